What follows belongs to an exercise in optimizing a design on an open flow for small area; a production flow would make more cautious choices. The RTL was checked by simulation tests, not by an equivalence proof against the original design. Runs are listed by start time; runs that overlapped did not see each other's results, and the first one shown may already differ from the original design. The series may have gaps, and a smaller design here may also do less where the tests do not look. No activity file was given, so power comes from the tool's default toggle rates.

==> design.v <==
module rbfc (
    input  logic        clk,
    input  logic        rst,
    input  logic        rx_valid,
    input  logic [7:0]  rx_data,
    input  logic        cmd_valid,
    input  logic [31:0] cmd_data,
    output logic        cmd_ready,
    output logic        rsp_valid,
    output logic [31:0] rsp_data,
    output logic        out_valid,
    output logic [7:0]  out_data,
    output logic        out_last,
    output logic        msg_avail,
    output logic [3:0]  led
);
    localparam logic [7:0] CR = 8'h0D;
    localparam logic [7:0] LF = 8'h0A;
    logic [63:0][7:0] ring;                
    logic [5:0]     head, tail;
    logic [6:0]     occ;
    logic [1:0]     mode;
    logic [15:0]    partial;
    logic [15:0]    exp_len;
    logic [7:0]     pending;
    logic [7:0]     last;
    logic           wait_init;
    logic [3:0]          pfx_valid;
    logic [3:0][4:0]     pfx_len;
    logic [63:0][7:0]    pfx;              
    logic           f_ovf, f_ill, f_psat;
    logic [2:0]     led_q;
    logic           ph_drain;
    logic           pd;                    
    logic [4:0]     pi;                    
    logic [4:0]     lim;                   
    logic [3:0]     pm;                    
    logic [3:0]     pdn;                   
    logic [3:0] op;
    logic       illegal;
    logic       fire;
    assign op   = cmd_data[3:0];
    assign cmd_ready = ~rst & ~ph_drain;
    assign fire = cmd_valid & ~ph_drain & ~illegal;
    always_comb begin
        case (op)
            4'h0: illegal = |cmd_data[31:4];
            4'h1: illegal = |cmd_data[31:5];
            4'h2: illegal = (|cmd_data[31:6]) | (cmd_data[5:4] == 2'd3);
            4'h3: illegal = (|cmd_data[15:6]) | (cmd_data[5:4] == 2'd3);
            4'h4: illegal = |cmd_data[15:4];
            4'h5: illegal = (|cmd_data[31:24]) | (|cmd_data[15:12]) | (|cmd_data[7:6]);
            4'h6: illegal = (|cmd_data[31:13]) | cmd_data[7]
                            | (cmd_data[12] & (|cmd_data[11:8]));
            4'h7: illegal = (|cmd_data[31:7]);
            4'h8: illegal = |cmd_data[31:7];
            default: illegal = 1'b1;
        endcase
    end
    logic c_proc, c_mode, c_len, c_pdata, c_pset, c_read, c_clr;
    assign c_proc  = fire & (op == 4'h1);
    assign c_mode  = fire & ((op == 4'h2) | (op == 4'h3));
    assign c_len   = fire & ((op == 4'h3) | (op == 4'h4));
    assign c_pdata = fire & (op == 4'h5);
    assign c_pset  = fire & (op == 4'h6);
    assign c_read  = fire & (op == 4'h7);
    assign c_clr   = fire & (op == 4'h8);
    logic [1:0]  n_mode;
    logic [15:0] n_exp;
    assign n_mode = c_mode ? cmd_data[5:4] : mode;
    assign n_exp  = c_len ? cmd_data[31:16] : exp_len;
    logic       take;
    logic [7:0] rbyte, v;
    logic       vnz;
    assign take  = ph_drain & (occ != 7'd0);
    assign rbyte = ring[tail];
    assign v     = take ? rbyte : 8'd0;
    assign vnz   = |v;
    logic [3:0] pm_n, pdn_n, hit;
    logic       pin_lim;
    assign pin_lim = (pi < lim);
    always_comb begin
        for (int s = 0; s < 4; s++) begin
            logic [7:0] pb;
            logic       ended;
            pb    = pfx[{2'(s), pi[3:0]}];
            ended = pdn[s] | pi[4] | (pi >= pfx_len[s]) | (pb == 8'd0);
            pdn_n[s] = ended;
            pm_n[s] = pm[s] & (ended | ((v == pb) & pin_lim));
            hit[s]  = pfx_valid[s] & pm_n[s];
        end
    end
    logic [2:0] kind;
    always_comb begin
        if (pi == 5'd0)                 kind = 3'd6;
        else if (wait_init & hit[2])    kind = 3'd1;
        else if (hit[0])                kind = 3'd2;
        else if (hit[1])                kind = 3'd3;
        else if (hit[3])                kind = 3'd4;
        else                            kind = 3'd5;
    end
    logic drain_end;
    assign drain_end = ph_drain & ~vnz;
    logic late;
    assign late = c_mode & (cmd_data[5:4] == 2'd2) & (partial >= n_exp);
    logic [15:0] inc1, inc2;
    assign inc1 = (partial == 16'hFFFF) ? partial : partial + 16'd1;
    assign inc2 = (inc1 == 16'hFFFF) ? inc1 : inc1 + 16'd1;
    logic lastCR, bCR, bLF;
    assign lastCR = (last == CR);
    assign bCR    = (rx_data == CR);
    assign bLF    = (rx_data == LF);
    logic rx_cr, rx_b, rx_close;
    logic len_ge;
    assign len_ge = late ? (n_exp <= 16'd1) : (inc1 >= n_exp);
    always_comb begin
        rx_cr = 1'b0; rx_b = 1'b0; rx_close = 1'b0;
        if (rx_valid) begin
            if (n_mode[1]) begin
                rx_b = 1'b1;
                rx_close = len_ge;
            end else if (n_mode[0]) begin
                rx_b = ~bLF;
                rx_close = bLF;
            end else begin
                rx_cr    = lastCR & ~bCR & ~bLF;
                rx_b     = bCR ? lastCR : ~(bLF & lastCR);
                rx_close = bLF & lastCR;
            end
        end
    end
    logic [1:0] nput;
    assign nput = 2'(late) + 2'(rx_cr) + 2'(rx_b) + 2'(rx_close);
    logic [6:0] occ_h;
    assign occ_h = occ - 7'(take);
    logic f1, f2, f3;
    assign f1 = (occ_h <= 7'd63);
    assign f2 = (occ_h <= 7'd62);
    assign f3 = (occ_h <= 7'd61);
    logic e1, e2, e3;
    assign e1 = (nput >= 2'd1) & f1;
    assign e2 = (nput >= 2'd2) & f2;
    assign e3 = (nput == 2'd3) & f3;
    logic ovf_set;
    assign ovf_set = ((nput >= 2'd1) & ~f1) | ((nput >= 2'd2) & ~f2) | ((nput == 2'd3) & ~f3);
    logic [1:0] pos_cr, pos_b;
    assign pos_cr = head[1:0] + 2'(late);
    assign pos_b  = head[1:0] + 2'(late) + 2'(rx_cr);
    logic [3:0][7:0] bus;
    always_comb begin
        for (int j = 0; j < 4; j++) begin
            if (rx_b && pos_b == 2'(j))        bus[j] = rx_data;
            else if (rx_cr && pos_cr == 2'(j)) bus[j] = CR;
            else                               bus[j] = 8'd0;
        end
    end
    logic [63:0] hdec, we;
    always_comb begin
        for (int i = 0; i < 64; i++) hdec[i] = (head == 6'(i));
        for (int i = 0; i < 64; i++)
            we[i] = (hdec[i] & e1) | (hdec[(i + 63) % 64] & e2) | (hdec[(i + 62) % 64] & e3);
    end
    always_ff @(posedge clk) begin
        for (int i = 0; i < 64; i++)
            if (we[i]) ring[i] <= bus[i % 4];
    end
    logic [5:0] paddr;
    assign paddr = {cmd_data[5:4], cmd_data[11:8]};
    always_ff @(posedge clk) begin
        for (int j = 0; j < 64; j++)
            if (rst | (c_pdata & (paddr == 6'(j))))
                pfx[j] <= rst ? 8'd0 : cmd_data[23:16];
    end
    logic [31:0] rdata;
    always_comb begin
        case (cmd_data[6:4])
            3'd0: rdata = {8'd0, last, 4'd0, 1'b0, led_q, 2'd0,
                           f_psat, f_ill, f_ovf, wait_init, mode};
            3'd1: rdata = {8'd0, pending, 9'd0, occ};
            3'd2: rdata = {partial, exp_len};
            3'd3: rdata = {10'd0, tail, 10'd0, head};
            default: rdata = {26'd0, pfx_valid[cmd_data[5:4]], pfx_len[cmd_data[5:4]]};
        endcase
    end
    logic [7:0] pend1, pend2, pend3;
    logic       psat_set;
    always_comb begin
        psat_set = 1'b0;
        pend1 = pending - 8'(c_proc & (pending != 8'd0));
        pend2 = pend1;
        if (late) begin
            if (pend1 == 8'hFF) psat_set = 1'b1;
            else                pend2 = pend1 + 8'd1;
        end
        pend3 = pend2;
        if (rx_close) begin
            if (pend2 == 8'hFF) psat_set = 1'b1;
            else                pend3 = pend2 + 8'd1;
        end
    end
    always_ff @(posedge clk) begin
        rsp_data <= ph_drain ? {29'd0, kind} : (cmd_data[1] ? rdata : 32'd0);
        out_data <= v;
        if (c_proc) begin
            pd  <= cmd_data[4];
            lim <= occ[6:4] != 3'd0 ? 5'd16 : {1'b0, occ[3:0]};
            pm  <= 4'hF;
            pdn <= 4'h0;
            pi  <= 5'd0;
        end else if (ph_drain) begin
            pm  <= pm_n;
            pdn <= pdn_n;
            if (vnz & ~pi[4]) pi <= pi + 5'd1;
        end
    end
    always_ff @(posedge clk) begin
        if (rst) begin
            head      <= '0;
            tail      <= '0;
            occ       <= '0;
            mode      <= 2'd0;
            partial   <= '0;
            exp_len   <= '0;
            pending   <= '0;
            last      <= '0;
            wait_init <= 1'b0;
            pfx_valid <= '0;
            pfx_len   <= '0;
            f_ovf     <= 1'b0;
            f_ill     <= 1'b0;
            f_psat    <= 1'b0;
            led_q     <= '0;
            ph_drain  <= 1'b0;
            rsp_valid <= 1'b0;
            out_valid <= 1'b0;
        end else begin
            head <= head + 6'(e1) + 6'(e2) + 6'(e3);
            tail <= tail + 6'(take);
            occ  <= occ_h + 7'(e1) + 7'(e2) + 7'(e3);
            mode <= n_mode;
            exp_len <= n_exp;
            if (rx_close)     partial <= 16'd0;
            else if (late)    partial <= 16'(rx_b);
            else if (rx_cr)   partial <= inc2;
            else if (rx_b)    partial <= inc1;
            pending <= pend3;
            if (rx_valid) last <= rx_data;
            if (c_pset & (cmd_data[5:4] == 2'd2)) wait_init <= 1'b1;
            else if (drain_end & wait_init & hit[2]) wait_init <= 1'b0;
            if (c_pset) begin
                pfx_valid[cmd_data[5:4]] <= cmd_data[6];
                pfx_len[cmd_data[5:4]]   <= cmd_data[12:8];
            end
            f_ill  <= (cmd_valid & ~ph_drain & illegal) | (f_ill & ~(c_clr & cmd_data[5]));
            f_ovf  <= ovf_set  | (f_ovf  & ~(c_clr & cmd_data[4]));
            f_psat <= psat_set | (f_psat & ~(c_clr & cmd_data[6]));
            led_q[0] <= led_q[0] ^ rx_valid;
            led_q[1] <= led_q[1] ^ rx_close;
            led_q[2] <= led_q[2] ^ (rx_valid & (rx_data == 8'd0));
            if (c_proc & (pending != 8'd0)) ph_drain <= 1'b1;
            else if (drain_end)             ph_drain <= 1'b0;
            rsp_valid <= drain_end | c_read | (c_proc & (pending == 8'd0));
            out_valid <= ph_drain & pd;
        end
    end
    assign msg_avail = (pending != 8'd0);
    assign led       = {1'b0, led_q};
    assign out_last  = (out_data == 8'd0);
endmodule
==> run.sh <==
#!/bin/bash
# synth_recipe.tcl (not shown) runs the flow's synth.tcl, then flattens the netlist and writes it again
# the make line also repeats each setting of config.mk as NAME=value (left out here)
make -C /OpenROAD-flow-scripts/flow DESIGN_CONFIG=/design/flow/config.mk WORK_HOME=/design/flow/orfs CLKGATE_MAP_FILE= SYNTH_SCRIPT=/design/flow/synth_recipe.tcl finish
==> config.mk <==
export PLATFORM = sky130hd
export DESIGN_NAME = rbfc
export DESIGN_NICKNAME = rbfc
export VERILOG_FILES = /design/flow/design.v
export SDC_FILE = /design/flow/constraint.sdc
export NUM_CORES = 4
export LEC_CHECK = 0
export CAP_MARGIN = 20
export CORE_MARGIN = 2
export CORE_UTILIZATION = 40
export SLEW_MARGIN = 20
==> constraint.sdc <==
create_clock -name core_clock -period 12.0 [get_ports {clk}]
set_input_delay 2.4000 -clock core_clock [delete_from_list [all_inputs] [get_ports {clk}]]
set_output_delay 2.4000 -clock core_clock [all_outputs]
set_load 0.01 [all_outputs]
==> flow_summary.ini, run 1 <==
[drt]
wl_per_cell_um = 28.6
vias_per_cell = 5.92
via_count = 31200
drc_errors = 0
drtIter0Drc = 3716
firstDrtPassIters = 6
final_antenna_net_count = 0
routed_wl_um = 151000

[sta]
maxSlewViolCount = 0
finalSetupTns_ps = 0
timing.hold.ws_ps = 468
max_freq_mhz = 94.1
finalHoldViolCount = 0
setup_violations = 0
slew_headroom_pct = 22.0
grt_setup_unrepaired = false
min_period_over_period_pct = 88.6
tightest_slew_ps = 1170
min_period_ps = 10630
skew_ps = 41.9

[run_status]
outcome = timing/DRC/antenna clean

[cells_and_area]
drive_gt1_share_pct = 16.5
ff_latch_area_mm2 = 0.0341
final_area_mm2 = 0.0588
multi_input_area_mm2 = 0.0168
final_cell_mix = edfxtp_1 (1030), mux4_2 (233), nand2_1 (185)
final_common_cell = edfxtp_1
nets = 3561
num-fill-cells = 11300
area_growth_pct = 12.9

[place]
dpl.hpwl_um = 97400
gp_congestion = 0.923
port_buffers = 91
placed_cell_area_mm2 = 0.0550

[die]
start_util_pct = 40.3
rows = 132
coreArea_mm2 = 0.129
die_area_mm2 = 0.133
ios = 93
chipWidth_um = 365
die_h_um = 365

[pwr]
swShare_pct = 24.6
power_mw = 9.68
ir_drop_mv = 0.151
power_switching_mw = 2.38
power.density_mw_per_mm2 = 165
seqPwrFrac_pct = 49.1
p_leak_nw = 19.4
clockPowerShare_pct = 37.3
combPwrFrac_pct = 13.7
internal-power_mw = 7.29

[synth]
ys_warn_count = 1
ys_ff_latch = 1186
ys_seq_area_share_pct = 65.4
yosys.area.top_type = edfxtp_1
synth_edf_count = 1030
async_flop_share_pct = 0
synth.top_cell.area_share_pct = 59.4
syn-cell-area_mm2 = 0.0521
synth_ff_type = edfxtp_1
synth_cell_type_count = 102
yosys-top-cells-area = edfxtp_1 (59%), mux4_2 (10%), dfxtp_1 (6.0%), mux2i_1 (2.7%), ha_1 (1.9%)
synth.avg_cell_area_um2 = 15.6
synthCells = 3335

[clocking]
cts_tree = done
clkSinkCount = 1186
cts_resized = 0
numCtsBuffers = 116
htreeDepth = 3
ctsHoldBuffers = 0
clk-insertion-delay-late_ps = 750
clkTransAtPathRegs_ps = 60
cts-root-buf = clkbuf_16
post-cts-setup-buffers = 0
ctsLongestPathBuffers = 3

[worst_setup_path]
critPathBufInv = 8
worstSetupEndpointType = flip-flop
critPathLaunchType = primary input
critPathTopFamily = compound AO/OA/AOI/OAI gates
slowest_stage = clkdlybuf4s50_1
max_stage_delay_ps = 670
cp.arrival_ps = 11200
cp.required_ps = 12570
crit_type = primary input to flip-flop
crit_fanout = 65
cp_common_cell = ha_1

[grt]
grt_pass1_vias = 30400
grt_usage_pct = 22.6
grt_max_degree = 120
grt_first_pass_wirelength_um = 218000
antenna_found_initial = 5
grt-ovfl-total = 0

[run]
cap_violations = 0

[min_path]
hp-class = flip-flop to flip-flop
## layout make-up
class	count	area share, %
Sequential cell	1186	58.0
Multi-Input combinational cell	1861	28.7
Clock buffer	146	5.27
Tap cell	1742	3.71
Timing Repair Buffer	190	2.81
Clock inverter	68	1.06
Inverter	78	0.498
Antenna cell	3	0.0128
## cell families (layout without fill, tap and decap cells)
| group | count (synthesis) | in the layout | synth area share (%) |
|---|---|---|---|
| xor+xnor | 80 | 80 | 1.35 |
| fa+ha+maj | 87 | 87 | 2.15 |
| buf+inv | 288 | 482 | 2.64 |
| simple gates | 785 | 785 | 7.58 |
| other cells | 1 | 4 | 0.00720 |
| mux | 396 | 396 | 13.6 |
| compound gates | 512 | 512 | 7.27 |
| flops | 1186 | 1186 | 65.4 |
## synthesized netlist by cell type (9+ instances only)
| library cell | number |
|---|---|
| nor2b_1 | 40 |
| o22ai_1 | 9 |
| nor4_1 | 32 |
| ha_1 | 79 |
| a22oi_1 | 103 |
| mux4_2 | 233 |
| o21bai_1 | 66 |
| buf_4 | 13 |
| edfxtp_1 | 1030 |
| clkbuf_1 | 126 |
| buf_1 | 28 |
| a211oi_1 | 9 |
| buf_6 | 15 |
| a21oi_1 | 89 |
| a21o_1 | 22 |
| mux2i_1 | 141 |
| and2_1 | 47 |
| mux4_1 | 11 |
| nand4_1 | 25 |
| buf_2 | 17 |
| o221ai_1 | 65 |
| dfxtp_1 | 156 |
| nor3_1 | 58 |
| xor2_1 | 27 |
| or4_1 | 17 |
| mux2_2 | 9 |
| nor2_1 | 171 |
| xnor2_1 | 53 |
| nand3_1 | 113 |
| nand2b_1 | 27 |
| inv_1 | 76 |
| nand2_1 | 185 |
| and3_1 | 18 |
| o21ai_0 | 36 |
## path summary, 6_finish.rpt
| path | from | endpoint | slack [ps] | depth (start not counted) |
|---|---|---|---|---|
| setup / recovery | cmd_data[5] | head[4]$_SDFF_PP0_ | 1370 | 32 |
| hold / removal | pm[1]$_SDFFE_PP1P_ | pm[1]$_SDFFE_PP1P_ | 470 | 2 |
| setup reg to reg | partial[0]$_SDFFE_PP0P_ | head[4]$_SDFF_PP0_ | 3580 | 30 |
| hold reg to reg | pm[1]$_SDFFE_PP1P_ | pm[1]$_SDFFE_PP1P_ | 470 | 2 |
## power groups by stage
stage | Sequential [mW] | Combinational [mW] | Clock, mW
floorplan | 4.78 | 0.967 | 0
global placement | 4.83 | 1.33 | 0
detailed placement | 4.84 | 1.34 | 0
CTS | 4.75 | 1.34 | 3.65
global route | 4.77 | 1.41 | 3.81
finish | 4.75 | 1.32 | 3.61
## state kept, by name, summed over array words and instances, names as in the netlist, 8 cells and up
| name | flops |
|---|---|
| pfx_len | 20 |
| last | 8 |
| exp_len | 16 |
| pending | 8 |
| partial | 16 |
| ring | 512 |
| out_data | 8 |
| pfx | 512 |
| rsp_data | 32 |
## worst reg2reg max path: cells and delay by family (launching register included)
| kind | cells | cell delay (ps) |
|---|---|---|
| AOI/OAI and AO/OA | 7 | 1380 |
| xor gates and xnor gates | 3 | 840 |
| adders and majority gates | 7 | 2440 |
| buffers and inverters | 5 | 1020 |
| DFF | 1 | 580 |
| and+or+nand+nor | 8 | 2020 |
## through the flow
stage          worst slack [ps]  utilization (%)  cells
2_1_floorplan              1770                -   3335
3_3_place_gp                855             42.5   5053
3_5_place_dp                671             42.5   5054
4_1_cts                    1470             45.4   5268
5_1_grt                     873             45.4   5271
6_report                   1370             45.4   5274
## metal layers
| layer | track usage [%] | vias to the layer above | routed length (µm) |
|---|---|---|---|
| met2 | 36.5 | 1465 | 71500 |
| li1 | - | 13500 | - |
| met3 | 3.91 | 255 | 11800 |
| met5 | 0 | - | 0 |
| met4 | 6.90 | 0 | 4330 |
| met1 | 31.2 | 16000 | 63300 |
==> run 2, diff against run 1 <==
--- a/design.v
+++ b/design.v
@@ -1,2 +1,50 @@
+module rbfc_ao222n (
+    input  logic a0, s0, a1, s1, a2, s2,
+    output logic y
+);
+    assign y = ~((a0 & s0) | (a1 & s1) | (a2 & s2));
+endmodule
+module rbfc_ao22n (
+    input  logic a0, s0, a1, s1,
+    output logic y
+);
+    assign y = ~((a0 & s0) | (a1 & s1));
+endmodule
+module rbfc_o22ai (
+    input  logic a0, a1, b0, b1,
+    output logic y
+);
+    assign y = ~((a0 | a1) & (b0 | b1));
+endmodule
+module rbfc_o21ai (
+    input  logic a0, a1, b,
+    output logic y
+);
+    assign y = ~((a0 | a1) & b);
+endmodule
+module rbfc_aor #(
+    parameter int N = 2
+) (
+    input  logic [N-1:0] d,
+    input  logic [N-1:0] s,
+    output logic         y
+);
+    localparam int M = (N + 2) / 3 + ((N % 3) == 2 ? 1 : 0);
+    if (M == 1) begin : g_flat
+        assign y = |(d & s);
+    end else begin : g_tree
+        logic [M-1:0] t;
+        for (genvar m = 0; m < M; m++) begin : g_leaf
+            if (3 * m + 2 < N && !((N % 3) == 2 && m >= M - 2)) begin : g3
+                rbfc_ao222n u (.a0(d[3*m]), .s0(s[3*m]), .a1(d[3*m+1]), .s1(s[3*m+1]),
+                               .a2(d[3*m+2]), .s2(s[3*m+2]), .y(t[m]));
+            end else begin : g1
+                localparam int K = ((N % 3) == 2 && m == M - 1) ? N - 1 : 3 * m;
+                assign t[m] = ~(d[K] & s[K]);
+            end
+        end
+        assign y = ~&t;
+    end
+endmodule
 module rbfc (
     input  logic        clk,
@@ -71,10 +119,31 @@
     assign n_exp  = c_len ? cmd_data[31:16] : exp_len;
     logic       take;
-    logic [7:0] rbyte, v;
+    logic [7:0] v;
     logic       vnz;
-    assign take  = ph_drain & (occ != 7'd0);
-    assign rbyte = ring[tail];
-    assign v     = take ? rbyte : 8'd0;
-    assign vnz   = |v;
+    logic [63:0] tsel;
+    assign take = ph_drain & (occ != 7'd0);
+    always_comb
+        for (int i = 0; i < 64; i++) tsel[i] = take & (tail == 6'(i));
+    for (genvar k = 0; k < 8; k++) begin : g_rd
+        logic [63:0] col;
+        for (genvar i = 0; i < 64; i++) begin : g_col
+            assign col[i] = ring[i][k];
+        end
+        rbfc_aor #(64) u_rd (.d(col), .s(tsel), .y(v[k]));
+    end
+    assign vnz = |v;
+    logic [15:0] psel;
+    logic [3:0][7:0] pb;
+    always_comb
+        for (int j = 0; j < 16; j++) psel[j] = (pi[3:0] == 4'(j));
+    for (genvar s = 0; s < 4; s++) begin : g_ps
+        for (genvar k = 0; k < 8; k++) begin : g_pk
+            logic [15:0] col;
+            for (genvar j = 0; j < 16; j++) begin : g_col
+                assign col[j] = pfx[16*s+j][k];
+            end
+            rbfc_aor #(16) u_pr (.d(col), .s(psel), .y(pb[s][k]));
+        end
+    end
     logic [3:0] pm_n, pdn_n, hit;
     logic       pin_lim;
@@ -82,10 +151,8 @@
     always_comb begin
         for (int s = 0; s < 4; s++) begin
-            logic [7:0] pb;
-            logic       ended;
-            pb    = pfx[{2'(s), pi[3:0]}];
-            ended = pdn[s] | pi[4] | (pi >= pfx_len[s]) | (pb == 8'd0);
+            logic ended;
+            ended = pdn[s] | pi[4] | (pi >= pfx_len[s]) | (pb[s] == 8'd0);
             pdn_n[s] = ended;
-            pm_n[s] = pm[s] & (ended | ((v == pb) & pin_lim));
+            pm_n[s] = pm[s] & (ended | ((v == pb[s]) & pin_lim));
             hit[s]  = pfx_valid[s] & pm_n[s];
         end
@@ -104,7 +171,4 @@
     logic late;
     assign late = c_mode & (cmd_data[5:4] == 2'd2) & (partial >= n_exp);
-    logic [15:0] inc1, inc2;
-    assign inc1 = (partial == 16'hFFFF) ? partial : partial + 16'd1;
-    assign inc2 = (inc1 == 16'hFFFF) ? inc1 : inc1 + 16'd1;
     logic lastCR, bCR, bLF;
     assign lastCR = (last == CR);
@@ -113,5 +177,9 @@
     logic rx_cr, rx_b, rx_close;
     logic len_ge;
-    assign len_ge = late ? (n_exp <= 16'd1) : (inc1 >= n_exp);
+    logic [16:0] psum;
+    logic [15:0] pnew;
+    assign psum = {1'b0, late ? 16'd0 : partial} + 17'(rx_b) + 17'(rx_cr);
+    assign pnew = psum[16] ? 16'hFFFF : psum[15:0];
+    assign len_ge = (pnew >= n_exp);
     always_comb begin
         rx_cr = 1'b0; rx_b = 1'b0; rx_close = 1'b0;
@@ -142,4 +210,8 @@
     assign e2 = (nput >= 2'd2) & f2;
     assign e3 = (nput == 2'd3) & f3;
+    logic [1:0] nsucc;
+    logic [2:0] odelta;
+    assign nsucc  = {e2, e1 ^ e2 ^ e3};
+    assign odelta = {1'b0, nsucc} - 3'(take);
     logic ovf_set;
     assign ovf_set = ((nput >= 2'd1) & ~f1) | ((nput >= 2'd2) & ~f2) | ((nput == 2'd3) & ~f3);
@@ -155,9 +227,21 @@
         end
     end
-    logic [63:0] hdec, we;
+    logic [15:0] bdec;
+    logic [3:0]  lane_cur, lane_nxt;
+    logic [63:0] we;
     always_comb begin
-        for (int i = 0; i < 64; i++) hdec[i] = (head == 6'(i));
-        for (int i = 0; i < 64; i++)
-            we[i] = (hdec[i] & e1) | (hdec[(i + 63) % 64] & e2) | (hdec[(i + 62) % 64] & e3);
+        for (int b = 0; b < 16; b++) bdec[b] = (head[5:2] == 4'(b));
+        for (int j = 0; j < 4; j++) begin
+            logic [1:0] k;
+            logic       en;
+            k  = 2'(j) - head[1:0];
+            en = (k == 2'd0) ? e1 : (k == 2'd1) ? e2 : (k == 2'd2) ? e3 : 1'b0;
+            lane_cur[j] = en & (2'(j) >= head[1:0]);
+            lane_nxt[j] = en & (2'(j) <  head[1:0]);
+        end
+    end
+    for (genvar i = 0; i < 64; i++) begin : g_we
+        rbfc_o22ai u (.a0(~bdec[i / 4]), .a1(~lane_cur[i % 4]),
+                      .b0(~bdec[(i / 4 + 15) % 16]), .b1(~lane_nxt[i % 4]), .y(we[i]));
     end
     always_ff @(posedge clk) begin
@@ -167,38 +251,70 @@
     logic [5:0] paddr;
     assign paddr = {cmd_data[5:4], cmd_data[11:8]};
+    logic [63:0] pwe;
+    for (genvar j = 0; j < 64; j++) begin : g_pwe
+        rbfc_o21ai u (.a0(~(c_pdata & (paddr[5:4] == 2'(j / 16)))), .a1(~(paddr[3:0] == 4'(j % 16))),
+                      .b(~rst), .y(pwe[j]));
+    end
+    logic [7:0] pdata;
+    assign pdata = rst ? 8'd0 : cmd_data[23:16];
     always_ff @(posedge clk) begin
         for (int j = 0; j < 64; j++)
-            if (rst | (c_pdata & (paddr == 6'(j))))
-                pfx[j] <= rst ? 8'd0 : cmd_data[23:16];
+            if (pwe[j]) pfx[j] <= pdata;
     end
-    logic [31:0] rdata;
-    always_comb begin
-        case (cmd_data[6:4])
-            3'd0: rdata = {8'd0, last, 4'd0, 1'b0, led_q, 2'd0,
-                           f_psat, f_ill, f_ovf, wait_init, mode};
-            3'd1: rdata = {8'd0, pending, 9'd0, occ};
-            3'd2: rdata = {partial, exp_len};
-            3'd3: rdata = {10'd0, tail, 10'd0, head};
-            default: rdata = {26'd0, pfx_valid[cmd_data[5:4]], pfx_len[cmd_data[5:4]]};
-        endcase
-    end
-    logic [7:0] pend1, pend2, pend3;
+    logic sk, sr, sr0, sr1, sr2, sr3;
+    logic [3:0] sp;
+    assign sk  = ph_drain;
+    assign sr  = ~ph_drain & cmd_data[1];
+    assign sr0 = sr & (cmd_data[6:4] == 3'd0);
+    assign sr1 = sr & (cmd_data[6:4] == 3'd1);
+    assign sr2 = sr & (cmd_data[6:4] == 3'd2);
+    assign sr3 = sr & (cmd_data[6:4] == 3'd3);
+    always_comb
+        for (int s = 0; s < 4; s++) sp[s] = sr & cmd_data[6] & (cmd_data[5:4] == 2'(s));
+    logic [31:0] rsp_n;
+    rbfc_aor #(9) u_rsp0 (.d({pfx_len[3][0], pfx_len[2][0], pfx_len[1][0], pfx_len[0][0], head[0], exp_len[0], occ[0], mode[0], kind[0]}), .s({sp[3], sp[2], sp[1], sp[0], sr3, sr2, sr1, sr0, sk}), .y(rsp_n[0]));
+    rbfc_aor #(9) u_rsp1 (.d({pfx_len[3][1], pfx_len[2][1], pfx_len[1][1], pfx_len[0][1], head[1], exp_len[1], occ[1], mode[1], kind[1]}), .s({sp[3], sp[2], sp[1], sp[0], sr3, sr2, sr1, sr0, sk}), .y(rsp_n[1]));
+    rbfc_aor #(9) u_rsp2 (.d({pfx_len[3][2], pfx_len[2][2], pfx_len[1][2], pfx_len[0][2], head[2], exp_len[2], occ[2], wait_init, kind[2]}), .s({sp[3], sp[2], sp[1], sp[0], sr3, sr2, sr1, sr0, sk}), .y(rsp_n[2]));
+    rbfc_aor #(8) u_rsp3 (.d({pfx_len[3][3], pfx_len[2][3], pfx_len[1][3], pfx_len[0][3], head[3], exp_len[3], occ[3], f_ovf}), .s({sp[3], sp[2], sp[1], sp[0], sr3, sr2, sr1, sr0}), .y(rsp_n[3]));
+    rbfc_aor #(8) u_rsp4 (.d({pfx_len[3][4], pfx_len[2][4], pfx_len[1][4], pfx_len[0][4], head[4], exp_len[4], occ[4], f_ill}), .s({sp[3], sp[2], sp[1], sp[0], sr3, sr2, sr1, sr0}), .y(rsp_n[4]));
+    rbfc_aor #(8) u_rsp5 (.d({pfx_valid[3], pfx_valid[2], pfx_valid[1], pfx_valid[0], head[5], exp_len[5], occ[5], f_psat}), .s({sp[3], sp[2], sp[1], sp[0], sr3, sr2, sr1, sr0}), .y(rsp_n[5]));
+    rbfc_aor #(2) u_rsp6 (.d({exp_len[6], occ[6]}), .s({sr2, sr1}), .y(rsp_n[6]));
+    rbfc_aor #(1) u_rsp7 (.d({exp_len[7]}), .s({sr2}), .y(rsp_n[7]));
+    rbfc_aor #(2) u_rsp8 (.d({exp_len[8], led_q[0]}), .s({sr2, sr0}), .y(rsp_n[8]));
+    rbfc_aor #(2) u_rsp9 (.d({exp_len[9], led_q[1]}), .s({sr2, sr0}), .y(rsp_n[9]));
+    rbfc_aor #(2) u_rsp10 (.d({exp_len[10], led_q[2]}), .s({sr2, sr0}), .y(rsp_n[10]));
+    rbfc_aor #(1) u_rsp11 (.d({exp_len[11]}), .s({sr2}), .y(rsp_n[11]));
+    rbfc_aor #(1) u_rsp12 (.d({exp_len[12]}), .s({sr2}), .y(rsp_n[12]));
+    rbfc_aor #(1) u_rsp13 (.d({exp_len[13]}), .s({sr2}), .y(rsp_n[13]));
+    rbfc_aor #(1) u_rsp14 (.d({exp_len[14]}), .s({sr2}), .y(rsp_n[14]));
+    rbfc_aor #(1) u_rsp15 (.d({exp_len[15]}), .s({sr2}), .y(rsp_n[15]));
+    rbfc_aor #(4) u_rsp16 (.d({tail[0], partial[0], pending[0], last[0]}), .s({sr3, sr2, sr1, sr0}), .y(rsp_n[16]));
+    rbfc_aor #(4) u_rsp17 (.d({tail[1], partial[1], pending[1], last[1]}), .s({sr3, sr2, sr1, sr0}), .y(rsp_n[17]));
+    rbfc_aor #(4) u_rsp18 (.d({tail[2], partial[2], pending[2], last[2]}), .s({sr3, sr2, sr1, sr0}), .y(rsp_n[18]));
+    rbfc_aor #(4) u_rsp19 (.d({tail[3], partial[3], pending[3], last[3]}), .s({sr3, sr2, sr1, sr0}), .y(rsp_n[19]));
+    rbfc_aor #(4) u_rsp20 (.d({tail[4], partial[4], pending[4], last[4]}), .s({sr3, sr2, sr1, sr0}), .y(rsp_n[20]));
+    rbfc_aor #(4) u_rsp21 (.d({tail[5], partial[5], pending[5], last[5]}), .s({sr3, sr2, sr1, sr0}), .y(rsp_n[21]));
+    rbfc_aor #(3) u_rsp22 (.d({partial[6], pending[6], last[6]}), .s({sr2, sr1, sr0}), .y(rsp_n[22]));
+    rbfc_aor #(3) u_rsp23 (.d({partial[7], pending[7], last[7]}), .s({sr2, sr1, sr0}), .y(rsp_n[23]));
+    rbfc_aor #(1) u_rsp24 (.d({partial[8]}), .s({sr2}), .y(rsp_n[24]));
+    rbfc_aor #(1) u_rsp25 (.d({partial[9]}), .s({sr2}), .y(rsp_n[25]));
+    rbfc_aor #(1) u_rsp26 (.d({partial[10]}), .s({sr2}), .y(rsp_n[26]));
+    rbfc_aor #(1) u_rsp27 (.d({partial[11]}), .s({sr2}), .y(rsp_n[27]));
+    rbfc_aor #(1) u_rsp28 (.d({partial[12]}), .s({sr2}), .y(rsp_n[28]));
+    rbfc_aor #(1) u_rsp29 (.d({partial[13]}), .s({sr2}), .y(rsp_n[29]));
+    rbfc_aor #(1) u_rsp30 (.d({partial[14]}), .s({sr2}), .y(rsp_n[30]));
+    rbfc_aor #(1) u_rsp31 (.d({partial[15]}), .s({sr2}), .y(rsp_n[31]));
+    logic [8:0] psum9;
+    logic [7:0] pend3;
     logic       psat_set;
-    always_comb begin
-        psat_set = 1'b0;
-        pend1 = pending - 8'(c_proc & (pending != 8'd0));
-        pend2 = pend1;
-        if (late) begin
-            if (pend1 == 8'hFF) psat_set = 1'b1;
-            else                pend2 = pend1 + 8'd1;
-        end
-        pend3 = pend2;
-        if (rx_close) begin
-            if (pend2 == 8'hFF) psat_set = 1'b1;
-            else                pend3 = pend2 + 8'd1;
-        end
-    end
+    logic       pdec;
+    logic [8:0] pdelta;
+    assign pdec     = c_proc & msg_avail;
+    assign pdelta   = pdec ? (rx_close ? 9'd0 : 9'h1FF) : 9'(late) + 9'(rx_close);
+    assign psum9    = {1'b0, pending} + pdelta;
+    assign psat_set = psum9[8];
+    assign pend3    = psat_set ? 8'hFF : psum9[7:0];
     always_ff @(posedge clk) begin
-        rsp_data <= ph_drain ? {29'd0, kind} : (cmd_data[1] ? rdata : 32'd0);
+        rsp_data <= rsp_n;
         out_data <= v;
         if (c_proc) begin
@@ -235,13 +351,10 @@
             out_valid <= 1'b0;
         end else begin
-            head <= head + 6'(e1) + 6'(e2) + 6'(e3);
+            head <= head + 6'(nsucc);
             tail <= tail + 6'(take);
-            occ  <= occ_h + 7'(e1) + 7'(e2) + 7'(e3);
+            occ  <= occ + {{5{odelta[2]}}, odelta[1:0]};
             mode <= n_mode;
             exp_len <= n_exp;
-            if (rx_close)     partial <= 16'd0;
-            else if (late)    partial <= 16'(rx_b);
-            else if (rx_cr)   partial <= inc2;
-            else if (rx_b)    partial <= inc1;
+            partial <= rx_close ? 16'd0 : pnew;
             pending <= pend3;
             if (rx_valid) last <= rx_data;
==> flow/run.sh (new file) <==
#!/bin/bash
set -euo pipefail
cd "$(dirname "$0")/.."
bash standard.sh \
  "CTS_ARGS=-sink_clustering_enable -repair_clock_nets -dont_use_dummy_load -buf_list sky130_fd_sc_hd__clkbuf_16 -sink_clustering_size 30 -sink_clustering_max_diameter 60" \
  "BUFFER_PORTS_ARGS=-buffer_cell sky130_fd_sc_hd__buf_1" \
  finish > standard.log 2>&1
==> standard.sh (new file) <==
#!/bin/bash
# synth_recipe.tcl (not shown) runs the flow's synth.tcl, then flattens the netlist and writes it again
# the make line also repeats each setting of config.mk as NAME=value (left out here)
make -C /OpenROAD-flow-scripts/flow DESIGN_CONFIG=/design/flow/config.mk WORK_HOME=/design/flow/orfs CLKGATE_MAP_FILE= SYNTH_SCRIPT=/design/flow/synth_recipe.tcl "${@:-finish}"
--- a/config.mk
+++ b/config.mk
@@ -8,4 +8,6 @@
 export CAP_MARGIN = 20
 export CORE_MARGIN = 2
-export CORE_UTILIZATION = 40
+export CORE_UTILIZATION = 70
+export GPL_TIMING_DRIVEN = 0
 export SLEW_MARGIN = 20
+export SYNTH_HIERARCHICAL = 1
removed: run.sh
==> flow_summary.ini, run 2 <==
[run_status]
outcome = complete, but fails checks
violatedChecks = negative setup slack

[place]
port_buffers = 86
gp_congestion = 1.02
place_ws_ps = -2840
placed_cell_area_mm2 = 0.0480
placedCellCount = 3882
dpl.hpwl_um = 87200

[cells_and_area]
area_growth_pct = 10.8
n_antenna_cell = 0
final_cell_mix = edfxtp_1 (1030), a222oi_1 (351), nor2_1 (163)
reg_top3 = pfx: 512 flops, ring: 512 flops, rsp_data: 32 flops
final_area_mm2 = 0.0510
drive_gt1_share_pct = 9.92
fin_util_pct = 77.9
layoutNonFillerInstCount = 3978
final_common_cell = edfxtp_1
nets = 3257

[sta]
timing.hold.ws_ps = 456
min_period_ps = 12140
max_freq_mhz = 82.4
maxSlewViolCount = 0
tightest_slew_ps = 1290
grt_setup_unrepaired = true
setup_ws_ps = -136
skew_ps = 73.3
setup_violations = 2
min_period_over_period_pct = 101
slew_headroom_pct = 14.0
finalSetupTns_ps = -176
finalHoldViolCount = 0

[synth]
synth_mux_area_share_pct = 0.592
synth_adder_area_share_pct = 2.72
yosys.area_share.simple_pct = 7.46
synth_comb_area_leader = compound AO/OA/AOI/OAI gates
synth.avg_cell_area_um2 = 16.0
yosys.area.top_type = edfxtp_1
synthCells = 2885
ys_warn_count = 7
synth_cell_type_count = 81
synth_compound_area_share_pct = 12.8
synth.top_cell.area_share_pct = 67.1
yosys.cell_count.top_type = edfxtp_1
synth_edf_count = 1030
synth_common_cells = edfxtp_1 (1030), a222oi_1 (351), nor2_1 (166)
synth_ff_type = edfxtp_1
syn-cell-area_mm2 = 0.0461
synth_xor_xnor_area_share_pct = 1.42
ys_ff_latch = 1186
async_flop_share_pct = 0
yosys-top-cells-area = edfxtp_1 (67%), a222oi_1 (7.6%), dfxtp_1 (6.8%), ha_1 (2.5%), nor2_1 (1.4%)
ys_seq_area_share_pct = 73.9

[grt]
grt-ovfl-total = 0
grt_pass1_vias = 29000
antenna_found_initial = 0
grt_first_pass_wirelength_um = 189000
grt_max_degree = 74
grt_usage_pct = 38.6

[worst_setup_path]
crit_start = cmd_data[8]
worstSetupEndpointType = flip-flop
max_stage_delay_ps = 620
cp_common_cell = ha_4
critPathLaunchType = primary input
slowest_stage = or4_4
cp.arrival_ps = 12610
crit_type = primary input to flip-flop
cp.required_ps = 12470
r2r_setup_slack_ps = 2480
reg2reg_to = occ[6]$_SDFF_PP0_
rr_startpoint = ph_drain$_SDFFE_PP0P_
crit_fanout = 4
endpoint = occ[6]$_SDFF_PP0_
r2r_cells = 46

[pwr]
power.density_mw_per_mm2 = 146
seqPwrFrac_pct = 63.2
internal-power_mw = 5.69
combPwrFrac_pct = 10.5
p_leak_nw = 16.9
ir_drop_mv = 0.188
power_mw = 7.47
clockPowerShare_pct = 26.3
swShare_pct = 23.8
power_switching_mw = 1.78

[die]
chipWidth_um = 261
start_util_pct = 70.3
coreArea_mm2 = 0.0655
rows = 94
ios = 93
die_h_um = 261
die_area_mm2 = 0.0679

[drt]
wl_per_cell_um = 33.8
drc_errors = 0
via_count = 30600
routed_wl_um = 135000
drtIter0Drc = 6509
vias_per_cell = 7.68
firstDrtPassIters = 15
final_antenna_net_count = 0

[run]
cap_violations = 0

[clocking]
htreeDepth = 2
clkTransAtPathRegs_ps = 70
clk-insertion-delay-late_ps = 670
clkSinkCount = 1186
ctsLongestPathBuffers = 3
numCtsBuffers = 54
cts_tree = done
cts-root-buf = clkbuf_16

[min_path]
hp-class = flip-flop to flip-flop
==> run 2: what timing repair did <==
| item | CTS | global route |
|---|---|---|
| cloned | 1 | 0 |
| gates resized for setup | 82 | 142 |
| setup buffers | 21 | 23 |
| setup endpoints to repair | 535 | 532 |
| hold buffers | 0 | 0 |
| pin swaps | 22 | 50 |
==> run 2: power by group through the flow <==
stage,combinational (mW),sequential [mW],clock (mW)
finish,0.785,4.72,1.97
global route,0.826,4.73,2.09
CTS,0.735,4.72,1.96
detailed placement,0.723,4.81,0
global placement,0.684,4.80,0
floorplan,0.427,4.78,0
==> run 2: worst max-delay path: cells and delay by family <==
family,cells,cell delay (ps)
xor gates and xnor gates,2,340
adders and majority gates,9,2530
buffers and inverters,7,760
muxes,1,320
AOI/OAI and AO/OA,17,3570
and+or+nand+nor,14,2660
==> run 2: final cells by class <==
type	instances	area, µm²
buffer	54	231
clock buffer	54	1350
fill	3565	14500
inverter	64	240
multi-input combinational	1609	13000
sequential	1186	34100
tap	864	1080
timing repair buffer	147	1040
==> run 2: worst min-delay path by stage <==
stage                                      start              endpoint  slack, ps  cells after the start
final                      exp_len[7]$_SDFF_PP0_   rsp_data[7]$_DFF_P_        460                      1
after global routing       exp_len[7]$_SDFF_PP0_   rsp_data[7]$_DFF_P_        470                      1
after CTS                  exp_len[7]$_SDFF_PP0_   rsp_data[7]$_DFF_P_        460                      1
after detailed placement      pm[3]$_SDFFE_PP1P_    pm[3]$_SDFFE_PP1P_        440                      1
after global placement    exp_len[11]$_SDFF_PP0_  rsp_data[11]$_DFF_P_        440                      1
after floorplan               pm[3]$_SDFFE_PP1P_    pm[3]$_SDFFE_PP1P_        430                      1
==> run 2: modules after synthesis, one instance, submodules excluded, excerpt <==
module | copies in the design | cell area [µm²] | cells | flip-flops and latches
rbfc_o22ai | 64 | 6.26 | 1 | 0
rbfc | 1 | 40700 | 2203 | 1186
rbfc_o21ai | 64 | 5.00 | 1 | 0
rbfc_ao222n | 349 | 10.0 | 1 | 0
==> run 2: cells by family (layout without fill, tap and decap cells) <==
family | count (synthesis) | after routing
other cells | 2 | 33
simple gates | 664 | 664
flops | 1186 | 1186
mux | 27 | 27
buf+inv | 121 | 319
fa+ha+maj | 97 | 97
xor+xnor | 74 | 74
compound gates | 714 | 714
==> run 2: layer usage <==
layer	up-vias	routed length (µm)	track usage [%]
met4	0	9480	21.3
met3	539	16600	6.73
met2	2575	62900	61.5
met1	14900	45500	51.3
met5	-	0	0
li1	12600	-	-
==> run 3, diff against run 2 <==
--- a/design.v
+++ b/design.v
@@ -170,5 +170,7 @@
     assign drain_end = ph_drain & ~vnz;
     logic late;
-    assign late = c_mode & (cmd_data[5:4] == 2'd2) & (partial >= n_exp);
+    logic [15:0] late_exp;
+    assign late_exp = cmd_data[0] ? cmd_data[31:16] : exp_len;
+    assign late = c_mode & (cmd_data[5:4] == 2'd2) & (partial >= late_exp);
     logic lastCR, bCR, bLF;
     assign lastCR = (last == CR);
@@ -178,8 +180,9 @@
     logic len_ge;
     logic [16:0] psum;
-    logic [15:0] pnew;
-    assign psum = {1'b0, late ? 16'd0 : partial} + 17'(rx_b) + 17'(rx_cr);
-    assign pnew = psum[16] ? 16'hFFFF : psum[15:0];
-    assign len_ge = (pnew >= n_exp);
+    logic [15:0] pnew_nl, pnew;
+    assign psum    = {1'b0, partial} + 17'(rx_b) + 17'(rx_cr);
+    assign pnew_nl = psum[16] ? 16'hFFFF : psum[15:0];
+    assign pnew    = late ? 16'(rx_b) : pnew_nl;
+    assign len_ge  = late ? (n_exp[15:1] == 15'd0) : (pnew_nl >= n_exp);
     always_comb begin
         rx_cr = 1'b0; rx_b = 1'b0; rx_close = 1'b0;
@@ -236,5 +239,5 @@
             logic       en;
             k  = 2'(j) - head[1:0];
-            en = (k == 2'd0) ? e1 : (k == 2'd1) ? e2 : (k == 2'd2) ? e3 : 1'b0;
+            en = (k == 2'd0) ? f1 : (k == 2'd1) ? f2 : (k == 2'd2) ? f3 : 1'b0;
             lane_cur[j] = en & (2'(j) >= head[1:0]);
             lane_nxt[j] = en & (2'(j) <  head[1:0]);
@@ -331,16 +334,21 @@
     end
     always_ff @(posedge clk) begin
+        if (rst | c_mode)   mode    <= rst ? 2'd0  : cmd_data[5:4];
+        if (rst | c_len)    exp_len <= rst ? 16'd0 : cmd_data[31:16];
+        if (rst | rx_valid) last    <= rst ? 8'd0  : rx_data;
+        for (int s = 0; s < 4; s++)
+            if (rst | (c_pset & (cmd_data[5:4] == 2'(s)))) begin
+                pfx_valid[s] <= rst ? 1'b0 : cmd_data[6];
+                pfx_len[s]   <= rst ? 5'd0 : cmd_data[12:8];
+            end
+    end
+    always_ff @(posedge clk) begin
         if (rst) begin
             head      <= '0;
             tail      <= '0;
             occ       <= '0;
-            mode      <= 2'd0;
             partial   <= '0;
-            exp_len   <= '0;
             pending   <= '0;
-            last      <= '0;
             wait_init <= 1'b0;
-            pfx_valid <= '0;
-            pfx_len   <= '0;
             f_ovf     <= 1'b0;
             f_ill     <= 1'b0;
@@ -354,15 +362,8 @@
             tail <= tail + 6'(take);
             occ  <= occ + {{5{odelta[2]}}, odelta[1:0]};
-            mode <= n_mode;
-            exp_len <= n_exp;
             partial <= rx_close ? 16'd0 : pnew;
             pending <= pend3;
-            if (rx_valid) last <= rx_data;
             if (c_pset & (cmd_data[5:4] == 2'd2)) wait_init <= 1'b1;
             else if (drain_end & wait_init & hit[2]) wait_init <= 1'b0;
-            if (c_pset) begin
-                pfx_valid[cmd_data[5:4]] <= cmd_data[6];
-                pfx_len[cmd_data[5:4]]   <= cmd_data[12:8];
-            end
             f_ill  <= (cmd_valid & ~ph_drain & illegal) | (f_ill & ~(c_clr & cmd_data[5]));
             f_ovf  <= ovf_set  | (f_ovf  & ~(c_clr & cmd_data[4]));
--- a/config.mk
+++ b/config.mk
@@ -6,8 +6,8 @@
 export NUM_CORES = 4
 export LEC_CHECK = 0
-export CAP_MARGIN = 20
+export CAP_MARGIN = 10
 export CORE_MARGIN = 2
 export CORE_UTILIZATION = 70
 export GPL_TIMING_DRIVEN = 0
-export SLEW_MARGIN = 20
+export SLEW_MARGIN = 10
 export SYNTH_HIERARCHICAL = 1
==> flow_summary.ini, run 3 <==
[drt]
routed_wl_um = 131000
wl_per_cell_um = 32.9
vias_per_cell = 7.71
via_count = 30800
firstDrtPassIters = 13
drc_errors = 0
final_antenna_net_count = 0
drtIter0Drc = 6393

[synth]
synth.avg_cell_area_um2 = 16.0
synth.top_cell.area_share_pct = 69.2
yosys-top-cells-area = edfxtp_1 (69%), a222oi_1 (7.5%), dfxtp_1 (4.5%), ha_1 (2.3%), nand2_1 (1.4%)
async_flop_share_pct = 0
synth_ff_type = edfxtp_1
synth_adder_area_share_pct = 2.54
ys_seq_area_share_pct = 73.7
ys_ff_latch = 1186
synth_common_cells = edfxtp_1 (1080), a222oi_1 (351), nand2_1 (170)
synth_comb_area_leader = compound AO/OA/AOI/OAI gates
yosys.area.top_type = edfxtp_1
synth_edf_count = 1080
ys_warn_count = 7
synth_compound_area_share_pct = 12.1
yosys.area_share.simple_pct = 8.40
synth_xor_xnor_area_share_pct = 1.36
yosys.cell_count.top_type = edfxtp_1
synth_cell_type_count = 78
syn-cell-area_mm2 = 0.0469
synthCells = 2934
synth_mux_area_share_pct = 0.857

[worst_setup_path]
critPathTopFamily = simple AND/OR/NAND/NOR gates
rr_startpoint = ph_drain$_SDFFE_PP0P_
cp.required_ps = 12470
max_stage_delay_ps = 490
critPathLaunchType = primary input
cp.arrival_ps = 12160
crit_start = cmd_data[27]
slowest_stage = fa_1
cp_common_cell = ha_1
worstSetupEndpointType = flip-flop
crit_type = primary input to flip-flop
critPathBufInv = 6
crit_fanout = 10

[place]
port_buffers = 84
gp_congestion = 0.949
placedCellCount = 3927
dpl.hpwl_um = 87600

[clocking]
clk-insertion-delay-late_ps = 680
ctsLongestPathBuffers = 3
clkTransAtPathRegs_ps = 80
clkSinkCount = 1186
ctsHoldBuffers = 0
htreeDepth = 2
cts_tree = done
numCtsBuffers = 59
cts-root-buf = clkbuf_16

[min_path]
hp-start = pm[3]$_SDFFE_PP1P_
hp-class = flip-flop to flip-flop

[pwr]
ir_drop_mv = 0.199
power.density_mw_per_mm2 = 151
p_leak_nw = 17.3

[die]
chipWidth_um = 263
die_h_um = 263
coreArea_mm2 = 0.0660
ios = 93
start_util_pct = 71.0
die_area_mm2 = 0.0690
rows = 94

[grt]
grt-ovfl-total = 0
antenna_found_initial = 5
grt_first_pass_wirelength_um = 191000
grt_usage_pct = 37.6
grt_max_degree = 65
grt_pass1_vias = 29400

[sta]
finalSetupTns_ps = 0
maxSlewViolCount = 0
setup_violations = 0
tightest_slew_ps = 1370
min_period_ps = 11680
skew_ps = 88.1
max_freq_mhz = 85.6
slew_headroom_pct = 8.26
min_period_over_period_pct = 97.4
finalHoldViolCount = 0

[cells_and_area]
nets = 3267
area_growth_pct = 7.43
reg_top3 = pfx: 512 flops, ring: 512 flops, rsp_data: 32 flops
layoutNonFillerInstCount = 3995
final_cell_mix = edfxtp_1 (1080), a222oi_1 (351), nand2_1 (170)
drive_gt1_share_pct = 4.86
final_common_cell = edfxtp_1

[run]
cap_violations = 0

[run_status]
outcome = timing/DRC/antenna clean
==> run 3: metrics by stage <==
| stage | hold slack [ps] | total power [mW] | utilization (%) | setup WS (ps) | area [µm²] |
|---|---|---|---|---|---|
| detailed placement | 444 | 5.61 | 73.9 | -534 | 48800 |
| global route | 490 | 7.78 | 76.3 | -4.04 | 50400 |
| CTS | 463 | 7.57 | 76.1 | 22.9 | 50200 |
| global placement | 441 | 5.55 | 73.3 | -398 | 48400 |
| floorplan | 426 | 5.29 | - | 1280 | 47000 |
| finish | 467 | 7.59 | 76.3 | 317 | 50400 |
==> run 3: worst paths after layout <==
check | end | slack (ps) | depth (start not counted)
setup / recovery | occ[6]$_SDFF_PP0_ | 320 | 43
hold / removal | pm[3]$_SDFFE_PP1P_ | 470 | 1
setup reg to reg | occ[6]$_SDFF_PP0_ | 2240 | 42
hold reg to reg | pm[3]$_SDFFE_PP1P_ | 470 | 1
==> run 3: layer usage <==
metal | track usage (%) | part of all wire (%)
met1 | 51.4 | 35
met2 | 59.8 | 47
met3 | 7.16 | 13
met4 | 16.6 | 5.2
met5 | 0 | 0
==> run 3: cells by family (layout without fill, tap and decap cells) <==
kind of cell | count (synthesis) | count (layout)
adder cells (fa/ha/maj) | 92 | 92
buffers and inverters | 118 | 282
flip-flops | 1186 | 1186
other | 2 | 35
AO/OA/AOI/OAI | 680 | 680
XOR/XNOR | 73 | 73
AND/OR/NAND/NOR | 745 | 745
multiplexers | 38 | 38
==> run 3: worst reg2reg max path, delay by kind of cell (launching register included) <==
family	cells	cell delay, ps
xor+xnor	2	310
fa+ha+maj	8	2510
compound gates	10	2280
buf+inv	6	990
flops	1	350
mux	2	460
simple gates	14	2730
==> run 3: report_power, final <==
part           switching [mW]  internal, mW
registers              0.0820          4.71
clock network            1.17         0.872
logic                   0.527         0.227
total                    1.78          5.81
==> run 3: final cells by class <==
class / instances / area [µm²]
Sequential cell: 1186 / 34600
Fill cell: 3886 / 15600
Multi-Input combinational cell: 1661 / 12100
Clock buffer: 59 / 1480
Tap cell: 864 / 1080
Timing Repair Buffer: 105 / 669
Buffer: 60 / 262
Inverter: 58 / 219
Antenna cell: 2 / 5.00
==> run 3: timing repair <==
item                                    in CTS  in global routing
resized for setup                            0                  7
setup buffers                                0                  6
endpoints found under the setup margin       0                 13
==> run 3: per-module statistics from Yosys, one instance, submodules excluded, excerpt <==
| module | cells inside | flip-flops and latches |
|---|---|---|
| rbfc_ao222n | 1 | 0 |
| rbfc_o22ai | 1 | 0 |
| rbfc | 2252 | 1186 |
| rbfc_o21ai | 1 | 0 |
==> run 4, diff against run 3 <==
--- a/design.v
+++ b/design.v
@@ -148,9 +148,9 @@
     logic [3:0] pm_n, pdn_n, hit;
     logic       pin_lim;
-    assign pin_lim = (pi < lim);
+    assign pin_lim = (pi != lim);
     always_comb begin
         for (int s = 0; s < 4; s++) begin
             logic ended;
-            ended = pdn[s] | pi[4] | (pi >= pfx_len[s]) | (pb[s] == 8'd0);
+            ended = pdn[s] | (pi == pfx_len[s]) | (pb[s] == 8'd0);
             pdn_n[s] = ended;
             pm_n[s] = pm[s] & (ended | ((v == pb[s]) & pin_lim));
@@ -170,7 +170,5 @@
     assign drain_end = ph_drain & ~vnz;
     logic late;
-    logic [15:0] late_exp;
-    assign late_exp = cmd_data[0] ? cmd_data[31:16] : exp_len;
-    assign late = c_mode & (cmd_data[5:4] == 2'd2) & (partial >= late_exp);
+    assign late = c_mode & (cmd_data[5:4] == 2'd2) & (partial >= n_exp);
     logic lastCR, bCR, bLF;
     assign lastCR = (last == CR);
@@ -245,6 +243,10 @@
     end
     for (genvar i = 0; i < 64; i++) begin : g_we
-        rbfc_o22ai u (.a0(~bdec[i / 4]), .a1(~lane_cur[i % 4]),
-                      .b0(~bdec[(i / 4 + 15) % 16]), .b1(~lane_nxt[i % 4]), .y(we[i]));
+        if (i % 4 == 3) begin : g_l3    
+            assign we[i] = bdec[i / 4] & lane_cur[3];
+        end else begin : g_l
+            rbfc_o22ai u (.a0(~bdec[i / 4]), .a1(~lane_cur[i % 4]),
+                          .b0(~bdec[(i / 4 + 15) % 16]), .b1(~lane_nxt[i % 4]), .y(we[i]));
+        end
     end
     always_ff @(posedge clk) begin
==> flow_summary.ini, run 4 <==
[run_status]
outcome = timing/DRC/antenna clean

[synth]
yosys.area.top_type = edfxtp_1
synth.avg_cell_area_um2 = 16.4
syn-cell-area_mm2 = 0.0459
synth_edf_count = 1080
synth.top_cell.area_share_pct = 70.6
async_flop_share_pct = 0
ys_ff_latch = 1186
synth_ff_type = edfxtp_1
synthCells = 2804
synth_cell_type_count = 79
synth_common_cells = edfxtp_1 (1080), a222oi_1 (351), nand2_1 (145), nor2_1 (145), dfxtp_1 (106)
ys_warn_count = 7
yosys-top-cells-area = edfxtp_1 (71%), a222oi_1 (7.7%), dfxtp_1 (4.6%), ha_1 (1.7%), nand2_1 (1.2%)
yosys.cell_count.top_type = edfxtp_1
ys_seq_area_share_pct = 75.3

[sta]
grt_setup_unrepaired = false
slew_headroom_pct = 12.4
finalHoldViolCount = 0
setup_violations = 0
timing.hold.ws_ps = 455
min_period_ps = 11540
min_period_over_period_pct = 96.2
tightest_slew_ps = 1310
max_freq_mhz = 86.7
skew_ps = 60.9
maxSlewViolCount = 0

[place]
gp_congestion = 1.01
placedCellCount = 3777
dpl.hpwl_um = 84300
placed_cell_area_mm2 = 0.0478
port_buffers = 85

[grt]
grt_first_pass_wirelength_um = 184000
grt-ovfl-total = 0
grt_max_degree = 65
grt_pass1_vias = 28300
antenna_found_initial = 2
grt_usage_pct = 37.6

[drt]
wl_per_cell_um = 33.0
final_antenna_net_count = 0
via_count = 29500
drtIter0Drc = 6591
drc_errors = 0
firstDrtPassIters = 14
routed_wl_um = 127000
vias_per_cell = 7.68

[cells_and_area]
final_area_mm2 = 0.0493
drive_gt1_share_pct = 4.90
final_cell_mix = edfxtp_1 (1080), a222oi_1 (351), nand2_1 (145)
nets = 3095
final_common_cell = edfxtp_1
area_growth_pct = 7.46
reg_top3 = pfx: 512 flops, ring: 512 flops, rsp_data: 32 flops
layoutNonFillerInstCount = 3837

[worst_setup_path]
cp_common_cell = ha_1
slowest_stage = or4_4
crit_type = primary input to flip-flop
critPathLaunchType = primary input
crit_fanout = 10
max_stage_delay_ps = 700
cp.required_ps = 12470
critPathTopFamily = simple AND/OR/NAND/NOR gates
critPathBufInv = 5
worstSetupEndpointType = flip-flop
cp.arrival_ps = 12010

[die]
chipWidth_um = 260
start_util_pct = 71.0
die_h_um = 260
coreArea_mm2 = 0.0647
die_area_mm2 = 0.0677
ios = 93
rows = 93

[clocking]
clkSinkCount = 1186
clk-insertion-delay-late_ps = 670
cts-root-buf = clkbuf_16
numCtsBuffers = 58
htreeDepth = 2
cts_tree = done
ctsLongestPathBuffers = 3
clkTransAtPathRegs_ps = 60
ctsHoldBuffers = 0

[min_path]
hp-class = flip-flop to flip-flop

[pwr]
power.density_mw_per_mm2 = 151
p_leak_nw = 16.7
ir_drop_mv = 0.153

[run]
cap_violations = 0
## run 4: changes by cell type after synthesis, moves of 13 or more
cell,delta
o21ai_0,-17
nand2_1,-25
xor2_1,+16
inv_1,-25
o22ai_1,-14
nor2_1,-13
ha_1,-24
mux2i_1,-15
## run 4: power breakdown
group	leakage [nW]	switching (mW)	internal [mW]
clock	0.715	1.17	0.857
combinational	4.64	0.472	0.196
sequential	11.4	0.0674	4.70
## run 4: metrics by stage
stage / worst slack, ps / util, % / power, mW / setup TNS (ps)
after detailed placement: -244 / 73.9 / 5.50 / -329
final: 460 / 76.3 / 7.46 / 0
after global placement: -108 / 73.2 / 5.45 / -108
after global routing: 32.4 / 76.3 / 7.64 / 0
after floorplan: 1250 / - / 5.21 / 0
after CTS: 375 / 76.2 / 7.45 / 0
## run 4: kinds of logic (layout without fill, tap and decap cells)
| logic type | Yosys count | after routing | share of synthesized area [%] |
|---|---|---|---|
| flops | 1186 | 1186 | 75.3 |
| fa+ha+maj | 68 | 68 | 1.93 |
| other cells | 2 | 18 | 0.0164 |
| xor+xnor | 101 | 101 | 1.94 |
| compound gates | 643 | 643 | 11.8 |
| simple gates | 694 | 694 | 7.84 |
| mux | 21 | 21 | 0.474 |
| buf+inv | 89 | 251 | 0.768 |
## run 4: layout make-up
type	count	area (µm²)
inverters	34	128
multi-input cells	1544	11200
clock buffers	58	1450
fillers	3785	15400
diodes	1	2.50
plain buffers	55	225
well taps	855	1070
repair buffers	104	713
flip-flops and latches	1186	34600
## run 4: layer usage
layer	track usage [%]	part of all wire (%)	vias up	wire [µm]
li1	-	-	12100	-
met1	54.8	35	14400	44500
met2	56.8	46	2597	57800
met3	9.80	16	318	20100
met4	11.7	3.4	2	4320
met5	0	0.010	-	13
## run 4: per-module statistics from Yosys (local to each module, per instance), a selection
module | flip-flops and latches | area [µm²] | cells | times used
rbfc_ao222n | 0 | 10.0 | 1 | 349
rbfc | 1186 | 40600 | 2138 | 1
rbfc_o22ai | 0 | 6.26 | 1 | 48
rbfc_o21ai | 0 | 5.00 | 1 | 64
## run 4: repair_timing
| action | 4_1_cts | 5_1_grt |
|---|---|---|
| endpoints found under the setup margin | 0 | 2 |
| hold endpoints to repair | 0 | 0 |
| setup buffers | 0 | 1 |
| gates resized for setup | 0 | 3 |
## run 4: path summary, 6_finish.rpt
path	from	endpoint	slack, ps	cells after the start
worst max-delay path	cmd_data[9]	occ[6]$_SDFF_PP0_	460	41
worst min-delay path	pm[1]$_SDFFE_PP1P_	pm[1]$_SDFFE_PP1P_	460	1
worst max register to register	ph_drain$_SDFFE_PP0P_	occ[6]$_SDFF_PP0_	2740	39
worst min register to register	pm[1]$_SDFFE_PP1P_	pm[1]$_SDFFE_PP1P_	460	1
## run 4: worst reg2reg max path, delay by kind of cell (launching register included)
kind / cells / cell delay (ps)
compound gates: 11 / 2320
simple gates: 12 / 2560
flops: 1 / 620
fa+ha+maj: 8 / 2300
buf+inv: 4 / 470
xor+xnor: 2 / 310
mux: 2 / 560
==> run 5, diff against run 4 <==
==> flow/run.sh (replaced) <==
#!/bin/bash
set -euo pipefail
cd "$(dirname "$0")/.."
bash standard.sh \
  "CTS_ARGS=-sink_clustering_enable -repair_clock_nets -dont_use_dummy_load -buf_list sky130_fd_sc_hd__buf_12 -sink_clustering_size 30 -sink_clustering_max_diameter 60" \
  "BUFFER_PORTS_ARGS=-buffer_cell sky130_fd_sc_hd__buf_1" \
  finish > standard.log 2>&1
==> flow_summary.ini, run 5 <==
[synth]
synth_edf_count = 1080
ys_seq_area_share_pct = 75.3
async_flop_share_pct = 0
synth_common_cells = edfxtp_1 (1080), a222oi_1 (351), nand2_1 (145), nor2_1 (145), dfxtp_1 (106)
synth_cell_type_count = 79
synthCells = 2804
synth.top_cell.area_share_pct = 70.6
synth_ff_type = edfxtp_1
yosys.cell_count.top_type = edfxtp_1
ys_warn_count = 7
ys_ff_latch = 1186
syn-cell-area_mm2 = 0.0459
synth.avg_cell_area_um2 = 16.4
yosys-top-cells-area = edfxtp_1 (71%), a222oi_1 (7.7%), dfxtp_1 (4.6%), ha_1 (1.7%), nand2_1 (1.2%)
yosys.area.top_type = edfxtp_1

[worst_setup_path]
crit_type = primary input to flip-flop
critPathTopFamily = simple AND/OR/NAND/NOR gates
worstSetupEndpointType = flip-flop
slowest_stage = or4_4
cp.required_ps = 12420
cp.arrival_ps = 11940
r2r_cells = 39
critPathLaunchType = primary input
max_stage_delay_ps = 650
path_depth = 41
crit_fanout = 10
cp_common_cell = ha_1
critPathBufInv = 5

[pwr]
internal-power_mw = 5.64
power_switching_mw = 1.73
ir_drop_mv = 0.140
clockPowerShare_pct = 26.3
seqPwrFrac_pct = 64.6
combPwrFrac_pct = 9.1
p_leak_nw = 16.5
swShare_pct = 23.5
power.density_mw_per_mm2 = 150

[min_path]
holdPathStages = 1
hp-class = flip-flop to flip-flop

[die]
start_util_pct = 71.0
rows = 93
chipWidth_um = 260
ios = 93
die_h_um = 260
coreArea_mm2 = 0.0647
die_area_mm2 = 0.0677

[sta]
finalSetupTns_ps = 0
setup_ws_ps = 481
finalHoldViolCount = 0
max_freq_mhz = 86.8
skew_ps = 66.1
tightest_slew_ps = 1340
maxSlewViolCount = 0
slew_headroom_pct = 10.8
min_period_ps = 11520
timing.hold.ws_ps = 456
min_period_over_period_pct = 96.0
setup_violations = 0
grt_setup_unrepaired = false

[cells_and_area]
nets = 3096
area_growth_pct = 6.85
final_cell_mix = edfxtp_1 (1080), a222oi_1 (351), nand2_1 (145)
drive_gt1_share_pct = 4.93
fin_util_pct = 75.8
final_common_cell = edfxtp_1
num-fill-cells = 3839
ff_latch_area_mm2 = 0.0346
reg_top3 = pfx: 512 flops, ring: 512 flops, rsp_data: 32 flops
multi_input_area_mm2 = 0.0112

[drt]
routed_wl_um = 126000
drc_errors = 0
via_count = 29300
vias_per_cell = 7.63
final_antenna_net_count = 0
drtIter0Drc = 6507
wl_per_cell_um = 32.8
firstDrtPassIters = 13

[clocking]
htreeDepth = 2
clkSinkCount = 1186
cts_tree = done
clk-insertion-delay-late_ps = 620
clkTransAtPathRegs_ps = 60
numCtsBuffers = 58
ctsLongestPathBuffers = 3
cts-root-buf = buf_12

[place]
gp_congestion = 1.01
place_ws_ps = -244
port_buffers = 85
dpl.hpwl_um = 84300

[grt]
grt_pass1_vias = 28200
grt_usage_pct = 37.3
antenna_found_initial = 3
grt-ovfl-total = 0
grt_max_degree = 65
grt_first_pass_wirelength_um = 183000

[run_status]
outcome = timing/DRC/antenna clean

[run]
cap_violations = 0
==> run 5: logic make-up (layout without fill, tap and decap cells) <==
| logic type | count (synthesis) | count (layout) | synth area share, % |
|---|---|---|---|
| compound gates | 643 | 643 | 11.8 |
| xor+xnor | 101 | 101 | 1.94 |
| fa+ha+maj | 68 | 68 | 1.93 |
| buf+inv | 89 | 252 | 0.768 |
| flops | 1186 | 1186 | 75.3 |
| mux | 21 | 21 | 0.474 |
| other cells | 2 | 18 | 0.0164 |
| simple gates | 694 | 694 | 7.84 |
==> run 5: power groups by stage <==
| stage | sequential, mW | clock [mW] | combinational (mW) |
|---|---|---|---|
| 3_5_place_dp | 4.86 | 0 | 0.645 |
| 5_1_grt | 4.78 | 2.06 | 0.701 |
| 4_1_cts | 4.77 | 1.94 | 0.648 |
| 2_1_floorplan | 4.83 | 0 | 0.377 |
| 6_report | 4.77 | 1.94 | 0.667 |
| 3_3_place_gp | 4.85 | 0 | 0.599 |
==> run 5: area by class of cell <==
| cell class | count | area share [%] |
|---|---|---|
| diodes | 1 | 0.00510 |
| plain buffers | 55 | 0.459 |
| clock buffers | 58 | 2.37 |
| inverters | 34 | 0.260 |
| multi-input cells | 1544 | 22.8 |
| flip-flops and latches | 1186 | 70.4 |
| well taps | 855 | 2.18 |
| repair buffers | 105 | 1.47 |
==> run 5: per-stage QoR <==
step	power (mW)	cell area (µm²)	cells
6_report	7.37	49100	3838
5_1_grt	7.55	49100	3837
4_1_cts	7.36	49000	3835
3_5_place_dp	5.50	47800	3777
3_3_place_gp	5.45	47400	3759
2_1_floorplan	5.21	46000	2819
==> run 5: path summary, 6_finish.rpt <==
| path | startpoint | to | slack, ps |
|---|---|---|---|
| setup / recovery | cmd_data[9] | occ[6]$_SDFF_PP0_ | 480 |
| hold / removal | pm[1]$_SDFFE_PP1P_ | pm[1]$_SDFFE_PP1P_ | 460 |
| setup reg to reg | ph_drain$_SDFFE_PP0P_ | occ[6]$_SDFF_PP0_ | 2760 |
| hold reg to reg | pm[1]$_SDFFE_PP1P_ | pm[1]$_SDFFE_PP1P_ | 460 |
==> run 5: Yosys stat by module, one instance, submodules excluded, excerpt <==
module       cells  cell area [µm²]
rbfc          2138            40600
rbfc_ao222n      1             10.0
rbfc_o22ai       1             6.26
rbfc_o21ai       1             5.00
==> run 5: layer usage <==
metal	GRT usage [%]	vias up	part of all wire [%]
met3	9.61	298	16
li1	-	12100	-
met4	11.1	4	3.3
met1	54.7	14300	35
met5	0	-	0.029
met2	56.3	2556	45
==> run 5: what timing repair did <==
item | 4_1_cts | 5_1_grt
endpoints found under the setup margin | 0 | 2
setup buffers | 0 | 2
hold buffers | 0 | 0
gates resized for setup | 0 | 3
==> run 5: worst reg2reg max path: cells and delay by family (launching register included) <==
| kind | cells | cell delay, ps |
|---|---|---|
| compound gates | 11 | 2320 |
| xor+xnor | 2 | 310 |
| fa+ha+maj | 8 | 2310 |
| buf+inv | 4 | 460 |
| flops | 1 | 610 |
| mux | 2 | 560 |
| simple gates | 12 | 2550 |
==> run 6, diff against run 5 <==
--- a/config.mk
+++ b/config.mk
@@ -8,5 +8,5 @@
 export CAP_MARGIN = 10
 export CORE_MARGIN = 2
-export CORE_UTILIZATION = 70
+export CORE_UTILIZATION = 75
 export GPL_TIMING_DRIVEN = 0
 export SLEW_MARGIN = 10
==> flow_summary.ini, run 6 <==
[clocking]
clkSinkCount = 1186
ctsHoldBuffers = 0
cts-root-buf = buf_12
ctsLongestPathBuffers = 3
htreeDepth = 2
clkTransAtPathRegs_ps = 70
numCtsBuffers = 55
clk-insertion-delay-late_ps = 640
cts_tree = done

[die]
chipWidth_um = 251
start_util_pct = 75.9
die_area_mm2 = 0.0632
die_h_um = 251
coreArea_mm2 = 0.0605
ios = 93
rows = 90

[synth]
async_flop_share_pct = 0
yosys.area.top_type = edfxtp_1
ys_ff_latch = 1186
synthCells = 2804
yosys.cell_count.top_type = edfxtp_1
synth_mux_area_share_pct = 0.474
synth_compound_area_share_pct = 11.8
ys_warn_count = 7
synth_edf_count = 1080
synth_adder_area_share_pct = 1.93
synth_common_cells = edfxtp_1 (1080), a222oi_1 (351), nand2_1 (145), nor2_1 (145), dfxtp_1 (106)
synth.avg_cell_area_um2 = 16.4
synth.top_cell.area_share_pct = 70.6
synth_xor_xnor_area_share_pct = 1.94
yosys.area_share.simple_pct = 7.84
yosys-top-cells-area = edfxtp_1 (71%), a222oi_1 (7.7%), dfxtp_1 (4.6%), ha_1 (1.7%), nand2_1 (1.2%)
synth_ff_type = edfxtp_1
synth_cell_type_count = 79
syn-cell-area_mm2 = 0.0459
ys_seq_area_share_pct = 75.3
synth_comb_area_leader = compound AO/OA/AOI/OAI gates

[grt]
antenna_found_initial = 2
grt-ovfl-total = 0
grt_pass1_vias = 28700
grt_max_degree = 46
grt_first_pass_wirelength_um = 180000
grt_usage_pct = 39.1

[worst_setup_path]
critPathBufInv = 5
crit_fanout = 10
slowest_stage = or4_4
cp.arrival_ps = 11910
critPathLaunchType = primary input
cp_common_cell = ha_1
r2r_cells = 39
crit_type = primary input to flip-flop
cp.required_ps = 12440
worstSetupEndpointType = flip-flop
r2r_setup_slack_ps = 2830
critPathTopFamily = simple AND/OR/NAND/NOR gates
max_stage_delay_ps = 680
path_depth = 41

[cells_and_area]
num-fill-cells = 3181
final_common_cell = edfxtp_1
multi_input_area_mm2 = 0.0112
layoutNonFillerInstCount = 3762
reg_top3 = pfx: 512 flops, ring: 512 flops, rsp_data: 32 flops
final_cell_mix = edfxtp_1 (1080), a222oi_1 (351), nand2_1 (145)
ff_latch_area_mm2 = 0.0346
area_growth_pct = 6.46
nets = 3092
drive_gt1_share_pct = 4.73

[sta]
finalHoldViolCount = 0
min_period_ps = 11470
slew_headroom_pct = 10.9
grt_setup_unrepaired = false
tightest_slew_ps = 1320
min_period_over_period_pct = 95.6
setup_violations = 0
max_freq_mhz = 87.2
maxSlewViolCount = 0
setup_ws_ps = 530
skew_ps = 82.6
timing.hold.ws_ps = 467

[drt]
drc_errors = 0
wl_per_cell_um = 32.9
vias_per_cell = 7.89
firstDrtPassIters = 13
via_count = 29700
final_antenna_net_count = 0
routed_wl_um = 124000
drtIter0Drc = 6600

[place]
dpl.hpwl_um = 83900
placedCellCount = 3701
place_ws_ps = -210
gp_congestion = 0.993
port_buffers = 85

[min_path]
hp-class = flip-flop to flip-flop
holdPathStages = 1

[pwr]
power.density_mw_per_mm2 = 150
ir_drop_mv = 0.150
power_mw = 7.31
p_leak_nw = 16.5

[run_status]
outcome = timing/DRC/antenna clean

[run]
cap_violations = 0
-- run 6: changes by cell type in the layout (fill, tap and decap cells not counted), sizes merged --
cell | before | now
buf | 175 | 171
diode | 1 | 2
-- run 6: Yosys stat by module (local to each module, per instance), a selection --
module / flip-flops and latches / copies in the design / cells inside / area (µm²)
rbfc: 1186 / 1 / 2138 / 40600
rbfc_o22ai: 0 / 48 / 1 / 6.26
rbfc_o21ai: 0 / 64 / 1 / 5.00
rbfc_ao222n: 0 / 349 / 1 / 10.0
-- run 6: logic make-up after synthesis --
family,after synthesis
AOI/OAI and AO/OA,643
xor gates and xnor gates,101
adders and majority gates,68
buffers and inverters,89
DFF,1186
muxes,21
other,2
and+or+nand+nor,694
-- run 6: cell type report --
cell class                      instances  area share (%)
Inverter                               34           0.261
Clock buffer                           55            2.25
Antenna cell                            2          0.0102
Sequential cell                      1186            70.7
Tap cell                              782            2.00
Buffer                                 55           0.461
Timing Repair Buffer                  104            1.43
Multi-Input combinational cell       1544            22.9
-- run 6: timing repair --
item	4_1_cts	5_1_grt
resized for setup	0	3
setup buffers	0	2
endpoints found under the setup margin	0	2
-- run 6: routing by layer --
| layer | global-route usage (%) | share of wire [%] | up-vias |
|---|---|---|---|
| met3 | 11.0 | 16 | 369 |
| li1 | - | - | 12100 |
| met4 | 13.5 | 4.1 | 2 |
| met1 | 54.9 | 34 | 14400 |
| met2 | 60.4 | 46 | 2769 |
| met5 | 0 | 0.0089 | - |
-- run 6: where the power goes --
group,switching [mW],internal [mW]
combinational,0.456,0.188
sequential,0.0684,4.70
clock,1.19,0.709
-- run 6: per-stage QoR --
step                TNS [ps]  utilization, %  area, µm²
global placement        -112            78.2      47300
floorplan                  0               -      46000
detailed placement      -286            78.9      47700
CTS                        0            80.7      48800
global route               0            80.8      48900
finish                     0            80.8      48900
-- run 6: worst register-to-register path, delay by kind of cell, from the launching register on --
kind,cells,cell delay [ps]
xor+xnor,2,320
simple gates,12,2520
flops,1,590
compound gates,11,2300
buf+inv,4,480
mux,2,540
fa+ha+maj,8,2300
-- run 6: worst paths after layout --
check / startpoint / end
worst max-delay path: cmd_data[9] / occ[6]$_SDFF_PP0_
worst min-delay path: pm[2]$_SDFFE_PP1P_ / pm[2]$_SDFFE_PP1P_
worst max register to register: ph_drain$_SDFFE_PP0P_ / occ[6]$_SDFF_PP0_
worst min register to register: pm[2]$_SDFFE_PP1P_ / pm[2]$_SDFFE_PP1P_
==> run 7, diff against run 6 <==
--- a/design.v
+++ b/design.v
@@ -23,4 +23,37 @@
     assign y = ~((a0 | a1) & b);
 endmodule
+module rbfc_maj (
+    input  logic a, b, c,
+    output logic y
+);
+    assign y = (a & b) | (a & c) | (b & c);
+endmodule
+module rbfc_wdec (
+    input  logic [5:0]  head,
+    input  logic        f1, f2, f3,
+    output logic [63:0] we
+);
+    logic [15:0] bdec;
+    logic [3:0]  lane_cur, lane_nxt;
+    always_comb begin
+        for (int b = 0; b < 16; b++) bdec[b] = (head[5:2] == 4'(b));
+        for (int j = 0; j < 4; j++) begin
+            logic [1:0] k;
+            logic       en;
+            k  = 2'(j) - head[1:0];
+            en = (k == 2'd0) ? f1 : (k == 2'd1) ? f2 : (k == 2'd2) ? f3 : 1'b0;
+            lane_cur[j] = en & (2'(j) >= head[1:0]);
+            lane_nxt[j] = en & (2'(j) <  head[1:0]);
+        end
+    end
+    for (genvar i = 0; i < 64; i++) begin : g_we
+        if (i % 4 >= 2) begin : g_nw
+            assign we[i] = bdec[i / 4] & lane_cur[i % 4];
+        end else begin : g_w
+            rbfc_o22ai u (.a0(~bdec[i / 4]), .a1(~lane_cur[i % 4]),
+                          .b0(~bdec[(i / 4 + 15) % 16]), .b1(~lane_nxt[i % 4]), .y(we[i]));
+        end
+    end
+endmodule
 module rbfc_aor #(
     parameter int N = 2
@@ -47,4 +80,87 @@
     end
 endmodule
+module rbfc_step (
+    input  logic        c_mode,
+    input  logic [31:0] cmd_data,
+    input  logic [15:0] partial,
+    input  logic [15:0] n_exp,
+    input  logic [1:0]  n_mode,
+    input  logic [7:0]  last,
+    input  logic        rx_valid,
+    input  logic [7:0]  rx_data,
+    input  logic [6:0]  occ,
+    input  logic [5:0]  head,
+    input  logic        take,
+    output logic        late,
+    output logic        rx_close,
+    output logic        rx_b,
+    output logic [15:0] pnew,
+    output logic        f1, f2, f3,
+    output logic [1:0]  nsucc,
+    output logic [2:0]  odelta,
+    output logic        ovf_set,
+    output logic [3:0][7:0] bus
+);
+    localparam logic [7:0] CR = 8'h0D;
+    localparam logic [7:0] LF = 8'h0A;
+    logic [16:0] cge;
+    assign cge[0] = 1'b1;
+    for (genvar i = 0; i < 16; i++) begin : g_cmp
+        rbfc_maj u (.a(partial[i]), .b(~n_exp[i]), .c(cge[i]), .y(cge[i+1]));
+    end
+    assign late = c_mode & (cmd_data[5:4] == 2'd2) & cge[16];
+    logic lastCR, bCR, bLF;
+    assign lastCR = (last == CR);
+    assign bCR    = (rx_data == CR);
+    assign bLF    = (rx_data == LF);
+    logic rx_cr;
+    logic len_ge;
+    logic [16:0] psum;
+    logic [15:0] pnew_nl;
+    assign psum    = {1'b0, partial} + 17'(rx_b) + 17'(rx_cr);
+    assign pnew_nl = psum[16] ? 16'hFFFF : psum[15:0];
+    assign pnew    = late ? 16'(rx_b) : pnew_nl;
+    assign len_ge  = late ? (n_exp[15:1] == 15'd0) : (cge[16] | (psum[15:0] == n_exp));
+    always_comb begin
+        rx_cr = 1'b0; rx_b = 1'b0; rx_close = 1'b0;
+        if (rx_valid) begin
+            if (n_mode[1]) begin
+                rx_b = 1'b1;
+                rx_close = len_ge;
+            end else if (n_mode[0]) begin
+                rx_b = ~bLF;
+                rx_close = bLF;
+            end else begin
+                rx_cr    = lastCR & ~bCR & ~bLF;
+                rx_b     = bCR ? lastCR : ~(bLF & lastCR);
+                rx_close = bLF & lastCR;
+            end
+        end
+    end
+    logic [1:0] nput;
+    assign nput = 2'(late) + 2'(rx_cr) + 2'(rx_b) + 2'(rx_close);
+    logic [6:0] occ_h;
+    assign occ_h = occ - 7'(take);
+    assign f1 = (occ_h <= 7'd63);
+    assign f2 = (occ_h <= 7'd62);
+    assign f3 = (occ_h <= 7'd61);
+    logic e1, e2, e3;
+    assign e1 = (nput >= 2'd1) & f1;
+    assign e2 = (nput >= 2'd2) & f2;
+    assign e3 = (nput == 2'd3) & f3;
+    assign nsucc  = {e2, e1 ^ e2 ^ e3};
+    assign odelta = {1'b0, nsucc} - 3'(take);
+    assign ovf_set = ((nput >= 2'd1) & ~f1) | ((nput >= 2'd2) & ~f2) | ((nput == 2'd3) & ~f3);
+    logic [1:0] pos_cr, pos_b;
+    assign pos_cr = head[1:0] + 2'(late);
+    assign pos_b  = head[1:0] + 2'(late) + 2'(rx_cr);
+    always_comb begin
+        for (int j = 0; j < 4; j++) begin
+            if (rx_b && pos_b == 2'(j))        bus[j] = rx_data;
+            else if (rx_cr && pos_cr == 2'(j)) bus[j] = CR;
+            else                               bus[j] = 8'd0;
+        end
+    end
+endmodule
 module rbfc (
     input  logic        clk,
@@ -66,5 +182,6 @@
     localparam logic [7:0] LF = 8'h0A;
     logic [63:0][7:0] ring;                
-    logic [5:0]     head, tail;
+    logic [5:0]     head;
+    logic [5:0]     tail;                  
     logic [6:0]     occ;
     logic [1:0]     mode;
@@ -118,4 +235,5 @@
     assign n_mode = c_mode ? cmd_data[5:4] : mode;
     assign n_exp  = c_len ? cmd_data[31:16] : exp_len;
+    assign tail = head - occ[5:0];
     logic       take;
     logic [7:0] v;
@@ -169,85 +287,16 @@
     logic drain_end;
     assign drain_end = ph_drain & ~vnz;
-    logic late;
-    assign late = c_mode & (cmd_data[5:4] == 2'd2) & (partial >= n_exp);
-    logic lastCR, bCR, bLF;
-    assign lastCR = (last == CR);
-    assign bCR    = (rx_data == CR);
-    assign bLF    = (rx_data == LF);
-    logic rx_cr, rx_b, rx_close;
-    logic len_ge;
-    logic [16:0] psum;
-    logic [15:0] pnew_nl, pnew;
-    assign psum    = {1'b0, partial} + 17'(rx_b) + 17'(rx_cr);
-    assign pnew_nl = psum[16] ? 16'hFFFF : psum[15:0];
-    assign pnew    = late ? 16'(rx_b) : pnew_nl;
-    assign len_ge  = late ? (n_exp[15:1] == 15'd0) : (pnew_nl >= n_exp);
-    always_comb begin
-        rx_cr = 1'b0; rx_b = 1'b0; rx_close = 1'b0;
-        if (rx_valid) begin
-            if (n_mode[1]) begin
-                rx_b = 1'b1;
-                rx_close = len_ge;
-            end else if (n_mode[0]) begin
-                rx_b = ~bLF;
-                rx_close = bLF;
-            end else begin
-                rx_cr    = lastCR & ~bCR & ~bLF;
-                rx_b     = bCR ? lastCR : ~(bLF & lastCR);
-                rx_close = bLF & lastCR;
-            end
-        end
-    end
-    logic [1:0] nput;
-    assign nput = 2'(late) + 2'(rx_cr) + 2'(rx_b) + 2'(rx_close);
-    logic [6:0] occ_h;
-    assign occ_h = occ - 7'(take);
-    logic f1, f2, f3;
-    assign f1 = (occ_h <= 7'd63);
-    assign f2 = (occ_h <= 7'd62);
-    assign f3 = (occ_h <= 7'd61);
-    logic e1, e2, e3;
-    assign e1 = (nput >= 2'd1) & f1;
-    assign e2 = (nput >= 2'd2) & f2;
-    assign e3 = (nput == 2'd3) & f3;
+    logic late, rx_close, rx_b, ovf_set, f1, f2, f3;
+    logic [15:0] pnew;
     logic [1:0] nsucc;
     logic [2:0] odelta;
-    assign nsucc  = {e2, e1 ^ e2 ^ e3};
-    assign odelta = {1'b0, nsucc} - 3'(take);
-    logic ovf_set;
-    assign ovf_set = ((nput >= 2'd1) & ~f1) | ((nput >= 2'd2) & ~f2) | ((nput == 2'd3) & ~f3);
-    logic [1:0] pos_cr, pos_b;
-    assign pos_cr = head[1:0] + 2'(late);
-    assign pos_b  = head[1:0] + 2'(late) + 2'(rx_cr);
     logic [3:0][7:0] bus;
-    always_comb begin
-        for (int j = 0; j < 4; j++) begin
-            if (rx_b && pos_b == 2'(j))        bus[j] = rx_data;
-            else if (rx_cr && pos_cr == 2'(j)) bus[j] = CR;
-            else                               bus[j] = 8'd0;
-        end
-    end
-    logic [15:0] bdec;
-    logic [3:0]  lane_cur, lane_nxt;
+    rbfc_step u_step (.c_mode(c_mode), .cmd_data(cmd_data), .partial(partial), .n_exp(n_exp),
+                      .n_mode(n_mode), .last(last), .rx_valid(rx_valid), .rx_data(rx_data),
+                      .occ(occ), .head(head), .take(take), .late(late), .rx_close(rx_close),
+                      .rx_b(rx_b), .pnew(pnew), .f1(f1), .f2(f2), .f3(f3), .nsucc(nsucc),
+                      .odelta(odelta), .ovf_set(ovf_set), .bus(bus));
     logic [63:0] we;
-    always_comb begin
-        for (int b = 0; b < 16; b++) bdec[b] = (head[5:2] == 4'(b));
-        for (int j = 0; j < 4; j++) begin
-            logic [1:0] k;
-            logic       en;
-            k  = 2'(j) - head[1:0];
-            en = (k == 2'd0) ? f1 : (k == 2'd1) ? f2 : (k == 2'd2) ? f3 : 1'b0;
-            lane_cur[j] = en & (2'(j) >= head[1:0]);
-            lane_nxt[j] = en & (2'(j) <  head[1:0]);
-        end
-    end
-    for (genvar i = 0; i < 64; i++) begin : g_we
-        if (i % 4 == 3) begin : g_l3    
-            assign we[i] = bdec[i / 4] & lane_cur[3];
-        end else begin : g_l
-            rbfc_o22ai u (.a0(~bdec[i / 4]), .a1(~lane_cur[i % 4]),
-                          .b0(~bdec[(i / 4 + 15) % 16]), .b1(~lane_nxt[i % 4]), .y(we[i]));
-        end
-    end
+    rbfc_wdec u_wdec (.head(head), .f1(f1), .f2(f2), .f3(f3), .we(we));
     always_ff @(posedge clk) begin
         for (int i = 0; i < 64; i++)
@@ -348,5 +397,4 @@
         if (rst) begin
             head      <= '0;
-            tail      <= '0;
             occ       <= '0;
             partial   <= '0;
@@ -362,5 +410,4 @@
         end else begin
             head <= head + 6'(nsucc);
-            tail <= tail + 6'(take);
             occ  <= occ + {{5{odelta[2]}}, odelta[1:0]};
             partial <= rx_close ? 16'd0 : pnew;
==> flow_summary.ini, run 7 <==
[run_status]
outcome = complete, but fails checks
violatedChecks = negative setup slack

[clocking]
htreeDepth = 2
cts_tree = done
cts-root-buf = buf_12
clkSinkCount = 1180
clk-insertion-delay-late_ps = 610
numCtsBuffers = 54
ctsLongestPathBuffers = 3
clkTransAtPathRegs_ps = 70
ctsHoldBuffers = 0

[worst_setup_path]
crit_fanout = 3
worstSetupEndpointType = flip-flop
max_stage_delay_ps = 560
critPathLaunchType = primary input
cp_common_cell = maj3_2
crit_type = primary input to flip-flop
slowest_stage = fa_1
cp.arrival_ps = 13630
cp.required_ps = 12420

[pwr]
p_leak_nw = 16.3
power.density_mw_per_mm2 = 151
ir_drop_mv = 0.155

[drt]
drc_errors = 0
vias_per_cell = 7.87
firstDrtPassIters = 15
drtIter0Drc = 6817
via_count = 30100
routed_wl_um = 128000
wl_per_cell_um = 33.4
final_antenna_net_count = 0

[sta]
slew_headroom_pct = 20.3
setup_violations = 134
max_freq_mhz = 75.7
timing.hold.ws_ps = 461
min_period_ps = 13210
grt_setup_unrepaired = true
skew_ps = 69.8
finalSetupTns_ps = -44820
maxSlewViolCount = 0
finalHoldViolCount = 0
min_period_over_period_pct = 110
tightest_slew_ps = 1190
setup_ws_ps = -1210

[die]
coreArea_mm2 = 0.0605
die_area_mm2 = 0.0632
die_h_um = 251
chipWidth_um = 251
rows = 90
ios = 93
start_util_pct = 76.0

[min_path]
hp-class = flip-flop to flip-flop

[synth]
ys_ff_latch = 1180
synth_edf_count = 1080
yosys-top-cells-area = edfxtp_1 (71%), a222oi_1 (7.6%), dfxtp_1 (4.4%), nor2_1 (1.4%), xor2_1 (1.2%)
async_flop_share_pct = 0
synth_cell_type_count = 83
yosys.area.top_type = edfxtp_1
syn-cell-area_mm2 = 0.0459
ys_seq_area_share_pct = 75.0
yosys.cell_count.top_type = edfxtp_1
synth_ff_type = edfxtp_1
synthCells = 2824
synth_common_cells = edfxtp_1 (1080), a222oi_1 (351), nor2_1 (177)
synth.avg_cell_area_um2 = 16.3
ys_warn_count = 9
synth.top_cell.area_share_pct = 70.6

[cells_and_area]
final_common_cell = edfxtp_1
area_growth_pct = 8.76
final_area_mm2 = 0.0500
final_cell_mix = edfxtp_1 (1080), a222oi_1 (351), nor2_1 (172)
drive_gt1_share_pct = 10.6
reg_top3 = pfx: 512 flops, ring: 512 flops, rsp_data: 32 flops
nets = 3120
fin_util_pct = 82.6
num-fill-cells = 2986

[grt]
grt_usage_pct = 40.0
antenna_found_initial = 2
grt_max_degree = 49
grt_first_pass_wirelength_um = 184000
grt_pass1_vias = 28700
grt-ovfl-total = 0

[run]
cap_violations = 0

[place]
dpl.hpwl_um = 82500
port_buffers = 87
gp_congestion = 1.03
placed_cell_area_mm2 = 0.0477
-- run 7: cell count changes after synthesis, moves of 10 or more --
cell	previous run	this run
inv_1	32	68
nor2_1	145	177
ha_1	63	34
o22ai_1	52	34
maj3_2	0	16
xnor2_1	39	53
and2_1	53	66
mux2i_1	18	6
nor2b_1	71	59
a21o_1	28	18
mux2_4	1	11
nand2_1	145	135
-- run 7: critical path: cells and delay by family --
| family | cells | cell delay [ps] |
|---|---|---|
| adders and majority gates | 21 | 6520 |
| AOI/OAI and AO/OA | 6 | 980 |
| muxes | 2 | 460 |
| and+or+nand+nor | 13 | 2470 |
| xor gates and xnor gates | 2 | 310 |
| buffers and inverters | 7 | 510 |
-- run 7: what timing repair did --
item                                   CTS  global route
gates cloned                             1             1
endpoints found under the hold margin    0             0
setup endpoints to repair              535           535
gates resized for setup                 97            38
pin swaps                               30            20
setup buffers                           48            11
-- run 7: area by class of cell --
type                       count  area [µm²]  share of cell area, %
buffer                        47         246                  0.493
tap                          782         978                   1.96
timing repair buffer         156        1280                   2.57
antenna                        3        7.51                 0.0150
clock buffer                  54        1080                   2.16
inverter                      69         265                  0.531
multi-input combinational   1528       11700                   23.4
sequential                  1180       34400                   68.9
-- run 7: metal layers --
metal / track usage [%] / up-vias / wire length [µm]
met2: 59.7 / 2933 / 56400
met1: 56.8 / 14400 / 43300
met4: 15.1 / 2 / 6360
met5: 0 / - / 11
li1: - / 12200 / -
met3: 12.0 / 465 / 21500
-- run 7: final timing paths --
check / slack (ps) / start / endpoint / cells past startpoint
worst max register to register: 1260 / ph_drain$_SDFFE_PP0P_ / occ[6]$_SDFF_PP0_ / 46
worst max-delay path: -1210 / cmd_data[27] / occ[6]$_SDFF_PP0_ / 51
worst min-delay path: 460 / f_ill$_SDFF_PP0_ / f_ill$_SDFF_PP0_ / 2
worst min register to register: 460 / f_ill$_SDFF_PP0_ / f_ill$_SDFF_PP0_ / 2
-- run 7: report_power, final --
group	internal [mW]	leakage, nW	switching [mW]
logic	0.279	4.96	0.621
registers	4.68	10.8	0.0708
clock network	0.696	0.507	1.17
total	5.66	16.3	1.87
-- run 7: cell families after synthesis --
family / synth area share, %
multiplexers: 0.809
XOR/XNOR: 2.21
buffers and inverters: 1.07
flip-flops: 75.0
other: 0.0163
AO/OA/AOI/OAI: 11.2
AND/OR/NAND/NOR: 8.18
adder cells (fa/ha/maj): 1.58
-- run 7: stage by stage --
| step | instances | setup slack, ps | total power [mW] |
|---|---|---|---|
| floorplan | 2824 | -899 | 5.32 |
| global placement | 3693 | -2730 | 5.61 |
| detailed placement | 3707 | -2950 | 5.67 |
| CTS | 3806 | -1200 | 7.47 |
| global route | 3817 | -1590 | 7.69 |
| finish | 3819 | -1210 | 7.52 |
-- run 7: modules after synthesis (local to each module, per instance), excerpt --
module,flip-flops and latches,cells,times used,area [µm²]
rbfc_ao222n,0,1,349,10.0
rbfc_wdec,0,66,1,338
rbfc,1180,1842,1,38500
rbfc_o22ai,0,1,32,6.26
rbfc_step,0,250,1,1690
rbfc_o21ai,0,1,64,5.00
rbfc_maj,0,1,16,11.3
==> run 8, diff against run 7 <==
==> design.v: back to that of run 4 <==
--- a/flow/run.sh
+++ b/flow/run.sh
@@ -3,4 +3,5 @@
 cd "$(dirname "$0")/.."
 bash standard.sh \
+  REMOVE_ABC_BUFFERS=1 \
   "CTS_ARGS=-sink_clustering_enable -repair_clock_nets -dont_use_dummy_load -buf_list sky130_fd_sc_hd__buf_12 -sink_clustering_size 30 -sink_clustering_max_diameter 60" \
   "BUFFER_PORTS_ARGS=-buffer_cell sky130_fd_sc_hd__buf_1" \
==> flow_summary.ini, run 8 <==
[worst_setup_path]
critPathTopFamily = simple AND/OR/NAND/NOR gates
crit_fanout = 23
path_depth = 40
critPathLaunchType = primary input
worstSetupEndpointType = flip-flop
max_stage_delay_ps = 730
critPathBufInv = 4
crit_type = primary input to flip-flop
slowest_stage = or4_4
cp_common_cell = ha_1
cp.required_ps = 12450
r2r_cells = 38
cp.arrival_ps = 11920

[run]
cap_violations = 0

[drt]
wl_met2_um = 55000
routed.top_layer = met5
drc_errors = 0
final_antenna_net_count = 0
via_count = 29200
routed_wl_um = 121000
wl_met1_um = 40800
firstDrtPassIters = 14
wl_met3_um = 18600
vias_per_cell = 7.88
drtIter0Drc = 6125
wl_per_cell_um = 32.5

[cells_and_area]
n_antenna_cell = 0
final_common_cell = edfxtp_1
reg_top3 = pfx: 512 flops, ring: 512 flops, rsp_data: 32 flops
drive_gt1_share_pct = 4.54
area_growth_pct = 5.97
fin_util_pct = 80.5
layoutNonFillerInstCount = 3711
num-fill-cells = 3239
nets = 3043
final_cell_mix = edfxtp_1 (1080), a222oi_1 (351), nand2_1 (145)

[grt]
antenna_found_initial = 1
grt_first_pass_wirelength_um = 174000
grt_pass1_vias = 28400
grt_usage_pct = 37.8
grt-ovfl-total = 0
grt_max_degree = 47

[pwr]
internal-power_mw = 5.58
power.density_mw_per_mm2 = 149
power_mw = 7.25
seqPwrFrac_pct = 65.9
power_switching_mw = 1.67
ir_drop_mv = 0.148
swShare_pct = 23.1
combPwrFrac_pct = 8.5
p_leak_nw = 16.4
clockPowerShare_pct = 25.6

[synth]
synth_cell_type_count = 79
synth.top_cell.area_share_pct = 70.6
synthCells = 2804
synth_ff_type = edfxtp_1
synth_common_cells = edfxtp_1 (1080), a222oi_1 (351), nand2_1 (145), nor2_1 (145), dfxtp_1 (106)
yosys.cell_count.top_type = edfxtp_1
synth_edf_count = 1080
yosys-top-cells-area = edfxtp_1 (71%), a222oi_1 (7.7%), dfxtp_1 (4.6%), ha_1 (1.7%), nand2_1 (1.2%)
ys_warn_count = 7
synth.avg_cell_area_um2 = 16.4
ys_ff_latch = 1186
ys_seq_area_share_pct = 75.3
async_flop_share_pct = 0
yosys.area.top_type = edfxtp_1
syn-cell-area_mm2 = 0.0459

[sta]
min_period_ps = 11470
setup_violations = 0
finalSetupTns_ps = 0
skew_ps = 100
min_period_over_period_pct = 95.6
grt_setup_unrepaired = false
slew_headroom_pct = 10.8
finalHoldViolCount = 0
timing.hold.ws_ps = 469
max_freq_mhz = 87.2
maxSlewViolCount = 0
tightest_slew_ps = 1330

[clocking]
numCtsBuffers = 54
cts_tree = done
clk-insertion-delay-late_ps = 630
cts-root-buf = buf_12
ctsHoldBuffers = 0
clkTransAtPathRegs_ps = 80
ctsLongestPathBuffers = 3
htreeDepth = 2
clkSinkCount = 1186

[place]
port_buffers = 91
gp_congestion = 1.01
placedCellCount = 3657
dpl.hpwl_um = 80400

[die]
rows = 90
chipWidth_um = 251
die_h_um = 251
die_area_mm2 = 0.0632
start_util_pct = 75.9
coreArea_mm2 = 0.0605
ios = 93

[min_path]
hp-class = flip-flop to flip-flop
holdPathStages = 2

[run_status]
outcome = timing/DRC/antenna clean
-- run 8: worst min-delay path, delay by kind of cell, from the launching register on --
kind            cells  cell delay (ps)
simple gates        1               50
compound gates      1               50
flops               1              320
-- run 8: area by class of cell --
| cell class | instances | area, µm² | share of cell area [%] |
|---|---|---|---|
| inverters | 34 | 128 | 0.262 |
| well taps | 782 | 978 | 2.01 |
| clock buffers | 54 | 1080 | 2.22 |
| flip-flops and latches | 1186 | 34600 | 71.0 |
| repair buffers | 111 | 718 | 1.48 |
| multi-input cells | 1544 | 11200 | 23.0 |
-- run 8: timing repair --
action / CTS / global route
setup buffers: 0 / 0
resized for setup: 0 / 4
endpoints found under the setup margin: 0 / 3
-- run 8: cell families (layout without fill, tap and decap cells) --
group / Yosys count / count (layout) / share of synthesized area [%]
xor gates and xnor gates: 101 / 101 / 1.94
and+or+nand+nor: 694 / 694 / 7.84
other: 2 / 17 / 0.0164
DFF: 1186 / 1186 / 75.3
muxes: 21 / 21 / 0.474
buffers and inverters: 89 / 199 / 0.768
adders and majority gates: 68 / 68 / 1.93
AOI/OAI and AO/OA: 643 / 643 / 11.8
-- run 8: path summary, 6_finish.rpt --
| path | startpoint | endpoint | slack (ps) |
|---|---|---|---|
| worst max-delay path | cmd_data[8] | occ[6]$_SDFF_PP0_ | 530 |
| worst min-delay path | f_psat$_SDFF_PP0_ | f_psat$_SDFF_PP0_ | 470 |
| worst max register to register | ph_drain$_SDFFE_PP0P_ | occ[6]$_SDFF_PP0_ | 2640 |
| worst min register to register | f_psat$_SDFF_PP0_ | f_psat$_SDFF_PP0_ | 470 |
-- run 8: power by group through the flow --
stage,Combinational [mW],Clock (mW),Sequential (mW)
3_3_place_gp,0.551,0,4.86
3_5_place_dp,0.592,0,4.87
5_1_grt,0.646,1.99,4.79
2_1_floorplan,0.359,0,4.84
6_report,0.614,1.86,4.78
4_1_cts,0.595,1.87,4.78
-- run 8: modules after synthesis (local to each module, per instance), excerpt --
module       area [µm²]  flip-flops and latches  cells inside
rbfc              40600                    1186          2138
rbfc_ao222n        10.0                       0             1
rbfc_o21ai         5.00                       0             1
rbfc_o22ai         6.26                       0             1
-- run 8: metrics by stage --
stage          cell area, µm²  worst slack (ps)
2_1_floorplan           45700              1330
3_3_place_gp            47100              -261
3_5_place_dp            47500              -389
4_1_cts                 48600               177
5_1_grt                 48700              32.5
6_report                48700               532
-- run 8: metal layers --
| metal | vias up | global-route usage [%] |
|---|---|---|
| met5 | - | 0 |
| met2 | 2579 | 58.5 |
| met1 | 14300 | 52.1 |
| met3 | 393 | 9.11 |
| met4 | 2 | 17.3 |
| li1 | 12000 | - |
==> run 9, diff against run 8 <==
==> flow/run.sh (replaced) <==
#!/bin/bash
set -euo pipefail
cd "$(dirname "$0")/.."
bash standard.sh \
  REMOVE_ABC_BUFFERS=1 \
  "CTS_ARGS=-sink_clustering_enable -repair_clock_nets -dont_use_dummy_load -buf_list sky130_fd_sc_hd__buf_12 -sink_clustering_size 26 -sink_clustering_max_diameter 60" \
  "BUFFER_PORTS_ARGS=-buffer_cell sky130_fd_sc_hd__buf_1" \
  finish > standard.log 2>&1
==> flow_summary.ini, run 9 <==
[synth]
synthCells = 2804
synth_edf_count = 1080
synth_common_cells = edfxtp_1 (1080), a222oi_1 (351), nand2_1 (145), nor2_1 (145), dfxtp_1 (106)
syn-cell-area_mm2 = 0.0459
yosys.cell_count.top_type = edfxtp_1
synth.avg_cell_area_um2 = 16.4
ys_warn_count = 7
synth_ff_type = edfxtp_1
ys_ff_latch = 1186
synth_adder_area_share_pct = 1.93
synth_compound_area_share_pct = 11.8
synth_cell_type_count = 79
ys_seq_area_share_pct = 75.3
synth_xor_xnor_area_share_pct = 1.94
synth_mux_area_share_pct = 0.474
synth_comb_area_leader = compound AO/OA/AOI/OAI gates
yosys.area.top_type = edfxtp_1
async_flop_share_pct = 0
synth.top_cell.area_share_pct = 70.6
yosys-top-cells-area = edfxtp_1 (71%), a222oi_1 (7.7%), dfxtp_1 (4.6%), ha_1 (1.7%), nand2_1 (1.2%)
yosys.area_share.simple_pct = 7.84

[die]
start_util_pct = 75.9
die_h_um = 251
chipWidth_um = 251
coreArea_mm2 = 0.0605
die_area_mm2 = 0.0632
rows = 90
ios = 93

[clocking]
cts-root-buf = buf_12
numCtsBuffers = 56
ctsHoldBuffers = 0
cts_tree = done
htreeDepth = 2
clkTransAtPathRegs_ps = 80
clkSinkCount = 1186
ctsLongestPathBuffers = 3
clk-insertion-delay-late_ps = 620

[sta]
skew_ps = 64.0
max_freq_mhz = 87.1
grt_setup_unrepaired = false
slew_headroom_pct = 11.5
maxSlewViolCount = 0
setup_violations = 0
setup_ws_ps = 520
finalHoldViolCount = 0
min_period_over_period_pct = 95.7
tightest_slew_ps = 1330
min_period_ps = 11480

[cells_and_area]
final_cell_mix = edfxtp_1 (1080), a222oi_1 (351), nand2_1 (145)
num-fill-cells = 3219
final_area_mm2 = 0.0487
reg_top3 = pfx: 512 flops, ring: 512 flops, rsp_data: 32 flops
multi_input_area_mm2 = 0.0112
fin_util_pct = 80.5
layoutNonFillerInstCount = 3715
drive_gt1_share_pct = 4.57
nets = 3045
area_growth_pct = 6.06
ff_latch_area_mm2 = 0.0346
final_common_cell = edfxtp_1

[pwr]
swShare_pct = 23.2
power.density_mw_per_mm2 = 150
ir_drop_mv = 0.148
p_leak_nw = 16.4
internal-power_mw = 5.61
seqPwrFrac_pct = 65.5
combPwrFrac_pct = 8.4
clockPowerShare_pct = 26.1
power_mw = 7.30
power_switching_mw = 1.69

[grt]
grt_max_degree = 47
grt_pass1_vias = 28300
grt_first_pass_wirelength_um = 175000
antenna_found_initial = 3
grt-ovfl-total = 0
grt_usage_pct = 38.1

[drt]
vias_per_cell = 7.88
drtIter0Drc = 5800
routed_wl_um = 122000
firstDrtPassIters = 14
final_antenna_net_count = 0
via_count = 29300
wl_per_cell_um = 32.7
drc_errors = 0

[worst_setup_path]
cp.required_ps = 12480
max_stage_delay_ps = 740
crit_type = primary input to flip-flop
crit_fanout = 23
slowest_stage = or4_4
worstSetupEndpointType = flip-flop
cp_common_cell = ha_1
critPathLaunchType = primary input
cp.arrival_ps = 11960

[place]
port_buffers = 91
placedCellCount = 3657
place_ws_ps = -389
gp_congestion = 1.01
placed_cell_area_mm2 = 0.0475
dpl.hpwl_um = 80400

[run_status]
outcome = timing/DRC/antenna clean

[min_path]
hp-class = flip-flop to flip-flop

[run]
cap_violations = 0
[run 9: power by group through the flow]
stage | registers, mW | clock network, mW | logic [mW]
after CTS | 4.78 | 1.90 | 0.596
after global routing | 4.79 | 2.03 | 0.647
after floorplan | 4.84 | 0 | 0.359
after global placement | 4.86 | 0 | 0.551
after detailed placement | 4.87 | 0 | 0.592
final | 4.78 | 1.90 | 0.615
[run 9: critical path: cells and delay by family]
family | cells | cell delay (ps)
simple gates | 14 | 3670
fa+ha+maj | 8 | 2440
compound gates | 10 | 2160
mux | 2 | 540
buf+inv | 4 | 420
xor+xnor | 2 | 300
[run 9: kinds of logic (layout without fill, tap and decap cells)]
family | after synthesis | in the layout
AO/OA/AOI/OAI | 643 | 643
XOR/XNOR | 101 | 101
adder cells (fa/ha/maj) | 68 | 68
buffers and inverters | 89 | 201
flip-flops | 1186 | 1186
multiplexers | 21 | 21
other | 2 | 19
AND/OR/NAND/NOR | 694 | 694
[run 9: cell type report]
class,instances,area share [%]
Antenna cell,2,0.0103
Sequential cell,1186,71.0
Timing Repair Buffer,111,1.47
Multi-Input combinational cell,1544,23.0
Clock buffer,56,2.30
Tap cell,782,2.01
Inverter,34,0.262
[run 9: timing repair]
action                                  4_1_cts  5_1_grt
gates resized for setup                       0        4
endpoints found under the setup margin        0        3
setup buffers                                 0        0
[run 9: modules after synthesis (local to each module, per instance), excerpt]
module       cell area (µm²)  times used  flops+latches  cells
rbfc                   40600           1           1186   2138
rbfc_ao222n             10.0         349              0      1
rbfc_o21ai              5.00          64              0      1
rbfc_o22ai              6.26          48              0      1
[run 9: worst paths after layout]
kind	startpoint	endpoint	slack, ps	depth (start not counted)
max reg2reg	ph_drain$_SDFFE_PP0P_	occ[6]$_SDFF_PP0_	2670	38
max	cmd_data[8]	occ[6]$_SDFF_PP0_	520	40
min reg2reg	f_psat$_SDFF_PP0_	f_psat$_SDFF_PP0_	470	2
min	f_psat$_SDFF_PP0_	f_psat$_SDFF_PP0_	470	2
[run 9: metrics by stage]
| step | setup TNS (ps) | hold slack (ps) |
|---|---|---|
| final | 0 | 469 |
| after global routing | 0 | 499 |
| after CTS | 0 | 467 |
| after detailed placement | -638 | 448 |
| after global placement | -389 | 438 |
| after floorplan | 0 | 426 |
[run 9: per-layer routing]
metal | track usage, % | part of all wire (%) | vias to the layer above
met5 | 0 | 0.025 | -
met4 | 16.9 | 5.2 | 6
met3 | 10.2 | 16 | 409
met2 | 58.8 | 45 | 2664
met1 | 52.2 | 34 | 14200
li1 | - | - | 12000

[afterwards: timing with drivers on the ports]
The flow's constraints put no driver on any port. The routed layouts listed below were extracted and timed again, unchanged, in two steps. Step 1 sets driving cells, clkbuf_16 on the clock port and buf_2 on the other inputs (assumed; they add their load-dependent delay and slew). Step 2 times the ports against the registers' clock, not the clock port: input delays grow and output delays shrink by t, the midpoint of the rising clock arrivals with the driver on. a / b / c = ideal / step 1 / step 2; a / b = the first two.
| run | shift t [ns] | setup WS [ns] | worst setup path after step 2 | latest minus earliest clock arrival (ns) |
|---|---|---|---|---|
| run 1 | 0.805 | 1.369 / 1.409 / 0.603 | input to register | 0.043 / 0.043 |
| run 2 | 0.697 | -0.136 / -0.109 / -0.806 | input to register | 0.073 / 0.074 |
| run 3 | 0.707 | 0.317 / 0.364 / -0.343 | input to register | 0.089 / 0.088 |
| run 4 | 0.706 | 0.460 / 0.493 / -0.213 | input to register | 0.061 / 0.062 |
| run 5 | 0.654 | 0.481 / 0.521 / -0.134 | input to register | 0.070 / 0.071 |
| run 6 | 0.662 | 0.530 / 0.575 / -0.087 | input to register | 0.083 / 0.082 |
| run 7 | 0.644 | -1.212 / -1.183 / -1.827 | input to register | 0.070 / 0.070 |
| run 8 | 0.647 | 0.532 / 0.561 / -0.086 | input to register | 0.100 / 0.100 |
| run 9 | 0.655 | 0.520 / 0.551 / -0.104 | input to register | 0.064 / 0.064 |
Met with ideal ports but missed after step 2: setup timing in 6 of these runs. The setup slack of run 1, which loses most, moves by +0.040 ns with the drivers and by -0.766 ns with both steps.
